From an optimization exercise on the open Yosys and OpenROAD flow, aimed at small area, a short achievable clock period and few clock cycles per item; shortcuts taken in it are not production practice. Where RTL was checked, it was by simulation tests only, not by an equivalence proof against the original. The runs stand in the order in which they began. Some may have run side by side, so a run need not build on the results above it, and the first need not be the original design. Some runs may be left out. An edit can pass the tests and still lose a function that they never use. No functional check of the RTL was part of runs 2 and 4. Power figures rest on the tool's default switching activity, not on a simulated workload.

--- config.mk ---
export PLATFORM = sky130hd
export DESIGN_NAME = ncq_dither
export DESIGN_NICKNAME = ncq_dither
export VERILOG_FILES = /design/flow/design.v
export SDC_FILE = /design/flow/constraint.sdc
export NUM_CORES = 4
export LEC_CHECK = 0
export CAP_MARGIN = 20
export CORE_MARGIN = 2
export CORE_UTILIZATION = 40
export PLACE_DENSITY = 0.6
export SLEW_MARGIN = 20
--- constraint.sdc ---
create_clock -name core_clock -period 21.0 [get_ports {clk}]
set_input_delay 4.2000 -clock core_clock [delete_from_list [all_inputs] [get_ports {clk}]]
set_output_delay 4.2000 -clock core_clock [all_outputs]
set_load 0.01 [all_outputs]
--- design.v ---
module ncq_dither #(
    parameter MAXW = 32
) (
    input  wire        clk,
    input  wire        rst,           
    input  wire        start,
    output wire        busy,
    input  wire [1:0]  kind,          
    input  wire [7:0]  strength,      
    input  wire        has_t,         
    input  wire [15:0] img_w,
    input  wire [15:0] img_h,
    input  wire [31:0] nseed,
    input  wire        in_valid,
    output wire        in_ready,
    input  wire [31:0] in_pixel,
    output wire        out_valid,
    input  wire        out_ready,
    output wire [31:0] out_pixel,
    output wire [14:0] lut_addr,
    input  wire [7:0]  lut_data,
    output wire [7:0]  pal_addr,
    input  wire [31:0] pal_data
);
    localparam K_SOLID = 2'd0;
    localparam K_DEF   = 2'd1;
    localparam K_HVY   = 2'd2;
    localparam K_NSY   = 2'd3;
    localparam S_IDLE  = 4'd0;
    localparam S_ZERO  = 4'd1;
    localparam S_ROW   = 4'd2;
    localparam S_ROT   = 4'd3;
    localparam S_RD    = 4'd4;
    localparam S_LOOK  = 4'd5;
    localparam S_LUT   = 4'd6;
    localparam S_PAL   = 4'd7;
    localparam S_OUT   = 4'd8;
    localparam S_NOISE = 4'd9;
    localparam S_TAP   = 4'd10;
    reg [1:0]  k_q;
    reg [7:0]  str_q;
    reg        hast_q;
    reg [15:0] w_q;
    reg [15:0] h_q;
    reg [3:0]  state;
    reg [15:0] px;
    reg [15:0] py;
    reg [15:0] cidx;           
    reg [2:0]  tap;
    reg [31:0] nstate;
    reg [31:0] p_q;            
    reg        tr_q;           
    reg [31:0] u_q;            
    reg [8:0]  m0, m1, m2, m3;
    reg [47:0] cur [0:MAXW-1];
    reg [47:0] nxt [0:MAXW-1];
    assign busy      = (state != S_IDLE);
    assign in_ready  = (state == S_RD);
    assign out_valid = (state == S_OUT);
    assign out_pixel = u_q;
    function [7:0] work8;
        input [7:0] v;
        work8 = {v[7:3], v[7:5]};
    endfunction
    function [7:0] add_err;
        input [7:0]  w;
        input [15:0] cv;
        reg signed [16:0] rc;
        reg signed [11:0] s;
        begin
            rc = $signed({cv[15], cv}) + 17'sd32;
            s  = $signed({4'b0000, w}) + $signed(rc[16:6]);
            if (s < 0)
                add_err = 8'd0;
            else if (s > 255)
                add_err = 8'd255;
            else
                add_err = s[7:0];
        end
    endfunction
    function [31:0] xs32;
        input [31:0] t;
        reg [31:0] a;
        begin
            a = t ^ (t << 13);
            a = a ^ (a >> 17);
            xs32 = a ^ (a << 5);
        end
    endfunction
    function [15:0] sat_add;
        input [15:0] cv;
        input signed [31:0] con;
        reg signed [31:0] s;
        begin
            s = $signed({{16{cv[15]}}, cv}) + con;
            if (s > 32767)
                sat_add = 16'h7FFF;
            else if (s < -32768)
                sat_add = 16'h8000;
            else
                sat_add = s[15:0];
        end
    endfunction
    wire [7:0] wr = work8(p_q[31:24]);
    wire [7:0] wg = work8(p_q[23:16]);
    wire [7:0] wb = work8(p_q[15:8]);
    wire [47:0] cur_x = cur[px[4:0]];
    wire [7:0]  ar = (k_q == K_SOLID) ? wr : add_err(wr, cur_x[47:32]);
    wire [7:0]  ag = (k_q == K_SOLID) ? wg : add_err(wg, cur_x[31:16]);
    wire [7:0]  ab = (k_q == K_SOLID) ? wb : add_err(wb, cur_x[15:0]);
    assign lut_addr = (state == S_LOOK) ? {ar[7:3], ag[7:3], ab[7:3]} : 15'd0;
    assign pal_addr = (state == S_LUT && !tr_q) ? lut_data : 8'd0;
    wire in_transp = ~in_pixel[7] & hast_q;
    wire signed [9:0] dr = $signed({2'b00, wr}) - $signed({2'b00, u_q[31:24]});
    wire signed [9:0] dg = $signed({2'b00, wg}) - $signed({2'b00, u_q[23:16]});
    wire signed [9:0] db = $signed({2'b00, wb}) - $signed({2'b00, u_q[15:8]});
    wire [31:0] d1 = xs32(nstate + {wr, wg, wb, 8'h00});
    wire [31:0] d2 = xs32(d1 + 32'h9E3779B9);
    reg signed [2:0] t_dx;
    reg              t_dy;
    reg [3:0]        t_k;
    reg [2:0]        n_taps;
    always @(*) begin
        t_dx = 3'sd0; t_dy = 1'b0; t_k = 4'd0;
        case (k_q)
            K_DEF: begin
                n_taps = 3'd3;
                case (tap)
                    3'd0: begin t_dx =  3'sd1; t_dy = 1'b0; t_k = 4'd8; end
                    3'd1: begin t_dx = -3'sd1; t_dy = 1'b1; t_k = 4'd4; end
                    default: begin t_dx = 3'sd0; t_dy = 1'b1; t_k = 4'd4; end
                endcase
            end
            K_HVY: begin
                n_taps = 3'd7;
                case (tap)
                    3'd0: begin t_dx =  3'sd1; t_dy = 1'b0; t_k = 4'd4; end
                    3'd1: begin t_dx =  3'sd2; t_dy = 1'b0; t_k = 4'd2; end
                    3'd2: begin t_dx = -3'sd2; t_dy = 1'b1; t_k = 4'd1; end
                    3'd3: begin t_dx = -3'sd1; t_dy = 1'b1; t_k = 4'd2; end
                    3'd4: begin t_dx =  3'sd0; t_dy = 1'b1; t_k = 4'd4; end
                    3'd5: begin t_dx =  3'sd1; t_dy = 1'b1; t_k = 4'd2; end
                    default: begin t_dx = 3'sd2; t_dy = 1'b1; t_k = 4'd1; end
                endcase
            end
            default: begin
                n_taps = 3'd4;
                case (tap)
                    3'd0: begin t_dx =  3'sd1; t_dy = 1'b0; t_k = 4'd7; end
                    3'd1: begin t_dx = -3'sd1; t_dy = 1'b1; t_k = 4'd3; end
                    3'd2: begin t_dx =  3'sd0; t_dy = 1'b1; t_k = 4'd5; end
                    default: begin t_dx = 3'sd1; t_dy = 1'b1; t_k = 4'd1; end
                endcase
            end
        endcase
    end
    reg [8:0] t_m;
    always @(*) begin
        case (tap[1:0])
            2'd0: t_m = m0;
            2'd1: t_m = m1;
            2'd2: t_m = m2;
            default: t_m = m3;
        endcase
    end
    wire signed [17:0] tx = $signed({2'b00, px}) + t_dx;
    wire tap_in = (tx >= 0) && (tx < $signed({2'b00, w_q})) &&
                  (!t_dy || ({1'b0, py} + 17'd1 < {1'b0, h_q}));
    wire [4:0] tcell = tx[4:0];
    wire signed [31:0] sk = $signed({1'b0, str_q}) * $signed({1'b0, t_k});
    wire signed [31:0] pr_r = dr * sk;
    wire signed [31:0] pr_g = dg * sk;
    wire signed [31:0] pr_b = db * sk;
    wire signed [31:0] nm_r = pr_r * $signed({1'b0, t_m});
    wire signed [31:0] nm_g = pr_g * $signed({1'b0, t_m});
    wire signed [31:0] nm_b = pr_b * $signed({1'b0, t_m});
    wire signed [31:0] con_r = (k_q == K_NSY) ? (nm_r >>> 12) : (pr_r >>> 4);
    wire signed [31:0] con_g = (k_q == K_NSY) ? (nm_g >>> 12) : (pr_g >>> 4);
    wire signed [31:0] con_b = (k_q == K_NSY) ? (nm_b >>> 12) : (pr_b >>> 4);
    wire [47:0] tcell_old = t_dy ? nxt[tcell] : cur[tcell];
    wire [47:0] tcell_new = {sat_add(tcell_old[47:32], con_r),
                             sat_add(tcell_old[31:16], con_g),
                             sat_add(tcell_old[15:0],  con_b)};
    wire last_px  = (px == w_q - 16'd1);
    wire last_tap = (tap == n_taps - 3'd1);
    always @(posedge clk) begin
        if (rst) begin
            state <= S_IDLE;
        end else begin
            case (state)
                S_IDLE: begin
                    if (start) begin
                        k_q    <= kind;
                        str_q  <= strength;
                        hast_q <= has_t;
                        w_q    <= img_w;
                        h_q    <= img_h;
                        nstate <= nseed;
                        cidx   <= 16'd0;
                        py     <= 16'd0;
                        state  <= (kind == K_SOLID || img_w == 16'd0) ? S_ROW : S_ZERO;
                    end
                end
                S_ZERO: begin
                    cur[cidx[4:0]] <= 48'd0;
                    nxt[cidx[4:0]] <= 48'd0;
                    cidx <= cidx + 16'd1;
                    if (cidx == w_q - 16'd1)
                        state <= S_ROW;
                end
                S_ROW: begin
                    cidx <= 16'd0;
                    px   <= 16'd0;
                    if (py == h_q || w_q == 16'd0)
                        state <= S_IDLE;
                    else if (k_q == K_SOLID)
                        state <= S_RD;
                    else
                        state <= S_ROT;
                end
                S_ROT: begin
                    cur[cidx[4:0]] <= nxt[cidx[4:0]];
                    nxt[cidx[4:0]] <= 48'd0;
                    cidx <= cidx + 16'd1;
                    if (cidx == w_q - 16'd1)
                        state <= S_RD;
                end
                S_RD: begin
                    if (in_valid) begin
                        p_q   <= in_pixel;
                        tr_q  <= in_transp;
                        state <= S_LOOK;
                    end
                end
                S_LOOK: state <= S_LUT;      
                S_LUT:  state <= S_PAL;      
                S_PAL: begin
                    u_q   <= pal_data;
                    state <= S_OUT;
                end
                S_OUT: begin
                    if (out_ready) begin
                        tap <= 3'd0;
                        if (tr_q || k_q == K_SOLID) begin
                            px <= px + 16'd1;
                            if (last_px) begin
                                py    <= py + 16'd1;
                                state <= S_ROW;
                            end else
                                state <= S_RD;
                        end else if (k_q == K_NSY)
                            state <= S_NOISE;
                        else
                            state <= S_TAP;
                    end
                end
                S_NOISE: begin
                    m0 <= 9'd256 + {{1{d1[31]}}, d1[31:24]};
                    m1 <= 9'd256 + {{1{d1[23]}}, d1[23:16]};
                    m2 <= 9'd256 + {{1{d2[31]}}, d2[31:24]};
                    m3 <= 9'd256 + {{1{d2[23]}}, d2[23:16]};
                    nstate <= d2;
                    state  <= S_TAP;
                end
                S_TAP: begin
                    if (tap_in) begin
                        if (t_dy)
                            nxt[tcell] <= tcell_new;
                        else
                            cur[tcell] <= tcell_new;
                    end
                    tap <= tap + 3'd1;
                    if (last_tap) begin
                        px <= px + 16'd1;
                        if (last_px) begin
                            py    <= py + 16'd1;
                            state <= S_ROW;
                        end else
                            state <= S_RD;
                    end
                end
                default: state <= S_IDLE;
            endcase
        end
    end
endmodule
--- run.sh ---
#!/bin/bash
# synth_recipe.tcl (not shown) runs the flow's synth.tcl, then flattens the netlist and writes it again
# the make line also repeats each setting of config.mk as NAME=value (left out here)
make -C /OpenROAD-flow-scripts/flow DESIGN_CONFIG=/design/flow/config.mk WORK_HOME=/design/flow/orfs CLKGATE_MAP_FILE= SYNTH_SCRIPT=/design/flow/synth_recipe.tcl finish
==> summary.md, run 1 <==
| Metric | Value |
|---|---|
| Outcome | `finished clean` |
| Cell chosen for the clock root | `sky130_fd_sc_hd__clkbuf_16` |
| Number of nets with antenna violations after routing | `0` |
| Final hold violation count | `0` |
| Core outline area | `0.4739 sq mm` |
| Flip-flop and latch count after synthesis | `3,296` |
| Overall die width | `693.3 microns` |
| Global-route wire length before repair | `873,100 microns` |
| Total via count in the routed design | `115,700` |
| Hold Startpoint | `cidx[15]$_SDFFCE_PP0P_` |
| Most used cell along the critical path | `sky130_fd_sc_hd__fa_1` |
| Minimum setup slack among reg-to-reg paths | `1180 ps` |
| Achievable clock frequency | `50.45 MHz` |
| Number of port buffers | `193` |
| Compound-gate portion of the synthesized area | `3.425%` |
| Mean number of vias per cell | `6.156` |
| Minimum period implied by the final worst setup slack | `19,820 ps` |
| Global-route usage over all layers | `25.22%` |
| Std cell rows | `253` |
| Worst-case clock buffer depth | `4` |
| Post-Route Skew | `127.5 ps` |
| Post-layout net count | `13,710` |
| CP max-delay cell | `sky130_fd_sc_hd__a21oi_1` |
| Critical path launch point | `tap[0]$_SDFFCE_PN0P_` |
| Post-layout util | `45.27%` |
| Insertion delay to the later sink of the worst-skew pair | `1030 ps` |
| Number of enable flip-flop cells after synthesis | `3,282` |
| Worst hold path type | `reg2reg` |
| Worst-case headroom to the max-slew limit | `18.96%` |
| Area share of the largest cell type after synthesis | `51.86%` |
| DRT Wirelength | `610,000 microns` |
| Most used flip-flop cell after synthesis | `sky130_fd_sc_hd__edfxtp_1` |
| Floorplan die height | `693.3 microns` |
| Clock transition at the registers of the reported paths | `60 ps` |
| Clock tree from TritonCTS | `built` |
| Final-report setup violation count | `0` |
| Maximum cell stage delay along the critical path | `670 ps` |
| Final total negative setup slack | `0 ps` |
| Data required time of the critical path | `21,730 ps` |
| Most used standard cell by instance count after synthesis | `sky130_fd_sc_hd__edfxtp_1` |
| Avg Cell Area, Syn | `16.01 sq um` |
| WP data arrival | `20,550 ps` |
| WL per Instance | `32.46 microns` |
| Post-synthesis mux area share | `21.78%` |
| DP Wirelength | `391,500 microns` |
| Iteration-0 DRC Markers | `13,790` |
| Launch point of the worst reg-to-reg path | `tap[0]$_SDFFCE_PN0P_` |
| Number of global-route vias before repair | `119,500` |
| Number of top-level pins | `210` |
| Maximum fanout encountered on the critical timing path | `32` |
| Pin count of the biggest net entering global routing | `118` |
| Worst setup path class | `reg2reg` |
| Share of the synthesized netlist area taken by xor and xnor gates | `2.790%` |
| Fraction of layout cells with a size suffix above 1 | `24.93%` |
| Number of warnings printed during yosys synthesis | `1` |
| Final slew viol count | `0` |
| FFs w/ async S/R, synth | `0%` |
| Total overflow reported by the global router | `0` |
| Post-placement setup slack | `437.6 ps` |
| Initial core utilization | `40.11%` |
| Adder-cell share of the synthesized area | `11.56%` |
| Worst-case setup margin in the final layout | `1180 ps` |
| Residual DRC count | `0` |
| Cts bufs inserted | `358` |
| Slew at the pin closest to its max-slew limit | `1207 ps` |
| Startpoint type of the worst setup path | `register` |
| Cell area after technology mapping | `0.1901 sq mm` |
| Detailed Routing Iterations Pass 1 | `6` |
| Total of max-cap violations | `0` |
| Routability congestion estimate from global placement | `0.8950` |
| Dominant cells by area after synthesis | `sky130_fd_sc_hd__edfxtp_1 (52%), sky130_fd_sc_hd__mux4_2 (21%), sky130_fd_sc_hd__fa_1 (7.6%), sky130_fd_sc_hd__ha_1 (4.0%), sky130_fd_sc_hd__inv_1 (2.0%)` |
| Number of antenna violations at the first check in global routing | `25` |
| Fraction of the mapped netlist area in simple logic gates | `5.144%` |
| Leading cell types by count after synthesis | `sky130_fd_sc_hd__edfxtp_1 (3,282), sky130_fd_sc_hd__mux4_2 (1,770), sky130_fd_sc_hd__inv_1 (1,011), sky130_fd_sc_hd__nand2_1 (839), sky130_fd_sc_hd__fa_1 (721)` |
| Sequential area share after synthesis | `52.00%` |
| Area growth from synthesis to final layout | `12.88%` |
| Main combinational cell family by area after synthesis | `multiplexers` |
| Die Area | `0.4807 sq mm` |
| TritonCTS Sinks | `3,296` |
| Number of library cell types mapped by synthesis | `107` |
| Post-Syn Instances | `11,870` |
| Nature of the critical path endpoint | `register` |
| CTS H-tree depth | `5` |
| Share of the clock period used by the worst path after layout | `94.38%` |
| Biggest area consumer among synthesized cells | `sky130_fd_sc_hd__edfxtp_1` |
-- per-stage QoR --
step	hold WS, ps	cell area (sq um)	cells
floorplan	509.1	190100	11870
global placement	624.9	202400	18120
detailed placement	650.7	202500	18120
CTS	662.7	214300	18770
global route	700.5	214500	18780
finish	664.1	214500	18790
-- final cells by class --
cell class	count	area (sq um)
Clock inverter	232	2530
Multi-Input combinational cell	6921	86280
Timing Repair Buffer	645	5899
Fill cell	40630	259400
Antenna cell	16	40.04
Inverter	1014	3806
Sequential cell	3296	98870
Clock buffer	421	9280
Tap cell	6247	7816
-- what timing repair did --
action                                  in CTS  in global routing
hold buffers                                 0                  0
endpoints found under the setup margin       0               2912
setup buffers                                0                  1
gates resized for setup                      0                 11
-- placed cells by master (no fill, tap or decap), types with 154 or more instances in the layout --
cell type,count
sky130_fd_sc_hd__xnor2_1,301
sky130_fd_sc_hd__fa_1,720
sky130_fd_sc_hd__ha_1,598
sky130_fd_sc_hd__mux4_2,1770
sky130_fd_sc_hd__o21ai_0,157
sky130_fd_sc_hd__nand2_1,837
sky130_fd_sc_hd__nor2_1,545
sky130_fd_sc_hd__buf_4,406
sky130_fd_sc_hd__inv_1,1010
sky130_fd_sc_hd__a21oi_1,206
sky130_fd_sc_hd__clkbuf_16,362
sky130_fd_sc_hd__clkdlybuf4s50_1,193
sky130_fd_sc_hd__edfxtp_1,3282
sky130_fd_sc_hd__xor2_1,203
sky130_fd_sc_hd__and2_1,154
-- worst paths after layout --
path                                 end  depth (start not counted)
hold / removal    cidx[15]$_SDFFCE_PP0P_                          2
setup / recovery    cur[8][16]$_DFFE_PP_                         68
setup reg to reg    cur[8][16]$_DFFE_PP_                         68
hold reg to reg   cidx[15]$_SDFFCE_PP0P_                          2
-- worst max-delay path, delay by kind of cell, from the launching register on --
| family | cells | cell delay (ps) |
|---|---|---|
| adder cells (fa/ha/maj) | 17 | 7760 |
| AO/OA/AOI/OAI | 26 | 7040 |
| buffers and inverters | 13 | 1690 |
| AND/OR/NAND/NOR | 9 | 1620 |
| XOR/XNOR | 3 | 950 |
| flip-flops | 1 | 510 |
-- flip-flops by register name (all words and copies together), names as in the netlist, named ones only --
| register | count |
|---|---|
| hast_q | 1 |
| px | 16 |
| k_q | 2 |
| p_q | 15 |
| nxt | 1536 |
| tap | 3 |
| py | 16 |
| str_q | 8 |
| m0 | 9 |
| tr_q | 1 |
| nstate | 32 |
| state | 4 |
| m2 | 9 |
| u_q | 32 |
| m3 | 9 |
| w_q | 16 |
| cidx | 16 |
| m1 | 9 |
| cur | 1536 |
| h_q | 16 |
-- per-layer routing --
metal	routed length, microns	GRT usage, %
met1	231800	33.22
met2	290000	40.74
met3	56860	4.936
met4	31240	11.18
met5	29	0
-- cells by family (layout without fill, tap and decap cells) --
logic type	after synthesis	count (layout)
compound gates	980	980
xor+xnor	553	553
fa+ha+maj	1324	1324
buf+inv	1651	2312
flops	3296	3296
mux	1912	1912
other cells	0	16
simple gates	2152	2152
Testbench counts, summed over its fixed seeds: cycles 78,721, pixels 8,192.
Power of run 1 is left out: the tool's default activity adds up to more than one toggle a clock period on the data nets, which glitch-free logic cannot reach.
==> inputs of run 2 (changes only) <==
==> design.v (replaced) <==
module ncq_dither #(
    parameter MAXW = 32
) (
    input  wire        clk,
    input  wire        rst,           
    input  wire        start,
    output wire        busy,
    input  wire [1:0]  kind,          
    input  wire [7:0]  strength,      
    input  wire        has_t,         
    input  wire [15:0] img_w,
    input  wire [15:0] img_h,
    input  wire [31:0] nseed,
    input  wire        in_valid,
    output wire        in_ready,
    input  wire [31:0] in_pixel,
    output wire        out_valid,
    input  wire        out_ready,
    output wire [31:0] out_pixel,
    output wire [14:0] lut_addr,
    input  wire [7:0]  lut_data,
    output wire [7:0]  pal_addr,
    input  wire [31:0] pal_data
);
    localparam [2:0] PH_WAIT = 3'd4;
    localparam SD = 27;                   
    function [31:0] xs32;
        input [31:0] t;
        reg [31:0] a;
        begin
            a = t ^ (t << 13);
            a = a ^ (a >> 17);
            xs32 = a ^ (a << 5);
        end
    endfunction
    function [15:0] sat_add;
        input [15:0] cv;
        input [15:0] con;
        reg [16:0] s;
        begin
            s = {cv[15], cv} + {con[15], con};
            if (s[16] != s[15])
                sat_add = s[16] ? 16'h8000 : 16'h7FFF;
            else
                sat_add = s[15:0];
        end
    endfunction
    reg [1:0]  k_q;
    reg [7:0]  s_q;
    reg        hast_q;
    reg [15:0] wm1_q;          
    reg [15:0] hm1_q;          
    reg        act;            
    wire sol = (k_q == 2'd0);
    wire dfl = (k_q == 2'd1);
    wire hvy = (k_q == 2'd2);
    wire nsy = (k_q == 2'd3);
    assign busy = act;
    wire accept = start & ~act;
    reg [15:0] ix, iy;
    reg        in_done;
    reg        hv;
    reg [14:0] hw;             
    reg        htr, heor, hlast;
    assign in_ready = act & ~in_done & ~hv;
    wire take = in_valid & in_ready;
    wire [14:0] inw   = {in_pixel[31:27], in_pixel[23:19], in_pixel[15:11]};
    wire        in_tr = hast_q & ~in_pixel[7];
    wire        in_eor  = (ix == wm1_q);
    wire        in_last = in_eor & (iy == hm1_q);
    wire        pix_avail = hv | take;
    wire [14:0] nw    = hv ? hw    : inw;
    wire        ntr   = hv ? htr   : in_tr;
    wire        neor  = hv ? heor  : in_eor;
    wire        nlast = hv ? hlast : in_last;
    reg        sv;             
    reg [14:0] cw;
    reg        ctr, ceor, clast;
    reg [1:0]  qn, wp, rp;
    reg [31:0] q0, q1, q2;
    reg        v1, v2, tr1;
    assign out_valid = (qn != 2'd0);
    assign out_pixel = (rp == 2'd0) ? q0 : (rp == 2'd1) ? q1 : q2;
    wire hs = out_valid & out_ready;
    wire [2:0] cnt = {1'b0, qn} + {2'b00, v1} + {2'b00, v2};
    wire credit = (cnt <= 3'd2) | (hs & (cnt == 3'd3));
    wire issue = sv & credit;
    assign pal_addr = tr1 ? 8'd0 : lut_data;
    reg [4:0] x;               
    reg [2:0] ph;              
    reg       iss;             
    reg       pv;              
    reg       flush;           
    reg       zrow;            
    reg       mk_m2, mk_m1, mk_p1, mk_p2;    
    wire [2:0] ph_done = nsy ? 3'd3 : 3'd2;
    wire done   = (iss | pv) ? (ph >= ph_done) : 1'b1;
    wire x31    = (x == 5'd31);
    wire nflush = (iss ? ceor : flush) & ~x31;
    wire trans  = act & ~sol & done & (nflush | hv);
    wire leave0 = (ph == 3'd0) & (issue | ~sv) & ~trans;
    wire x_in   = (x < wm1_q[4:0]);            
    wire x_in2  = ({1'b0, x} + 6'd1 < {1'b0, wm1_q[4:0]});   
    wire ld_sol = act & sol & pix_avail & (~sv | issue);
    wire ld     = ld_sol | (trans & ~nflush);
    reg [31:0] ns;             
    reg [31:0] mreg;           
    wire [7:0] cw8r = {cw[14:10], cw[14:12]};
    wire [7:0] cw8g = {cw[9:5],   cw[9:7]};
    wire [7:0] cw8b = {cw[4:0],   cw[4:2]};
    wire [31:0] d1 = xs32(ns + {cw8r, cw8g, cw8b, 8'h00});
    wire [31:0] d2 = xs32(d1 + 32'h9E3779B9);
    wire [8:0] m0 = 9'd256 + {mreg[31], mreg[31:24]};
    wire [8:0] m1 = 9'd256 + {mreg[23], mreg[23:16]};
    wire [8:0] m2 = 9'd256 + {mreg[15], mreg[15:8]};
    wire [8:0] m3 = 9'd256 + {mreg[7],  mreg[7:0]};
    reg [11:0] ysel;
    always @(*) begin
        if (nsy) begin
            case (ph)
                3'd0:    ysel = {2'b00, m1, 1'b0} + {3'b000, m1};      
                3'd1:    ysel = {1'b0, m2, 2'b00} + {3'b000, m2};      
                3'd2:    ysel = {3'b000, m3};                          
                default: ysel = {m0, 3'b000} - {3'b000, m0};           
            endcase
        end else begin
            ysel = (dfl && ph >= 3'd2) ? 12'd2048 : 12'd1024;
        end
    end
    wire [19:0] fmul = s_q * ysel;
    reg [19:0] fop;            
    reg [47:0]      nm2, nm1, n0, np1, np2, c2;
    reg [48*SD-1:0] st;
    reg [16:0]      cwr, cwg, cwb;     
    reg [9:0]       dqr, dqg, dqb;     
    wire [47:0] st_top = st[48*SD-1 -: 48];
    wire tp = ~sol & pv;
    wire ph1 = (ph == 3'd1);
    wire ph2 = (ph == 3'd2);
    wire ph3 = (ph == 3'd3);
    wire en_c2  = tp & hvy & ph1 & mk_p2;
    wire en_nm2 = tp & hvy & ph1 & mk_m2;
    wire en_nm1 = tp & ph1 & mk_m1;
    wire en_n0  = tp & (nsy ? ph2 : ph1);
    wire en_np1 = tp & hvy & ph1 & mk_p1;
    wire en_np2h = tp & hvy & ph1 & mk_p2;
    wire en_np2n = nsy & iss & ~ctr & ph3 & x_in;    
    wire [47:0] nm2n, nm1n, n0n, np1n, np2n, c2n;
    wire [14:0] vb;            
    genvar c;
    generate
        for (c = 0; c < 3; c = c + 1) begin : ch
            wire [16:0] cwc = (c == 0) ? cwr : (c == 1) ? cwg : cwb;
            wire [9:0]  dqc = (c == 0) ? dqr : (c == 1) ? dqg : dqb;
            wire signed [30:0] v = $signed(dqc) * $signed({1'b0, fop}) +
                                   $signed({cwc, 12'b0});
            wire [15:0] con12 = v[27:12];
            wire [15:0] con13 = v[28:13];
            wire [15:0] con14 = v[29:14];
            assign vb[14-5*c -: 5] = v[30] ? 5'd0 :
                                     (v[29:26] != 4'd0) ? 5'd31 : v[25:21];
            localparam H = 47 - 16 * c;
            assign nm2n[H -: 16] = en_nm2 ? sat_add(nm2[H -: 16], con14) : nm2[H -: 16];
            assign nm1n[H -: 16] = en_nm1 ? sat_add(nm1[H -: 16], hvy ? con13 : con12)
                                          : nm1[H -: 16];
            assign n0n[H -: 16]  = en_n0  ? sat_add(n0[H -: 16], con12) : n0[H -: 16];
            assign np1n[H -: 16] = en_np1 ? sat_add(np1[H -: 16], con13) : np1[H -: 16];
            assign np2n[H -: 16] = en_np2h ? con14 : en_np2n ? con12 : np2[H -: 16];
            assign c2n[H -: 16]  = en_c2  ? sat_add(c2[H -: 16], con13) : c2[H -: 16];
        end
    endgenerate
    assign lut_addr = vb;
    wire [13:0] nwr = {nw[14:10], nw[14:12], 6'b100000};
    wire [13:0] nwg = {nw[9:5],   nw[9:7],   6'b100000};
    wire [13:0] nwb = {nw[4:0],   nw[4:2],   6'b100000};
    wire [9:0] dr = {2'b00, cw8r} - {2'b00, pal_data[31:24]};
    wire [9:0] dg = {2'b00, cw8g} - {2'b00, pal_data[23:16]};
    wire [9:0] db = {2'b00, cw8b} - {2'b00, pal_data[15:8]};
    always @(posedge clk) begin
        if (rst) begin
            act <= 1'b0;
            hv  <= 1'b0;
            sv  <= 1'b0;
            v1  <= 1'b0;
            v2  <= 1'b0;
            qn  <= 2'd0;
            wp  <= 2'd0;
            rp  <= 2'd0;
        end else begin
            if (accept)
                act <= (img_w != 16'd0) && (img_h != 16'd0);
            else if (issue && clast)
                act <= 1'b0;
            if (ld) begin
                if (hv && !take)
                    hv <= 1'b0;
            end else if (take) begin
                hv <= 1'b1;
            end
            if (ld)
                sv <= 1'b1;
            else if (issue)
                sv <= 1'b0;
            v1 <= issue;
            v2 <= v1;
            if (v2)
                wp <= (wp == 2'd2) ? 2'd0 : wp + 2'd1;
            if (hs)
                rp <= (rp == 2'd2) ? 2'd0 : rp + 2'd1;
            qn <= qn + {1'b0, v2} - {1'b0, hs};
        end
    end
    always @(posedge clk) begin
        if (accept) begin
            k_q    <= kind;
            s_q    <= strength;
            hast_q <= has_t;
            wm1_q  <= img_w - 16'd1;
            hm1_q  <= img_h - 16'd1;
            ix     <= 16'd0;
            iy     <= 16'd0;
            in_done <= 1'b0;
        end else if (take) begin
            if (in_eor) begin
                ix <= 16'd0;
                iy <= iy + 16'd1;
            end else
                ix <= ix + 16'd1;
            in_done <= in_last;
        end
        if (take && !ld) begin
            hw    <= inw;
            htr   <= in_tr;
            heor  <= in_eor;
            hlast <= in_last;
        end
        if (ld) begin
            cw    <= nw;
            ctr   <= ntr;
            ceor  <= neor;
            clast <= nlast;
        end
        tr1 <= ctr;
        if (v2) begin
            case (wp)
                2'd0: q0 <= pal_data;
                2'd1: q1 <= pal_data;
                default: q2 <= pal_data;
            endcase
            dqr <= dr;
            dqg <= dg;
            dqb <= db;
        end
        if (accept) begin
            x     <= 5'd31;
            ph    <= PH_WAIT;
            iss   <= 1'b0;
            pv    <= 1'b0;
            flush <= 1'b0;
            zrow  <= 1'b1;
            ns    <= nseed;
        end else if (trans) begin
            x     <= x + 5'd1;
            ph    <= 3'd0;
            iss   <= ~nflush;
            flush <= nflush;
            pv    <= iss & ~ctr;
            mk_m2 <= (x >= 5'd2);
            mk_m1 <= (x >= 5'd1);
            mk_p1 <= x_in;
            mk_p2 <= x_in2;
            if (x == 5'd30)
                zrow <= 1'b0;
        end else if (ph == 3'd0) begin
            if (issue || !sv)
                ph <= 3'd1;
        end else if (ph != PH_WAIT) begin
            ph <= ph + 3'd1;
        end
        if (!accept && act && nsy && iss && !ctr && ph1) begin
            mreg <= {d1[31:16], d2[31:16]};
            ns   <= d2;
        end
        if (accept)
            fop <= 20'd0;
        else if (trans)
            fop <= (iss && !ctr && x_in) ? fmul : 20'd0;
        else if (act && !sol && (leave0 || ph1 || (ph2 && nsy)))
            fop <= fmul;
        if (ld) begin
            cwr <= (sol ? 17'd0 : {c2[47], c2[47:32]}) + {3'b000, nwr};
            cwg <= (sol ? 17'd0 : {c2[31], c2[31:16]}) + {3'b000, nwg};
            cwb <= (sol ? 17'd0 : {c2[15], c2[15:0]})  + {3'b000, nwb};
        end else if (leave0) begin
            cwr <= 17'd0;
            cwg <= 17'd0;
            cwb <= 17'd0;
        end
        if (accept) begin
            nm2 <= 48'd0;
            nm1 <= 48'd0;
            n0  <= 48'd0;
            np1 <= 48'd0;
            np2 <= 48'd0;
            c2  <= 48'd0;
        end else if (trans) begin
            nm2 <= nm1n;
            nm1 <= n0n;
            n0  <= np1n;
            np1 <= np2n;
            np2 <= 48'd0;
            st  <= {st[48*(SD-1)-1:0], nm2n};
            c2  <= (zrow && x != 5'd30) ? 48'd0 : st_top;
        end else begin
            nm2 <= nm2n;
            nm1 <= nm1n;
            n0  <= n0n;
            np1 <= np1n;
            np2 <= np2n;
            c2  <= c2n;
        end
    end
endmodule
==> summary.md, run 2 <==
| Metric | Value |
|---|---|
| Avg Cell Area, Syn | `12.06 sq um (-25%)` |
| Number of port buffers | `193 (unchanged)` |
| Total power | `15.54 mW` |
| Share of total power consumed by net switching | `40.59%` |
| Post-Syn Instances | `8,685 (-27%)` |
| Portion of total power attributed to combinational logic | `47.4%` |
| Most used cell along the critical path | `sky130_fd_sc_hd__inv_1` |
| Setup bufs post-CTS | `0 (unchanged)` |
| FFs w/ async S/R, synth | `0% (unchanged)` |
| Post-route cell area | `0.1180 sq mm (-45%)` |
| Post-placement setup slack | `8572 ps (+8134 ps)` |
| Share of the clock period used by the worst path after layout | `63.28% (-31 points)` |
| Most used flip-flop cell after synthesis | `sky130_fd_sc_hd__edfxtp_1` |
| WL per Instance | `18.98 microns (-42%)` |
| Global-route usage over all layers | `17.88% (-7.3 points)` |
| WP data arrival | `9090 ps (-11,460 ps)` |
| Final instance count without filler cells | `12,540 (-33%)` |
| Number of warnings printed during yosys synthesis | `1 (unchanged)` |
| Mean number of vias per cell | `5.149 (-16%)` |
| Total of max-cap violations | `0 (unchanged)` |
| Worst-case clock buffer depth | `3 (-1)` |
| Cell chosen for the clock root | `sky130_fd_sc_hd__clkbuf_16` |
| Hold Startpoint | `st[156]$_DFFE_PP_` |
| Number of global-route vias before repair | `64,920 (-46%)` |
| Register bank with the most flops | `st` |
| Sequential fraction of design power | `28.5%` |
| Number of enable flip-flop cells after synthesis | `1,617 (-51%)` |
| TritonCTS Sinks | `1,982 (-40%)` |
| Floorplan die height | `515.8 microns (-26%)` |
| Worst-case headroom to the max-slew limit | `22.92% (+4.0 points)` |
| Data required time of the critical path | `16,800 ps (-4930 ps)` |
| Minimum period implied by the final worst setup slack | `13,290 ps (-6531 ps)` |
| Die Area | `0.2660 sq mm (-45%)` |
| Routed wl met2 | `108,300 microns (-63%)` |
| Global-route wire length before repair | `372,000 microns (-57%)` |
| Placed Instance Area | `0.1108 sq mm (-45%)` |
| Endpoint of the worst register-to-register path | `nm2[17]$_SDFF_PP0_` |
| Final total negative setup slack | `0 ps (unchanged)` |
| Met1 Wirelength | `109,900 microns (-53%)` |
| Worst setup path class | `reg2out` |
| Max FFs per register | `1,296` |
| Cell count after placement | `12,140 (-33%)` |
| Final-report setup violation count | `0 (unchanged)` |
| Overall die width | `515.8 microns (-26%)` |
| CP max-delay cell | `sky130_fd_sc_hd__edfxtp_1` |
| Minimum setup slack among reg-to-reg paths | `8850 ps (+7670 ps)` |
| Final hold violation count | `0 (unchanged)` |
| Clock transition at the registers of the reported paths | `60 ps (about the same)` |
| Launch point of the worst reg-to-reg path | `dqg[0]$_DFFE_PP_` |
| Total overflow reported by the global router | `0 (unchanged)` |
| Area growth from synthesis to final layout | `12.68%` |
| Instance count along the most critical hold path | `0 (-2)` |
| Number of nets with antenna violations after routing | `0 (unchanged)` |
| Post-route worst hold slack | `357.6 ps (-306.5 ps)` |
| Number of antenna violations at the first check in global routing | `18 (-28%)` |
| Outcome | `finished clean` |
| Maximum cell stage delay along the critical path | `830 ps (+160 ps)` |
| Total via count in the routed design | `64,580 (-44%)` |
| Area share of the largest cell type after synthesis | `46.35% (-5.5 points)` |
| Most used standard cell by instance count after synthesis | `sky130_fd_sc_hd__edfxtp_1` |
| Worst-case setup margin in the final layout | `7711 ps (+6531 ps)` |
| NetSw | `6.307 mW` |
| Post-Route Skew | `82.57 ps (-44.92 ps)` |
| Residual DRC count | `0 (unchanged)` |
| Number of buffers inserted by hold repair at cts | `0 (unchanged)` |
| Cell internal pwr | `9.230 mW` |
| Worst hold path type | `reg2reg` |
| Startpoint type of the worst setup path | `register` |
| Flip-flop and latch count after synthesis | `1,982 (-40%)` |
| Number of library cell types mapped by synthesis | `96 (-10%)` |
| Insertion delay to the later sink of the worst-skew pair | `900 ps (-130 ps)` |
| Total power per unit cell area | `131.6 mW/mm^2` |
| Critical path launch point | `dqb[0]$_DFFE_PP_` |
| Final slew viol count | `0 (unchanged)` |
| Number of top-level pins | `210 (unchanged)` |
| Cts bufs inserted | `206 (-42%)` |
| Biggest area consumer among synthesized cells | `sky130_fd_sc_hd__edfxtp_1` |
| CTS H-tree depth | `4 (-1)` |
| Cell leakage power | `46.53 nW` |
| Most frequent cells in the layout | `sky130_fd_sc_hd__edfxtp_1 (1,617), sky130_fd_sc_hd__inv_1 (886), sky130_fd_sc_hd__nand2_1 (715), sky130_fd_sc_hd__ha_1 (591), sky130_fd_sc_hd__fa_1 (518)` |
| Slew at the pin closest to its max-slew limit | `1148 ps (-58.98 ps)` |
| Achievable clock frequency | `75.25 MHz (+49%)` |
| Pin count of the biggest net entering global routing | `223 (+89%)` |
| WL met3 | `13,190 microns (-77%)` |
| Cell area after technology mapping | `0.1048 sq mm (-45%)` |
| DRT Wirelength | `238,000 microns (-61%)` |
| Fraction of layout cells with a size suffix above 1 | `6.229% (-19 points)` |
| Sequential area share after synthesis | `53.33% (+1.3 points)` |
| DP Wirelength | `165,700 microns (-58%)` |
| Detailed Routing Iterations Pass 1 | `7 (+1)` |
| Initial core utilization | `40.30% (+0.20 points)` |
| Uppermost layer routed | `met5` |
| Dominant cells by area after synthesis | `sky130_fd_sc_hd__edfxtp_1 (46%), sky130_fd_sc_hd__fa_1 (9.9%), sky130_fd_sc_hd__ha_1 (7.1%), sky130_fd_sc_hd__dfxtp_1 (7.0%), sky130_fd_sc_hd__inv_1 (3.2%)` |
| Worst hold path endpoint | `st[204]$_DFFE_PP_` |
| Routability congestion estimate from global placement | `0.8744 (-2.3%)` |
| Depth of the most critical reg-to-reg path | `41 (-40%)` |
| Leading cell types by count after synthesis | `sky130_fd_sc_hd__edfxtp_1 (1,617), sky130_fd_sc_hd__inv_1 (887), sky130_fd_sc_hd__nand2_1 (718), sky130_fd_sc_hd__ha_1 (591), sky130_fd_sc_hd__fa_1 (518)` |
| Fill cells | `23,200 (-43%)` |
| Most frequent standard cell in the layout excluding fill and tap cells | `sky130_fd_sc_hd__edfxtp_1` |
| Clock tree from TritonCTS | `built` |
| Post-layout net count | `10,120 (-26%)` |
| Nature of the critical path endpoint | `output port` |
| Post-layout util | `45.41% (+0.14 points)` |
| Max VDD drop | `0.1397 mV` |
| Maximum fanout encountered on the critical timing path | `19 (-41%)` |
| Core outline area | `0.2599 sq mm (-45%)` |
| Power share of the clock group | `24.0%` |
| Iteration-0 DRC Markers | `4,957 (-64%)` |
| Post_cts resized | `0 (unchanged)` |
| Setup repair after global routing missed its margin | `false` |
| Std cell rows | `187 (-26%)` |
[run 2: changes by cell type in the layout (fill, tap and decap cells not counted), moves of 202 or more]
| cell | before | now |
|---|---|---|
| sky130_fd_sc_hd__mux4_2 | 1770 | 0 |
| sky130_fd_sc_hd__edfxtp_1 | 3282 | 1617 |
| sky130_fd_sc_hd__dfxtp_1 | 4 | 363 |
| sky130_fd_sc_hd__o21ai_0 | 157 | 457 |
| sky130_fd_sc_hd__buf_4 | 406 | 119 |
| sky130_fd_sc_hd__a21oi_1 | 206 | 444 |
| sky130_fd_sc_hd__fa_1 | 720 | 518 |
[run 2: logic make-up (layout without fill, tap and decap cells)]
| group | Yosys count | count (layout) | synth area share, % |
|---|---|---|---|
| buffers and inverters | 1243 | 1596 | 4.464 |
| adders and majority gates | 1110 | 1110 | 16.97 |
| muxes | 70 | 70 | 0.6915 |
| AOI/OAI and AO/OA | 1748 | 1748 | 10.52 |
| xor gates and xnor gates | 579 | 579 | 5.194 |
| and+or+nand+nor | 1953 | 1953 | 8.835 |
| DFF | 1982 | 1982 | 53.33 |
| other | 0 | 9 | 0 |
[run 2: per-layer routing]
layer	up-vias	GRT usage (%)
li1	30570	-
met1	32160	25.21
met2	1525	28.30
met3	332	2.807
met4	4	5.483
met5	-	0
[run 2: worst max path at each step]
stage                              endpoint  slack, ps  depth (start not counted)
after CTS                       lut_addr[3]       7540                         26
after global routing            lut_addr[3]       6920                         26
final                           lut_addr[3]       7710                         26
after floorplan           x[0]$_SDFFE_PP1P_       1010                         11
after detailed placement        lut_addr[3]       8570                         23
after global placement          lut_addr[4]       8570                         26
[run 2: worst max-delay path: cells and delay by family (launching register included)]
kind	cells	cell delay, ps
buffers and inverters	5	980
xor gates and xnor gates	1	420
adders and majority gates	6	2320
and+or+nand+nor	5	2010
DFF	1	830
AOI/OAI and AO/OA	9	1640
[run 2: power groups by stage]
stage / Combinational, mW / Clock [mW] / Sequential (mW)
2_1_floorplan: 4.95 / 0 / 4.55
3_3_place_gp: 7.12 / 0 / 4.51
3_5_place_dp: 7.27 / 0 / 4.52
4_1_cts: 7.33 / 3.85 / 4.43
5_1_grt: 8.10 / 4.00 / 4.44
6_report: 7.37 / 3.73 / 4.43
[run 2: area by class of cell]
class	instances	area, sq um	share of cell area, %
antenna	9	22.52	0.01908
inverter	892	3358	2.845
sequential	1982	55870	47.33
multi-input combinational	5460	44420	37.63
clock inverter	145	1745	1.479
timing repair buffer	316	2895	2.453
tap	3496	4374	3.706
clock buffer	243	5365	4.545
==> inputs of run 3 (changes only) <==
==> design.v (replaced) <==
module ncq_dither #(
    parameter MAXW = 32
) (
    input  wire        clk,
    input  wire        rst,           
    input  wire        start,
    output wire        busy,
    input  wire [1:0]  kind,          
    input  wire [7:0]  strength,      
    input  wire        has_t,         
    input  wire [15:0] img_w,
    input  wire [15:0] img_h,
    input  wire [31:0] nseed,
    input  wire        in_valid,
    output wire        in_ready,
    input  wire [31:0] in_pixel,
    output wire        out_valid,
    input  wire        out_ready,
    output wire [31:0] out_pixel,
    output wire [14:0] lut_addr,
    input  wire [7:0]  lut_data,
    output wire [7:0]  pal_addr,
    input  wire [31:0] pal_data
);
    localparam [2:0] PH_WAIT = 3'd3;
    localparam RD = 26;                   
    function [31:0] xs32;
        input [31:0] t;
        reg [31:0] a;
        begin
            a = t ^ (t << 13);
            a = a ^ (a >> 17);
            xs32 = a ^ (a << 5);
        end
    endfunction
    function [3:0] sdig;
        input [1:0] a;
        input [1:0] b;
        reg [2:0] dd;
        reg [1:0] m;
        begin
            dd = {1'b0, a} - {1'b0, b};
            m  = dd[2] ? (2'd0 - dd[1:0]) : dd[1:0];
            sdig = {dd[2], m == 2'd3, m == 2'd2, m == 2'd1};
        end
    endfunction
    function [15:0] sdig4;
        input [7:0] w;
        input [7:0] u;
        begin
            sdig4 = {sdig(w[7:6], u[7:6]), sdig(w[5:4], u[5:4]),
                     sdig(w[3:2], u[3:2]), sdig(w[1:0], u[1:0])};
        end
    endfunction
    function [20:0] sdrow;
        input [3:0]  dg;
        input [19:0] f;
        input [20:0] f3x;
        begin
            sdrow = (({21{dg[0]}} & {1'b0, f}) | ({21{dg[1]}} & {f, 1'b0}) |
                     ({21{dg[2]}} & f3x)) ^ {21{dg[3]}};
        end
    endfunction
    function [15:0] sat_add;
        input [15:0] cv;
        input [15:0] con;
        reg [16:0] s;
        begin
            s = {cv[15], cv} + {con[15], con};
            if (s[16] != s[15])
                sat_add = s[16] ? 16'h8000 : 16'h7FFF;
            else
                sat_add = s[15:0];
        end
    endfunction
    reg [1:0]  k_q;
    reg [7:0]  s_q;
    reg        hast_q;
    reg [15:0] w_q;
    reg [15:0] h_q;
    reg        act;            
    wire sol = (k_q == 2'd0);
    wire dfl = (k_q == 2'd1);
    wire hvy = (k_q == 2'd2);
    wire nsy = (k_q == 2'd3);
    assign busy = act;
    wire accept = start & ~act;
    reg [15:0] ix, iy;
    reg        in_done;
    reg        hv;
    reg [14:0] hw;             
    reg        htr, heor, hlast;
    assign in_ready = act & ~in_done & ~hv;
    wire take = in_valid & in_ready;
    wire [14:0] inw   = {in_pixel[31:27], in_pixel[23:19], in_pixel[15:11]};
    wire        in_tr = hast_q & ~in_pixel[7];
    wire [15:0] ix1 = ix + 16'd1;
    wire [15:0] iy1 = iy + 16'd1;
    wire        in_eor  = (ix1 == w_q);
    wire        in_last = in_eor & (iy1 == h_q);
    wire        pix_avail = hv | take;
    wire [14:0] nw    = hv ? hw    : inw;
    wire        ntr   = hv ? htr   : in_tr;
    wire        neor  = hv ? heor  : in_eor;
    wire        nlast = hv ? hlast : in_last;
    reg        sv;             
    reg [14:0] cw;
    reg        ctr, ceor, clast;
    reg [14:0] breg;           
    reg [1:0]  qn, wp, rp;
    reg [31:0] q0, q1, q2;
    reg        v1, v2, tr1;
    assign out_valid = (qn != 2'd0);
    assign out_pixel = (rp == 2'd0) ? q0 : (rp == 2'd1) ? q1 : q2;
    wire hs = out_valid & out_ready;
    wire [2:0] cnt = {1'b0, qn} + {2'b00, v1} + {2'b00, v2};
    wire credit = (cnt <= 3'd2) | (hs & (cnt == 3'd3));
    wire issue = sv & credit;
    wire [14:0] vb;            
    assign lut_addr = sol ? breg : vb;
    assign pal_addr = tr1 ? 8'd0 : lut_data;
    reg [4:0] x;               
    reg [2:0] ph;              
    reg       iss;             
    reg       pv;              
    reg       flush;           
    reg       zrow;            
    reg       mk_m2, mk_m1, mk_p1, mk_p2;    
    reg [4:0] tc;              
    reg       first;           
    wire ph0 = (ph == 3'd0);
    wire ph1 = (ph == 3'd1);
    wire ph2 = (ph == 3'd2);
    wire late = ph[1];         
    wire ph0x = ph0 & (issue | ~sv);    
    wire done   = (iss ? late : 1'b1) & (first | (tc == 5'd3));
    wire x31    = (x == 5'd31);
    wire nflush = (iss ? ceor : flush) & ~x31;
    wire qroom  = ({1'b0, qn} + {2'b00, v2} - {2'b00, hs}) <= 3'd2;
    wire trans  = act & ~sol & done & (nflush | (hv & qroom));
    wire x_in   = ({1'b0, x} + 6'd1 < w_q[5:0]);    
    wire x_in2  = ({1'b0, x} + 6'd2 < w_q[5:0]);    
    wire ld_sol = act & sol & pix_avail & (~sv | issue);
    wire ld     = ld_sol | (trans & ~nflush);
    reg [31:0] ns;             
    reg [31:0] mreg;           
    wire [7:0] cw8r = {cw[14:10], cw[14:12]};
    wire [7:0] cw8g = {cw[9:5],   cw[9:7]};
    wire [7:0] cw8b = {cw[4:0],   cw[4:2]};
    wire [31:0] d1 = xs32(ns + {cw8r, cw8g, cw8b, 8'h00});
    wire [31:0] d2 = xs32(d1 + 32'h9E3779B9);
    wire [8:0] m0 = 9'd256 + {mreg[31], mreg[31:24]};
    wire [8:0] m1 = 9'd256 + {mreg[23], mreg[23:16]};
    wire [8:0] m2 = 9'd256 + {mreg[15], mreg[15:8]};
    wire [8:0] m3 = 9'd256 + {mreg[7],  mreg[7:0]};
    reg [11:0] ysel;
    always @(*) begin
        if (nsy) begin
            case (ph)
                3'd0:    ysel = {1'b0, m2, 2'b00} + {3'b000, m2};      
                3'd1:    ysel = {m0, 3'b000} - {3'b000, m0};           
                default: ysel = {2'b00, m1, 1'b0} + {3'b000, m1};      
            endcase
        end else begin
            ysel = (dfl && ph1) ? 12'd2048 : 12'd1024;
        end
    end
    wire [19:0] fmul  = s_q * ysel;
    wire [20:0] fmul3 = {1'b0, fmul} + {fmul, 1'b0};
    wire [16:0] fm3   = s_q * m3;
    wire [18:0] fm33  = {2'b00, fm3} + {1'b0, fm3, 1'b0};
    reg [19:0] fop;            
    reg [20:0] fop3;           
    reg [16:0] f3;             
    reg [18:0] f33;            
    reg [47:0]      nm2, nm1, n0, np1, np2, c2;
    reg [48*RD-1:0] ring;
    reg [47:0]      est;
    reg [15:0]      dqr, dqg, dqb;     
    wire [47:0] ring_top = ring[48*RD-1 -: 48];
    wire tp = ~sol & pv;
    wire en_a1   = tp & ph1 & mk_m1;
    wire en_a2   = tp & ph2;
    wire en_b1   = tp & hvy & ph1 & mk_p2;
    wire en_b2   = tp & hvy & ph2 & mk_p1;
    wire en_c1   = tp & hvy & ph1 & mk_m2;
    wire en_np2  = tp & hvy & ph2 & mk_p2;
    wire en_np1n = tp & nsy & mk_p1;                  
    wire [15:0] dsel = ph0 ? dqr : ph1 ? dqg : dqb;
    wire [18:0] t0 = sdrow(dsel[3:0],   {3'b000, f3}, {2'b00, f33});
    wire [18:0] t1 = sdrow(dsel[7:4],   {3'b000, f3}, {2'b00, f33});
    wire [18:0] t2 = sdrow(dsel[11:8],  {3'b000, f3}, {2'b00, f33});
    wire [18:0] t3 = sdrow(dsel[15:12], {3'b000, f3}, {2'b00, f33});
    wire [27:0] p3 = {8'b0, ~dsel[3],  t0} + {6'b0, ~dsel[7],  t1, 2'b0} +
                     {4'b0, ~dsel[11], t2, 4'b0} + {2'b0, ~dsel[15], t3, 6'b0} +
                     {21'b0, dsel[15], 1'b0, dsel[11], 1'b0, dsel[7], 1'b0, dsel[3]} +
                     28'hD580000;
    wire [15:0] con3 = p3[27:12];
    wire [15:0] dr = sdig4(cw8r, pal_data[31:24]);
    wire [15:0] dg = sdig4(cw8g, pal_data[23:16]);
    wire [15:0] db = sdig4(cw8b, pal_data[15:8]);
    wire [47:0] nm2n, nm1n, n0n, np1n, np2n, c2n;
    genvar c;
    generate
        for (c = 0; c < 3; c = c + 1) begin : ch
            localparam H = 47 - 16 * c;
            wire [15:0] dqc = (c == 0) ? dqr : (c == 1) ? dqg : dqb;
            wire [15:0] dnc = (c == 0) ? dr  : (c == 1) ? dg  : db;
            wire [15:0] dm  = v2 ? dnc : dqc;
            wire [16:0] cwc = late ? ({c2[H], c2[H -: 16]} +
                                      {3'b000, hw[14-5*c -: 5], hw[14-5*c -: 3], 6'b100000})
                                   : 17'd0;
            wire [20:0] r0 = sdrow(dm[3:0],   fop, fop3);
            wire [20:0] r1 = sdrow(dm[7:4],   fop, fop3);
            wire [20:0] r2 = sdrow(dm[11:8],  fop, fop3);
            wire [20:0] r3 = sdrow(dm[15:12], fop, fop3);
            wire [30:0] q0 = {9'b0, ~dm[3],  r0};
            wire [30:0] q1 = {7'b0, ~dm[7],  r1, 2'b0};
            wire [30:0] q2 = {5'b0, ~dm[11], r2, 4'b0};
            wire [30:0] q3 = {3'b0, ~dm[15], r3, 6'b0};
            wire [30:0] q4 = {2'b0, ~cwc[16], cwc[15:0], 12'b0};
            wire [30:0] q5 = {24'b0, dm[15], 1'b0, dm[11], 1'b0, dm[7], 1'b0, dm[3]} |
                             31'h65600000;
            wire [30:0] sa = q0 ^ q1 ^ q2;
            wire [30:0] ca = {(q0[29:0] & q1[29:0]) | (q0[29:0] & q2[29:0]) |
                              (q1[29:0] & q2[29:0]), 1'b0};
            wire [30:0] sb = q3 ^ q4 ^ q5;
            wire [30:0] cb = {(q3[29:0] & q4[29:0]) | (q3[29:0] & q5[29:0]) |
                              (q4[29:0] & q5[29:0]), 1'b0};
            wire [30:0] sc = sa ^ ca ^ sb;
            wire [30:0] cc = {(sa[29:0] & ca[29:0]) | (sa[29:0] & sb[29:0]) |
                              (ca[29:0] & sb[29:0]), 1'b0};
            wire [30:0] sd = sc ^ cc ^ cb;
            wire [30:0] cd = {(sc[29:0] & cc[29:0]) | (sc[29:0] & cb[29:0]) |
                              (cc[29:0] & cb[29:0]), 1'b0};
            wire [12:0] lo = {1'b0, sd[11:0]} + {1'b0, cd[11:0]};
            reg [18:0] sq, cq;
            reg        kq;
            always @(posedge clk) begin
                sq <= sd[30:12];
                cq <= cd[30:12];
                kq <= lo[12];
            end
            wire [18:0] vh = sq + cq + {18'd0, kq};      
            wire [15:0] con12 = vh[15:0];
            wire [15:0] con13 = vh[16:1];
            wire [15:0] con14 = vh[17:2];
            assign vb[14-5*c -: 5] = vh[18] ? 5'd0 :
                                     (vh[17:14] != 4'd0) ? 5'd31 : vh[13:9];
            wire [15:0] ao = sat_add(ph1 ? nm1[H -: 16] : n0[H -: 16],
                                     (ph1 && hvy) ? con13 : con12);
            wire [15:0] bo = sat_add(ph1 ? c2[H -: 16] : np1[H -: 16], con13);
            wire [15:0] co = sat_add(nm2[H -: 16], con14);
            assign nm2n[H -: 16] = en_c1 ? co : nm2[H -: 16];
            assign nm1n[H -: 16] = en_a1 ? ao : nm1[H -: 16];
            assign n0n[H -: 16]  = en_a2 ? ao : n0[H -: 16];
            assign np1n[H -: 16] = en_b2 ? bo :
                                   (en_np1n && ph == c) ? con3 : np1[H -: 16];
            assign np2n[H -: 16] = en_np2 ? con14 : np2[H -: 16];
            assign c2n[H -: 16]  = en_b1 ? bo : c2[H -: 16];
        end
    endgenerate
    always @(posedge clk) begin
        if (rst) begin
            act <= 1'b0;
            hv  <= 1'b0;
            sv  <= 1'b0;
            v1  <= 1'b0;
            v2  <= 1'b0;
            qn  <= 2'd0;
            wp  <= 2'd0;
            rp  <= 2'd0;
        end else begin
            if (accept)
                act <= (img_w != 16'd0) && (img_h != 16'd0);
            else if (issue && clast)
                act <= 1'b0;
            if (ld) begin
                if (hv && !take)
                    hv <= 1'b0;
            end else if (take) begin
                hv <= 1'b1;
            end
            if (ld)
                sv <= 1'b1;
            else if (issue)
                sv <= 1'b0;
            v1 <= issue;
            v2 <= v1;
            if (v2)
                wp <= (wp == 2'd2) ? 2'd0 : wp + 2'd1;
            if (hs)
                rp <= (rp == 2'd2) ? 2'd0 : rp + 2'd1;
            qn <= qn + {1'b0, v2} - {1'b0, hs};
        end
    end
    always @(posedge clk) begin
        if (accept) begin
            k_q    <= kind;
            s_q    <= strength;
            hast_q <= has_t;
            w_q    <= img_w;
            h_q    <= img_h;
            ix     <= 16'd0;
            iy     <= 16'd0;
            in_done <= 1'b0;
        end else if (take) begin
            if (in_eor) begin
                ix <= 16'd0;
                iy <= iy1;
            end else
                ix <= ix1;
            in_done <= in_last;
        end
        if (take && !ld) begin
            hw    <= inw;
            htr   <= in_tr;
            heor  <= in_eor;
            hlast <= in_last;
        end
        if (ld) begin
            cw    <= nw;
            ctr   <= ntr;
            ceor  <= neor;
            clast <= nlast;
        end
        if (ld_sol)
            breg  <= nw;
        tr1 <= ctr;
        if (v2) begin
            case (wp)
                2'd0: q0 <= pal_data;
                2'd1: q1 <= pal_data;
                default: q2 <= pal_data;
            endcase
            dqr <= dr;
            dqg <= dg;
            dqb <= db;
        end
        ring <= {ring[48*(RD-1)-1:0], trans ? nm2n : ring_top};
        if (trans)
            tc <= 5'd1;
        else
            tc <= (tc == 5'd25) ? 5'd0 : tc + 5'd1;
        if (accept)
            first <= 1'b1;
        else if (trans)
            first <= 1'b0;
        if (accept) begin
            x     <= 5'd31;
            ph    <= PH_WAIT;
            iss   <= 1'b0;
            pv    <= 1'b0;
            flush <= 1'b0;
            zrow  <= 1'b1;
            ns    <= nseed;
        end else if (trans) begin
            x     <= x + 5'd1;
            ph    <= 3'd0;
            iss   <= ~nflush;
            flush <= nflush;
            pv    <= iss & ~ctr;
            mk_m2 <= (x >= 5'd2);
            mk_m1 <= (x >= 5'd1);
            mk_p1 <= x_in;
            mk_p2 <= x_in2;
            if (x == 5'd30)
                zrow <= 1'b0;
        end else if (ph0) begin
            if (issue || !sv)
                ph <= 3'd1;
        end else if (ph != PH_WAIT) begin
            ph <= ph + 3'd1;
        end
        if (!accept && act && nsy && iss && !ctr && ph0x) begin
            mreg <= {d1[31:16], d2[31:16]};
            ns   <= d2;
        end
        if (accept) begin
            fop  <= 20'd0;
            fop3 <= 21'd0;
        end else if (trans || (act && !sol && ph0x)) begin
            fop  <= fmul;
            fop3 <= fmul3;
        end else if (act && !sol && ph1) begin
            fop  <= (iss && !ctr && x_in) ? fmul  : 20'd0;
            fop3 <= (iss && !ctr && x_in) ? fmul3 : 21'd0;
        end
        if (trans) begin
            f3  <= fm3;
            f33 <= fm33;
        end
        if (accept) begin
            nm2 <= 48'd0;
            nm1 <= 48'd0;
            n0  <= 48'd0;
            np1 <= 48'd0;
            np2 <= 48'd0;
            c2  <= 48'd0;
        end else if (trans) begin
            nm2 <= nm1n;
            nm1 <= n0n;
            n0  <= np1n;
            np1 <= np2n;
            np2 <= 48'd0;
            est <= ring_top;
            c2  <= (zrow && x != 5'd30) ? 48'd0 : est;
        end else begin
            nm2 <= nm2n;
            nm1 <= nm1n;
            n0  <= n0n;
            np1 <= np1n;
            np2 <= np2n;
            c2  <= c2n;
        end
    end
endmodule
==> summary.md, run 3 <==
| Metric | Value |
|---|---|
| WP data arrival | `6370 ps (-2720 ps)` |
| DP Wirelength | `194,100 microns (+17%)` |
| Fill cells | `21,870 (-5.7%)` |
| Pin count of the biggest net entering global routing | `184 (-17%)` |
| Slew at the pin closest to its max-slew limit | `1255 ps (+107.1 ps)` |
| Most frequent cells in the layout | `sky130_fd_sc_hd__dfxtp_1 (1,791), sky130_fd_sc_hd__nand2_1 (800), sky130_fd_sc_hd__xnor2_1 (643), sky130_fd_sc_hd__ha_1 (609), sky130_fd_sc_hd__inv_1 (608)` |
| Combined area of the multi-input logic cells | `0.04594 sq mm (+3.4%)` |
| Dominant cells by area after synthesis | `sky130_fd_sc_hd__dfxtp_1 (37%), sky130_fd_sc_hd__edfxtp_1 (11%), sky130_fd_sc_hd__ha_1 (7.9%), sky130_fd_sc_hd__fa_1 (6.9%), sky130_fd_sc_hd__xnor2_1 (5.9%)` |
| Post_cts resized | `0 (unchanged)` |
| Number of library cell types mapped by synthesis | `95 (-1.0%)` |
| Maximum fanout encountered on the critical timing path | `6 (-13)` |
| Worst hold path type | `reg2reg` |
| Std cell rows | `179 (-4.3%)` |
| Post-placement setup slack | `10,420 ps (+1846 ps)` |
| Number of antenna violations at the first check in global routing | `19 (+1)` |
| TritonCTS Sinks | `2,136 (+7.8%)` |
| Number of nets with antenna violations after routing | `0 (unchanged)` |
| Worst setup path class | `reg2out` |
| Final-report setup violation count | `0 (unchanged)` |
| DRT Wirelength | `274,600 microns (+15%)` |
| Most used flip-flop cell after synthesis | `sky130_fd_sc_hd__dfxtp_1` |
| Leading cell types by count after synthesis | `sky130_fd_sc_hd__dfxtp_1 (1,795), sky130_fd_sc_hd__nand2_1 (806), sky130_fd_sc_hd__xnor2_1 (647), sky130_fd_sc_hd__inv_1 (611), sky130_fd_sc_hd__ha_1 (609)` |
| Launch point of the worst reg-to-reg path | `ph[1]$_SDFFE_PP1P_` |
| Post-Route Skew | `118.1 ps (+35.54 ps)` |
| Setup repair after global routing missed its margin | `false` |
| Cts bufs inserted | `213 (+3.4%)` |
| Cell chosen for the clock root | `sky130_fd_sc_hd__clkbuf_16` |
| Final hold violation count | `0 (unchanged)` |
| Instance count along the most critical hold path | `0 (unchanged)` |
| Minimum setup slack among reg-to-reg paths | `11,330 ps (+2480 ps)` |
| Number of port buffers | `193 (unchanged)` |
| Placed Instance Area | `0.1016 sq mm (-8.3%)` |
| Mean number of vias per cell | `5.434 (+5.5%)` |
| Share of the clock period used by the worst path after layout | `50.35% (-13 points)` |
| Achievable clock frequency | `94.57 MHz (+26%)` |
| Initial core utilization | `40.29% (about the same)` |
| Register bank with the most flops | `ring` |
| Number of top-level pins | `210 (unchanged)` |
| Outcome | `finished clean` |
| Most frequent standard cell in the layout excluding fill and tap cells | `sky130_fd_sc_hd__dfxtp_1` |
| Startpoint type of the worst setup path | `register` |
| Post-layout net count | `10,220 (+0.98%)` |
| Cell area after technology mapping | `0.09601 sq mm (-8.3%)` |
| Clock transition at the registers of the reported paths | `70 ps (about the same)` |
| Avg Cell Area, Syn | `10.59 sq um (-12%)` |
| Global-route wire length before repair | `416,400 microns (+12%)` |
| Iteration-0 DRC Markers | `7,519 (+52%)` |
| Sequential standard cell area | `0.04618 sq mm (-17%)` |
| Nature of the critical path endpoint | `output port` |
| Clock tree from TritonCTS | `built` |
| Data required time of the critical path | `16,800 ps (about the same)` |
| Critical path launch point | `ch[2].sq[0]$_DFF_P_` |
| Area share of the largest cell type after synthesis | `37.43% (-8.9 points)` |
| Post-Syn Instances | `9,063 (+4.4%)` |
| Worst-case headroom to the max-slew limit | `16.34% (-6.6 points)` |
| Routability congestion estimate from global placement | `0.9235 (+5.6%)` |
| Setup bufs post-CTS | `0 (unchanged)` |
| CTS H-tree depth | `4 (unchanged)` |
| Detailed Routing Iterations Pass 1 | `17 (+10)` |
| Residual DRC count | `0 (unchanged)` |
| Endpoint of the worst register-to-register path | `fop3[19]$_SDFFE_PP0P_` |
| Core outline area | `0.2383 sq mm (-8.3%)` |
| Post-route worst hold slack | `258.5 ps (-99.09 ps)` |
| Max FFs per register | `1,248 (-3.7%)` |
| Total overflow reported by the global router | `0 (unchanged)` |
| Worst hold path endpoint | `ring[457]$_DFF_P_` |
| Worst-case clock buffer depth | `3 (unchanged)` |
| Worst-case setup margin in the final layout | `10,430 ps (+2715 ps)` |
| Post-route cell area | `0.1095 sq mm (-7.2%)` |
| Fraction of layout cells with a size suffix above 1 | `7.717% (+1.5 points)` |
| Most used standard cell by instance count after synthesis | `sky130_fd_sc_hd__dfxtp_1` |
| Insertion delay to the later sink of the worst-skew pair | `930 ps (+30 ps)` |
| Total of max-cap violations | `0 (unchanged)` |
| Total via count in the routed design | `67,890 (+5.1%)` |
| WL per Instance | `21.98 microns (+16%)` |
| Hold Startpoint | `ring[409]$_DFF_P_` |
| Number of buffers inserted by hold repair at cts | `0 (unchanged)` |
| Largest registers ranked by flip-flop count | `ring: 1248 flops, ch.cq: 54 flops, ch.sq: 51 flops` |
| Final total negative setup slack | `0 ps (unchanged)` |
| Biggest area consumer among synthesized cells | `sky130_fd_sc_hd__dfxtp_1` |
| Overall die width | `493.9 microns (-4.2%)` |
| Flip-flop and latch count after synthesis | `2,136 (+7.8%)` |
| Number of warnings printed during yosys synthesis | `1 (unchanged)` |
| Floorplan die height | `493.9 microns (-4.2%)` |
| Die Area | `0.2440 sq mm (-8.3%)` |
| Depth of the most critical reg-to-reg path | `31 (-24%)` |
| FFs w/ async S/R, synth | `0% (unchanged)` |
| Minimum period implied by the final worst setup slack | `10,570 ps (-2715 ps)` |
| Global-route usage over all layers | `22.26% (+4.4 points)` |
| Area growth from synthesis to final layout | `14.09%` |
| Sequential area share after synthesis | `48.09% (-5.2 points)` |
| Number of enable flip-flop cells after synthesis | `341 (-79%)` |
| Number of global-route vias before repair | `68,110 (+4.9%)` |
| Final slew viol count | `0 (unchanged)` |
## run 3: cell count changes after synthesis, sizes merged, moves of 114 or more
cell,change
dfxtp,+1430
edfxtp,-1276
xnor2,+305
a222oi,+285
inv,-261
and2,-194
fa,-186
clkbuf,+114
## run 3: critical path: stages (launching register included)
cell and delay (ps):
sky130_fd_sc_hd__dfxtp_1 310, sky130_fd_sc_hd__fa_1 450, sky130_fd_sc_hd__inv_1 90, sky130_fd_sc_hd__fa_1 220, sky130_fd_sc_hd__nor2b_1 60, sky130_fd_sc_hd__o21ai_0 220, sky130_fd_sc_hd__a21oi_1 120, sky130_fd_sc_hd__o21ai_0 240
sky130_fd_sc_hd__a21oi_1 120, sky130_fd_sc_hd__o21ai_0 250, sky130_fd_sc_hd__a21oi_1 120, sky130_fd_sc_hd__o21ai_0 220, sky130_fd_sc_hd__a21boi_0 160, sky130_fd_sc_hd__o21a_1 260, sky130_fd_sc_hd__o21a_1 200, sky130_fd_sc_hd__o211ai_1 830
sky130_fd_sc_hd__nor3_1 90, sky130_fd_sc_hd__a221oi_1 620, sky130_fd_sc_hd__a221o_1 310, sky130_fd_sc_hd__clkdlybuf4s50_1 590
## run 3: per-stage QoR
step                cells  utilization [%]
floorplan            9064                -
global placement    12080            42.62
detailed placement  12080            42.64
CTS                 12480            45.95
global route        12490            45.96
finish              12490            45.97
## run 3: kinds of logic (layout without fill, tap and decap cells)
| group | after synthesis | after routing | synth area share (%) |
|---|---|---|---|
| compound gates | 1992 | 1992 | 14.19 |
| other cells | 1 | 12 | 0.003906 |
| mux | 149 | 149 | 1.598 |
| fa+ha+maj | 945 | 945 | 14.90 |
| buf+inv | 1132 | 1385 | 4.455 |
| flops | 2136 | 2136 | 48.09 |
| simple gates | 1863 | 1863 | 8.728 |
| xor+xnor | 845 | 845 | 8.038 |
## run 3: worst max-delay path by stage
stage / cells past startpoint / endpoint
floorplan: 25 / ch[2].kq$_DFF_P_
detailed placement: 24 / ch[1].kq$_DFF_P_
finish: 19 / lut_addr[4]
global route: 20 / lut_addr[1]
CTS: 19 / lut_addr[4]
global placement: 24 / ch[1].kq$_DFF_P_
## run 3: layout make-up
cell class | count | area share (%)
clock buffer | 274 | 5.521
multi-input combinational | 5796 | 41.94
timing repair buffer | 352 | 2.906
tap | 3167 | 3.617
inverter | 626 | 2.152
antenna | 10 | 0.02284
sequential | 2136 | 42.16
clock inverter | 133 | 1.685
## run 3: per-layer routing
metal  wire length (microns)  vias to the layer above  part of all wire (%)  GRT usage [%]
met5                       7                        -                0.0025              0
met2                  121000                     2587                    44          34.57
met4                   13580                        2                   4.9          10.74
met1                  120400                    33100                    44          30.02
li1                        -                    31660                     -              -
met3                   19650                      543                   7.2          3.832
Testbench counts for the RTL of run 3, summed over its fixed seeds: cycles 20,536, pixels 8,192.
Power of run 3 is not shown: default switching activity piles up to over one toggle a cycle in this logic, so the estimate is an artifact.
==> inputs of run 4 (changes only) <==
--- a/design.v
+++ b/design.v
@@ -107,14 +107,15 @@
     reg [14:0] cw;
     reg        ctr, ceor, clast;
     reg [14:0] breg;           
-    reg [1:0]  qn, wp, rp;
-    reg [31:0] q0, q1, q2;
+    reg [1:0]  qn;             
+    reg        wp, rp;
+    reg [31:0] oq0, oq1;
     reg        v1, v2, tr1;
-    assign out_valid = (qn != 2'd0);
-    assign out_pixel = (rp == 2'd0) ? q0 : (rp == 2'd1) ? q1 : q2;
+    assign out_valid = (qn != 2'd0) | v2;
+    assign out_pixel = (qn == 2'd0) ? pal_data : rp ? oq1 : oq0;
     wire hs = out_valid & out_ready;
     wire [2:0] cnt = {1'b0, qn} + {2'b00, v1} + {2'b00, v2};
-    wire credit = (cnt <= 3'd2) | (hs & (cnt == 3'd3));
+    wire credit = (cnt <= 3'd1) | (hs & (cnt == 3'd2));
     wire issue = sv & credit;
     wire [14:0] vb;            
     assign lut_addr = sol ? breg : vb;
@@ -136,7 +137,7 @@
     wire done   = (iss ? late : 1'b1) & (first | (tc == 5'd3));
     wire x31    = (x == 5'd31);
     wire nflush = (iss ? ceor : flush) & ~x31;
-    wire qroom  = ({1'b0, qn} + {2'b00, v2} - {2'b00, hs}) <= 3'd2;
+    wire qroom  = ({1'b0, qn} + {2'b00, v2} - {2'b00, hs}) <= 3'd1;
     wire trans  = act & ~sol & done & (nflush | (hv & qroom));
     wire x_in   = ({1'b0, x} + 6'd1 < w_q[5:0]);    
     wire x_in2  = ({1'b0, x} + 6'd2 < w_q[5:0]);    
@@ -268,8 +269,8 @@
             v1  <= 1'b0;
             v2  <= 1'b0;
             qn  <= 2'd0;
-            wp  <= 2'd0;
-            rp  <= 2'd0;
+            wp  <= 1'b0;
+            rp  <= 1'b0;
         end else begin
             if (accept)
                 act <= (img_w != 16'd0) && (img_h != 16'd0);
@@ -288,9 +289,9 @@
             v1 <= issue;
             v2 <= v1;
             if (v2)
-                wp <= (wp == 2'd2) ? 2'd0 : wp + 2'd1;
+                wp <= ~wp;
             if (hs)
-                rp <= (rp == 2'd2) ? 2'd0 : rp + 2'd1;
+                rp <= ~rp;
             qn <= qn + {1'b0, v2} - {1'b0, hs};
         end
     end
@@ -328,11 +329,10 @@
             breg  <= nw;
         tr1 <= ctr;
         if (v2) begin
-            case (wp)
-                2'd0: q0 <= pal_data;
-                2'd1: q1 <= pal_data;
-                default: q2 <= pal_data;
-            endcase
+            if (wp)
+                oq1 <= pal_data;
+            else
+                oq0 <= pal_data;
             dqr <= dr;
             dqg <= dg;
             dqb <= db;
@@ -390,28 +390,25 @@
             f3  <= fm3;
             f33 <= fm33;
         end
-        if (accept) begin
-            nm2 <= 48'd0;
-            nm1 <= 48'd0;
-            n0  <= 48'd0;
-            np1 <= 48'd0;
-            np2 <= 48'd0;
-            c2  <= 48'd0;
-        end else if (trans) begin
+        if (trans) begin
             nm2 <= nm1n;
             nm1 <= n0n;
             n0  <= np1n;
-            np1 <= np2n;
+            np1 <= first ? 48'd0 : np2n;
             np2 <= 48'd0;
             est <= ring_top;
-            c2  <= (zrow && x != 5'd30) ? 48'd0 : est;
         end else begin
             nm2 <= nm2n;
             nm1 <= nm1n;
             n0  <= n0n;
             np1 <= np1n;
             np2 <= np2n;
-            c2  <= c2n;
         end
+        if (accept)
+            c2 <= 48'd0;
+        else if (trans)
+            c2 <= (zrow && x != 5'd30) ? 48'd0 : est;
+        else
+            c2 <= c2n;
     end
 endmodule
==> flow/run.sh (new file) <==
#!/bin/bash
set -euo pipefail

MARGIN=12.5

# standard synthesis, unchanged
bash standard.sh synth > synth.log 2>&1

# the rest of the standard layout, with the setup margin
sed 's|"${@:-finish}"|SETUP_SLACK_MARGIN='"$MARGIN"' "${@:-finish}"|' standard.sh > standard_margin.sh
grep -q "SETUP_SLACK_MARGIN=$MARGIN" standard_margin.sh
bash standard_margin.sh > layout.log 2>&1
==> standard.sh (new file) <==
#!/bin/bash
# synth_recipe.tcl (not shown) runs the flow's synth.tcl, then flattens the netlist and writes it again
# the make line also repeats each setting of config.mk as NAME=value (left out here)
make -C /OpenROAD-flow-scripts/flow DESIGN_CONFIG=/design/flow/config.mk WORK_HOME=/design/flow/orfs CLKGATE_MAP_FILE= SYNTH_SCRIPT=/design/flow/synth_recipe.tcl "${@:-finish}"
removed: run.sh
==> summary.md, run 4 <==
| Metric | Value |
|---|---|
| Flip-flop and latch count after synthesis | `2,102 (-1.6%)` |
| Cts bufs inserted | `210 (-1.4%)` |
| Cell area after technology mapping | `0.09548 sq mm (-0.56%)` |
| Routability congestion estimate from global placement | `0.9399 (+1.8%)` |
| Number of port buffers | `193 (unchanged)` |
| Most frequent standard cell in the layout excluding fill and tap cells | `sky130_fd_sc_hd__dfxtp_1` |
| Post-Syn Instances | `8,897 (-1.8%)` |
| WL per Instance | `21.85 microns (-0.56%)` |
| Clock tree from TritonCTS | `built` |
| WL met3 | `20,550 microns (+4.6%)` |
| CP max-delay cell | `sky130_fd_sc_hd__o41a_1` |
| Minimum period implied by the final worst setup slack | `9248 ps (-1326 ps)` |
| Core outline area | `0.2376 sq mm (-0.28%)` |
| Number of warnings printed during yosys synthesis | `1 (unchanged)` |
| Startpoint type of the worst setup path | `register` |
| Final total negative setup slack | `0 ps (unchanged)` |
| DRT Wirelength | `273,900 microns (-0.26%)` |
| Number of top-level pins | `210 (unchanged)` |
| Most frequent cells in the layout | `sky130_fd_sc_hd__dfxtp_1 (1,784), sky130_fd_sc_hd__nand2_1 (729), sky130_fd_sc_hd__xnor2_1 (625), sky130_fd_sc_hd__ha_1 (598), sky130_fd_sc_hd__inv_1 (574)` |
| Outcome | `finished clean` |
| Total via count in the routed design | `68,040 (+0.23%)` |
| Worst hold path type | `reg2reg` |
| Avg Cell Area, Syn | `10.73 sq um (+1.3%)` |
| TritonCTS Sinks | `2,102 (-1.6%)` |
| Number of library cell types mapped by synthesis | `106 (+12%)` |
| Residual DRC count | `0 (unchanged)` |
| Fill cells | `21,450 (-1.9%)` |
| Largest registers ranked by flip-flop count | `ring: 1248 flops, ch.cq: 54 flops, ch.sq: 51 flops` |
| Number of enable flip-flop cells after synthesis | `309 (-9.4%)` |
| Number of nets with antenna violations after routing | `0 (unchanged)` |
| Area growth from synthesis to final layout | `17.53%` |
| Dominant cells by area after synthesis | `sky130_fd_sc_hd__dfxtp_1 (38%), sky130_fd_sc_hd__edfxtp_1 (9.7%), sky130_fd_sc_hd__ha_1 (8.0%), sky130_fd_sc_hd__fa_1 (7.0%), sky130_fd_sc_hd__xnor2_1 (6.0%)` |
| Nature of the critical path endpoint | `output port` |
| Share of the clock period used by the worst path after layout | `44.04% (-6.3 points)` |
| Total of max-cap violations | `0 (unchanged)` |
| Biggest area consumer among synthesized cells | `sky130_fd_sc_hd__dfxtp_1` |
| Worst setup path class | `reg2out` |
| Final hold violation count | `0 (unchanged)` |
| FFs w/ async S/R, synth | `0% (unchanged)` |
| Final-report setup violation count | `0 (unchanged)` |
| Area share of the largest cell type after synthesis | `37.59% (+0.17 points)` |
| Pin count of the biggest net entering global routing | `143 (-22%)` |
| Worst-case clock buffer depth | `3 (unchanged)` |
| Maximum cell stage delay along the critical path | `460 ps (-370 ps)` |
| Most used flip-flop cell after synthesis | `sky130_fd_sc_hd__dfxtp_1` |
| Register bank with the most flops | `ring` |
| Detailed Routing Iterations Pass 1 | `16 (-1)` |
| Sequential area share after synthesis | `47.31% (-0.78 points)` |
| Max FFs per register | `1,248 (unchanged)` |
| Setup repair after global routing missed its margin | `true` |
| Initial core utilization | `40.18% (-0.11 points)` |
| Overall die width | `492.6 microns (-0.28%)` |
| Iteration-0 DRC Markers | `7,200 (-4.2%)` |
| Ordered list of cells on the worst path | `fa_2 -> a21o_1 -> a21oi_2 -> o21ai_1 -> a21oi_1 -> o21ai_1 -> a21oi_1 -> o21ai_1 -> a21oi_2 -> o21ai_1 -> a31oi_1 -> buf_4 -> buf_4 -> o21bai_1 -> a211oi_2 -> a21oi_4 -> o41a_1 -> buf_4 -> a221o_1 -> buf_2` |
| Fraction of layout cells with a size suffix above 1 | `14.21% (+6.5 points)` |
| Routed wl met2 | `122,100 microns (+0.92%)` |
| Cell chosen for the clock root | `sky130_fd_sc_hd__clkbuf_16` |
| Mean number of vias per cell | `5.430 (about the same)` |
| Post-layout net count | `10,260 (+0.40%)` |
| Leading cell types by count after synthesis | `sky130_fd_sc_hd__dfxtp_1 (1,793), sky130_fd_sc_hd__nand2_1 (737), sky130_fd_sc_hd__xnor2_1 (651), sky130_fd_sc_hd__ha_1 (609), sky130_fd_sc_hd__inv_1 (596)` |
| Most used standard cell by instance count after synthesis | `sky130_fd_sc_hd__dfxtp_1` |
| Final slew viol count | `0 (unchanged)` |
| Data required time of the critical path | `16,800 ps (about the same)` |
| Uppermost layer routed | `met5` |
| Achievable clock frequency | `108.1 MHz (+14%)` |
| CTS H-tree depth | `4 (unchanged)` |
| Global-route wire length before repair | `409,800 microns (-1.6%)` |
| Most used cell along the critical path | `sky130_fd_sc_hd__o21ai_1` |
| WP data arrival | `5050 ps (-1320 ps)` |
| Post-Route Skew | `91.87 ps (-26.24 ps)` |
| DP Wirelength | `187,400 microns (-3.5%)` |
| Die Area | `0.2426 sq mm (-0.55%)` |
| Slew at the pin closest to its max-slew limit | `1307 ps (+52.19 ps)` |
| Floorplan die height | `492.6 microns (-0.28%)` |
| Maximum fanout encountered on the critical timing path | `3 (-3)` |
| Global-route usage over all layers | `21.85% (-0.41 points)` |
| Worst-case headroom to the max-slew limit | `12.74% (-3.6 points)` |
| Std cell rows | `179 (unchanged)` |
| Met1 Wirelength | `116,700 microns (-3.1%)` |
| Total overflow reported by the global router | `0 (unchanged)` |
| Insertion delay to the later sink of the worst-skew pair | `910 ps (-20 ps)` |
| Number of antenna violations at the first check in global routing | `25 (+6)` |
| Number of global-route vias before repair | `67,900 (-0.30%)` |
| Clock transition at the registers of the reported paths | `60 ps (about the same)` |
| Number of buffers inserted by hold repair at cts | `0 (unchanged)` |
run 4: cell types whose count changed after synthesis, moves of 15 or more:
cell                        change
sky130_fd_sc_hd__inv_1         -15
sky130_fd_sc_hd__nor2_1        -41
sky130_fd_sc_hd__clkbuf_1      -23
sky130_fd_sc_hd__edfxtp_1      -32
sky130_fd_sc_hd__o21ai_1       +15
sky130_fd_sc_hd__mux2_2        +64
sky130_fd_sc_hd__a2bb2oi_1     -16
sky130_fd_sc_hd__o21ai_0       -37
sky130_fd_sc_hd__xor2_1        -29
sky130_fd_sc_hd__a21oi_1       +23
sky130_fd_sc_hd__nand2_1       -69
sky130_fd_sc_hd__xnor2_2       +19
sky130_fd_sc_hd__o22ai_1      -130
sky130_fd_sc_hd__mux2i_1       +81
run 4: worst paths after layout:
path / from / to / slack (ps) / cells past startpoint
setup / recovery: ch[1].kq$_DFF_P_ / lut_addr[6] / 11750 / 20
hold / removal: ring[250]$_DFF_P_ / ring[298]$_DFF_P_ / 260 / 0
setup reg to reg: ch[0].kq$_DFF_P_ / nm1[43]$_DFF_P_ / 12640 / 51
hold reg to reg: ring[250]$_DFF_P_ / ring[298]$_DFF_P_ / 260 / 0
run 4: repair_timing:
| action | in CTS | in global routing |
|---|---|---|
| endpoints found under the setup margin | 150 | 198 |
| setup buffers | 99 | 74 |
| gates cloned | 7 | 9 |
| pin swaps | 94 | 142 |
| gates resized for setup | 702 | 200 |
run 4: worst max-delay path: cells and delay by family (launching register included):
family / cells / cell delay (ps)
compound gates: 15 / 2810
buf+inv: 4 / 620
flops: 1 / 330
fa+ha+maj: 1 / 420
run 4: cell type report:
type                       count  area [sq um]  area share (%)
sequential                  2102         45190           40.27
tap                         3167          3963           3.531
timing repair buffer         523          4679           4.170
clock buffer                 286          6116           5.450
multi-input combinational   5717         48380           43.11
clock inverter               107          1509           1.345
inverter                     612          2335           2.081
antenna                       18         45.04         0.04014
run 4: layer usage:
metal / track usage (%) / vias up
li1: - / 31530
met2: 34.37 / 2560
met4: 10.57 / 8
met3: 4.247 / 684
met1: 28.80 / 33260
met5: 0 / -
run 4: cell families (layout without fill, tap and decap cells):
family                   count (synthesis)  in the layout  synth area share [%]
flip-flops                            2102           2102                 47.31
AND/OR/NAND/NOR                       1743           1744                 8.266
multiplexers                           295            295                 3.225
AO/OA/AOI/OAI                         1877           1884                 13.55
XOR/XNOR                               848            848                 8.366
other                                    1             20              0.003928
buffers and inverters                 1087           1528                 4.303
adder cells (fa/ha/maj)                944            944                 14.97
run 4: per-stage QoR:
step	cell area, sq um	util [%]	setup slack [ps]	hold WS, ps	instances
3_5_place_dp	101500	42.71	10160	312.1	11930
5_1_grt	112200	47.22	11570	259.8	12530
4_1_cts	110700	46.57	11710	252.2	12430
2_1_floorplan	95970	-	11940	309.6	8898
6_report	112200	47.22	11750	258.2	12530
3_3_place_gp	101500	42.71	10160	310.1	11930
Power of run 4 is left out for the same reason.
==> inputs of run 5 (changes only) <==
--- a/design.v
+++ b/design.v
@@ -242,12 +242,16 @@
                 cq <= cd[30:12];
                 kq <= lo[12];
             end
-            wire [18:0] vh = sq + cq + {18'd0, kq};      
+            wire [9:0]  lw  = {1'b0, sq[8:0]} + {1'b0, cq[8:0]} + {9'd0, kq};
+            wire [9:0]  hi0 = sq[18:9] + cq[18:9];
+            wire [9:0]  hi1 = sq[18:9] + cq[18:9] + 10'd1;
+            wire [18:0] vh  = {lw[9] ? hi1 : hi0, lw[8:0]};
             wire [15:0] con12 = vh[15:0];
             wire [15:0] con13 = vh[16:1];
             wire [15:0] con14 = vh[17:2];
-            assign vb[14-5*c -: 5] = vh[18] ? 5'd0 :
-                                     (vh[17:14] != 4'd0) ? 5'd31 : vh[13:9];
+            wire [4:0] b0 = hi0[9] ? 5'd0 : (hi0[8:5] != 4'd0) ? 5'd31 : hi0[4:0];
+            wire [4:0] b1 = hi1[9] ? 5'd0 : (hi1[8:5] != 4'd0) ? 5'd31 : hi1[4:0];
+            assign vb[14-5*c -: 5] = lw[9] ? b1 : b0;
             wire [15:0] ao = sat_add(ph1 ? nm1[H -: 16] : n0[H -: 16],
                                      (ph1 && hvy) ? con13 : con12);
             wire [15:0] bo = sat_add(ph1 ? c2[H -: 16] : np1[H -: 16], con13);
--- a/config.mk
+++ b/config.mk
@@ -7,6 +7,8 @@
 export LEC_CHECK = 0
 export CAP_MARGIN = 20
 export CORE_MARGIN = 2
-export CORE_UTILIZATION = 40
-export PLACE_DENSITY = 0.6
+export CORE_UTILIZATION = 55
+export CTS_CLUSTER_DIAMETER = 100
+export CTS_CLUSTER_SIZE = 30
+export PLACE_DENSITY = 0.7
 export SLEW_MARGIN = 20
==> summary.md, run 5 <==
| Metric | Value |
|---|---|
| Fill cells | `14,060 (-34%)` |
| Biggest area consumer among synthesized cells | `sky130_fd_sc_hd__dfxtp_1` |
| Die Area | `0.1773 sq mm (-27%)` |
| Cts bufs inserted | `86 (-59%)` |
| CTS H-tree depth | `3 (-1)` |
| Dominant cells by area after synthesis | `sky130_fd_sc_hd__dfxtp_1 (38%), sky130_fd_sc_hd__edfxtp_1 (9.7%), sky130_fd_sc_hd__ha_1 (8.0%), sky130_fd_sc_hd__fa_1 (7.0%), sky130_fd_sc_hd__xnor2_1 (6.0%)` |
| Cell chosen for the clock root | `sky130_fd_sc_hd__clkbuf_16` |
| CP max-delay cell | `sky130_fd_sc_hd__buf_2` |
| WP buf/inv | `2 (-2)` |
| Cell count after placement | `11,170 (-6.4%)` |
| Gate family responsible for the most delay along the worst path | `buffers and inverters` |
| Leading cell types by count after synthesis | `sky130_fd_sc_hd__dfxtp_1 (1,793), sky130_fd_sc_hd__nand2_1 (683), sky130_fd_sc_hd__xnor2_1 (655), sky130_fd_sc_hd__ha_1 (612), sky130_fd_sc_hd__inv_1 (573)` |
| Most used standard cell by instance count after synthesis | `sky130_fd_sc_hd__dfxtp_1` |
| Endpoint of the worst register-to-register path | `fop3[19]$_SDFFE_PP0P_` |
| Minimum period implied by the final worst setup slack | `8812 ps (-435.8 ps)` |
| Cell area after technology mapping | `0.09566 sq mm (+0.19%)` |
| Number of buffers inserted by hold repair at cts | `0 (unchanged)` |
| Worst-case setup margin in the final layout | `12,190 ps (+435.8 ps)` |
| Max FFs per register | `1,248 (unchanged)` |
| Sequential area share after synthesis | `47.22% (-0.089 points)` |
| Number of global-route vias before repair | `66,700 (-1.8%)` |
| Depth of the most critical reg-to-reg path | `34 (-33%)` |
| Minimum setup slack among reg-to-reg paths | `12,650 ps (about the same)` |
| Number of warnings printed during yosys synthesis | `1 (unchanged)` |
| Avg Cell Area, Syn | `10.63 sq um (-0.99%)` |
| Total of max-cap violations | `0 (unchanged)` |
| Most frequent cells in the layout | `sky130_fd_sc_hd__dfxtp_1 (1,785), sky130_fd_sc_hd__nand2_1 (678), sky130_fd_sc_hd__xnor2_1 (629), sky130_fd_sc_hd__ha_1 (601), sky130_fd_sc_hd__inv_1 (563)` |
| Core outline area | `0.1732 sq mm (-27%)` |
| Insertion delay to the later sink of the worst-skew pair | `830 ps (-80 ps)` |
| Post-Route Skew | `67.12 ps (-24.75 ps)` |
| WP data arrival | `4610 ps (-440 ps)` |
| GR Layer Usage met2 | `44.45% (+10 points)` |
| Total overflow reported by the global router | `0 (unchanged)` |
| Residual DRC count | `0 (unchanged)` |
| Data required time of the critical path | `16,800 ps (about the same)` |
| Hold Startpoint | `ring[977]$_DFF_P_` |
| Number of enable flip-flop cells after synthesis | `309 (unchanged)` |
| Final total negative setup slack | `0 ps (unchanged)` |
| Most used flip-flop cell after synthesis | `sky130_fd_sc_hd__dfxtp_1` |
| FFs w/ async S/R, synth | `0% (unchanged)` |
| Worst hold path type | `reg2reg` |
| Combined area of the multi-input logic cells | `0.04859 sq mm (+0.42%)` |
| Clock transition at the registers of the reported paths | `120 ps (+60 ps)` |
| Area share of the largest cell type after synthesis | `37.52% (-0.071 points)` |
| Nature of the critical path endpoint | `output port` |
| Slew at the pin closest to its max-slew limit | `1272 ps (-35.16 ps)` |
| Floorplan die height | `421.0 microns (-15%)` |
| Routability congestion estimate from global placement | `0.9568 (+1.8%)` |
| Maximum fanout encountered on the critical timing path | `2 (-1)` |
| Instance count along the most critical hold path | `0 (unchanged)` |
| DRT Wirelength | `263,400 microns (-3.8%)` |
| Critical path launch point | `pal_data[13]` |
| Number of nets with antenna violations after routing | `0 (unchanged)` |
| Clock tree from TritonCTS | `built` |
| Post-layout net count | `10,150 (-1.0%)` |
| Post-layout util | `61.03% (+14 points)` |
| Worst-case headroom to the max-slew limit | `15.08% (+2.3 points)` |
| DP Wirelength | `184,300 microns (-1.7%)` |
| Worst setup path class | `in2out` |
| Startpoint type of the worst setup path | `input pin` |
| Most Used Layer, Global Route | `met2` |
| Post-Syn Instances | `9,003 (+1.2%)` |
| Flip-flop and latch count after synthesis | `2,102 (unchanged)` |
| Ordered list of cells on the worst path | `buf_8 -> nor2_4 -> a21oi_2 -> buf_2` |
| Sequential standard cell area | `0.04518 sq mm (about the same)` |
| Final hold violation count | `0 (unchanged)` |
| Global-route usage over all layers | `28.87% (+7.0 points)` |
| TritonCTS Sinks | `2,102 (unchanged)` |
| Fraction of layout cells with a size suffix above 1 | `9.870% (-4.3 points)` |
| Pin count of the biggest net entering global routing | `150 (+4.9%)` |
| Std cell rows | `153 (-15%)` |
| Overall die width | `421.0 microns (-15%)` |
| Mean number of vias per cell | `5.897 (+8.6%)` |
| Final slew viol count | `0 (unchanged)` |
| Register bank with the most flops | `ring` |
| Number of port buffers | `193 (unchanged)` |
| Met3 Use GR | `4.841% (+0.59 points)` |
| Share of the clock period used by the worst path after layout | `41.96% (-2.1 points)` |
| Iteration-0 DRC Markers | `7,899 (+9.7%)` |
| Maximum cell stage delay along the critical path | `160 ps (-300 ps)` |
| Worst hold path endpoint | `ring[1025]$_DFF_P_` |
| Outcome | `finished clean` |
| Global-route wire length before repair | `397,900 microns (-2.9%)` |
| Final instance count without filler cells | `11,430 (-8.8%)` |
| Launch point of the worst reg-to-reg path | `mreg[24]$_DFFE_PP_` |
| Setup repair after global routing missed its margin | `true` |
| Most frequent standard cell in the layout excluding fill and tap cells | `sky130_fd_sc_hd__dfxtp_1` |
| Final-report setup violation count | `0 (unchanged)` |
| Worst-case clock buffer depth | `3 (unchanged)` |
| WL per Instance | `23.05 microns (+5.5%)` |
| Number of antenna violations at the first check in global routing | `15 (-40%)` |
| Number of top-level pins | `210 (unchanged)` |
| Total via count in the routed design | `67,390 (-0.95%)` |
| Detailed Routing Iterations Pass 1 | `14 (-2)` |
| Initial core utilization | `55.22% (+15 points)` |
| Area growth from synthesis to final layout | `10.53%` |
| GR Util met1 | `39.94% (+11 points)` |
| Largest registers ranked by flip-flop count | `ring: 1248 flops, ch.cq: 54 flops, ch.sq: 51 flops` |
| Post-placement setup slack | `10,340 ps (+179.9 ps)` |
| Achievable clock frequency | `113.5 MHz (+4.9%)` |
| Number of library cell types mapped by synthesis | `102 (-3.8%)` |
==> run 5: changes by cell type after synthesis, moves of 23 or more <==
cell                      change
sky130_fd_sc_hd__nor2_1     +122
sky130_fd_sc_hd__a21oi_1     +83
sky130_fd_sc_hd__nand2_1     -54
sky130_fd_sc_hd__xor2_1      +45
sky130_fd_sc_hd__mux2_2      -39
sky130_fd_sc_hd__o21ai_0     -33
sky130_fd_sc_hd__a221o_1     -27
sky130_fd_sc_hd__inv_1       -23
==> run 5: kinds of logic after synthesis <==
group / Yosys count / synth area share (%)
DFF: 2102 / 47.22
AOI/OAI and AO/OA: 1920 / 13.71
and+or+nand+nor: 1823 / 8.609
buffers and inverters: 1071 / 4.236
adders and majority gates: 949 / 15.04
xor gates and xnor gates: 872 / 8.326
muxes: 265 / 2.851
other: 1 / 0.003920
==> run 5: worst register-to-register path: cells and delay by family (launching register included) <==
| kind | cells | cell delay [ps] |
|---|---|---|
| xor gates and xnor gates | 2 | 250 |
| adders and majority gates | 8 | 3410 |
| AOI/OAI and AO/OA | 18 | 3330 |
| DFF | 1 | 460 |
| and+or+nand+nor | 3 | 670 |
| buffers and inverters | 3 | 150 |
==> run 5: area by class of cell <==
| type | instances | share of cell area, % |
|---|---|---|
| Antenna cell | 6 | 0.01420 |
| Timing Repair Buffer | 434 | 3.832 |
| Sequential cell | 2102 | 42.73 |
| Clock buffer | 111 | 2.203 |
| Multi-Input combinational cell | 5838 | 45.95 |
| Tap cell | 2325 | 2.751 |
| Clock inverter | 22 | 0.3964 |
| Inverter | 591 | 2.122 |
==> run 5: how the worst max path moves through the flow <==
stage | endpoint | cells past startpoint | slack [ps]
floorplan | ch[0].kq$_DFF_P_ | 25 | 11970
global placement | ch[2].kq$_DFF_P_ | 24 | 10330
detailed placement | ch[2].kq$_DFF_P_ | 24 | 10340
CTS | out_pixel[6] | 4 | 12180
global route | out_pixel[13] | 4 | 12170
finish | out_pixel[13] | 4 | 12190
==> run 5: metal layers <==
metal  vias up  share of wire (%)
li1      31170                  -
met1     32880                 43
met2      2781                 44
met3       560                8.4
met4         8                5.0
met5         -              0.030
==> run 5: metrics by stage <==
| stage | instance area, sq um | hold slack (ps) |
|---|---|---|
| after global placement | 100500 | 309.5 |
| after floorplan | 96140 | 309.6 |
| final | 105700 | 301.9 |
| after CTS | 104800 | 306.2 |
| after global routing | 105700 | 314.9 |
| after detailed placement | 100500 | 312.1 |
==> run 5: what timing repair did <==
item / in CTS / in global routing
endpoints found under the setup margin: 128 / 86
setup buffers: 69 / 32
resized for setup: 688 / 132
pin swaps: 106 / 129
cloned: 8 / 7
Testbench counts for the RTL of run 5, summed over its fixed seeds: cycles 20,528, pixels 8,192.
Power of run 5 is left out for the same reason.
==> inputs of run 6 (changes only) <==
--- a/config.mk
+++ b/config.mk
@@ -7,8 +7,6 @@
 export LEC_CHECK = 0
 export CAP_MARGIN = 20
 export CORE_MARGIN = 2
-export CORE_UTILIZATION = 55
-export CTS_CLUSTER_DIAMETER = 100
-export CTS_CLUSTER_SIZE = 30
-export PLACE_DENSITY = 0.7
+export CORE_UTILIZATION = 40
+export PLACE_DENSITY = 0.6
 export SLEW_MARGIN = 20
==> summary.md, run 6 <==
| Metric | Value |
|---|---|
| Outcome | `finished clean` |
| Cell chosen for the clock root | `sky130_fd_sc_hd__clkbuf_16` |
| Number of library cell types mapped by synthesis | `102 (unchanged)` |
| Leading cell types by count after synthesis | `sky130_fd_sc_hd__dfxtp_1 (1,793), sky130_fd_sc_hd__nand2_1 (683), sky130_fd_sc_hd__xnor2_1 (655), sky130_fd_sc_hd__ha_1 (612), sky130_fd_sc_hd__inv_1 (573)` |
| Number of antenna violations at the first check in global routing | `17 (+2)` |
| Number of nets with antenna violations after routing | `0 (unchanged)` |
| Core outline area | `0.2379 sq mm (+37%)` |
| TritonCTS Sinks | `2,102 (unchanged)` |
| Instance count along the most critical hold path | `0 (unchanged)` |
| Global-route wire length before repair | `404,100 microns (+1.6%)` |
| Worst-case setup margin in the final layout | `12,180 ps (-11.50 ps)` |
| Pin count of the biggest net entering global routing | `77 (-49%)` |
| Post-layout net count | `10,300 (+1.5%)` |
| Worst-case clock buffer depth | `3 (unchanged)` |
| Std cell rows | `179 (+17%)` |
| Clock transition at the registers of the reported paths | `60 ps (-60 ps)` |
| Share of the clock period used by the worst path after layout | `42.02% (+0.055 points)` |
| Number of port buffers | `193 (unchanged)` |
| Post-Syn Instances | `9,003 (unchanged)` |
| CP max-delay cell | `sky130_fd_sc_hd__buf_2` |
| Flip-flop and latch count after synthesis | `2,102 (unchanged)` |
| CTS H-tree depth | `4 (+1)` |
| Met1 Wirelength | `119,000 microns (+4.9%)` |
| Sequential area share after synthesis | `47.22% (unchanged)` |
| Residual DRC count | `0 (unchanged)` |
| Number of warnings printed during yosys synthesis | `1 (unchanged)` |
| Clock tree from TritonCTS | `built` |
| Cell area after technology mapping | `0.09566 sq mm (unchanged)` |
| Startpoint type of the worst setup path | `input pin` |
| Fraction of layout cells with a size suffix above 1 | `12.42% (+2.5 points)` |
| Routability congestion estimate from global placement | `0.9080 (-5.1%)` |
| Nature of the critical path endpoint | `output port` |
| Mean number of vias per cell | `5.402 (-8.4%)` |
| Initial core utilization | `40.22% (-15 points)` |
| WP data arrival | `4620 ps (about the same)` |
| Total of max-cap violations | `0 (unchanged)` |
| Iteration-0 DRC Markers | `7,827 (-0.91%)` |
| Maximum fanout encountered on the critical timing path | `2 (unchanged)` |
| DRT Wirelength | `268,600 microns (+2.0%)` |
| Cts bufs inserted | `207 (+140%)` |
| Die Area | `0.2431 sq mm (+37%)` |
| Post-Route Skew | `94.75 ps (+27.63 ps)` |
| Depth of the most critical reg-to-reg path | `34 (unchanged)` |
| Post-route cell area | `0.1115 sq mm (+5.4%)` |
| WL met3 | `21,110 microns (-4.1%)` |
| Placed Instance Area | `0.1016 sq mm (+1.1%)` |
| Biggest area consumer among synthesized cells | `sky130_fd_sc_hd__dfxtp_1` |
| Number of top-level pins | `210 (unchanged)` |
| Slew at the pin closest to its max-slew limit | `1194 ps (-77.73 ps)` |
| Most used flip-flop cell after synthesis | `sky130_fd_sc_hd__dfxtp_1` |
| Number of global-route vias before repair | `66,950 (+0.37%)` |
| Avg Cell Area, Syn | `10.63 sq um (unchanged)` |
| Ordered list of cells on the worst path | `buf_8 -> nor2_4 -> a21oi_2 -> buf_2` |
| Post-placement setup slack | `10,280 ps (-67.60 ps)` |
| Maximum cell stage delay along the critical path | `180 ps (+20 ps)` |
| Most frequent cells in the layout | `sky130_fd_sc_hd__dfxtp_1 (1,784), sky130_fd_sc_hd__nand2_1 (677), sky130_fd_sc_hd__xnor2_1 (628), sky130_fd_sc_hd__ha_1 (601), sky130_fd_sc_hd__inv_1 (560)` |
| Insertion delay to the later sink of the worst-skew pair | `890 ps (+60 ps)` |
| FFs w/ async S/R, synth | `0% (unchanged)` |
| Floorplan die height | `493.0 microns (+17%)` |
| Global-route usage over all layers | `21.41% (-7.5 points)` |
| Worst hold path type | `reg2reg` |
| Max FFs per register | `1,248 (unchanged)` |
| Most used standard cell by instance count after synthesis | `sky130_fd_sc_hd__dfxtp_1` |
| Detailed Routing Iterations Pass 1 | `22 (+8)` |
| Data required time of the critical path | `16,800 ps (about the same)` |
| Minimum period implied by the final worst setup slack | `8824 ps (+11.50 ps)` |
| WL per Instance | `21.41 microns (-7.1%)` |
| Total overflow reported by the global router | `0 (unchanged)` |
| Overall die width | `493.0 microns (+17%)` |
| Worst setup path class | `in2out` |
| Achievable clock frequency | `113.3 MHz (-0.13%)` |
| Setup repair after global routing missed its margin | `true` |
| DP Wirelength | `185,900 microns (+0.86%)` |
| Final slew viol count | `0 (unchanged)` |
| Number of buffers inserted by hold repair at cts | `0 (unchanged)` |
| Area share of the largest cell type after synthesis | `37.52% (unchanged)` |
| Final total negative setup slack | `0 ps (unchanged)` |
| Largest registers ranked by flip-flop count | `ring: 1248 flops, ch.cq: 54 flops, ch.sq: 51 flops` |
| Area growth from synthesis to final layout | `16.52%` |
| Uppermost layer routed | `met5` |
| Final hold violation count | `0 (unchanged)` |
| Routed wl met2 | `115,900 microns (+0.89%)` |
| Most frequent standard cell in the layout excluding fill and tap cells | `sky130_fd_sc_hd__dfxtp_1` |
| Dominant cells by area after synthesis | `sky130_fd_sc_hd__dfxtp_1 (38%), sky130_fd_sc_hd__edfxtp_1 (9.7%), sky130_fd_sc_hd__ha_1 (8.0%), sky130_fd_sc_hd__fa_1 (7.0%), sky130_fd_sc_hd__xnor2_1 (6.0%)` |
| Total via count in the routed design | `67,790 (+0.59%)` |
| Worst-case headroom to the max-slew limit | `20.27% (+5.2 points)` |
| Final-report setup violation count | `0 (unchanged)` |
| Number of enable flip-flop cells after synthesis | `309 (unchanged)` |
| Register bank with the most flops | `ring` |
[run 6: changes by cell type in the layout (fill, tap and decap cells not counted), moves of 16 or more]
cell                        delta
sky130_fd_sc_hd__buf_4        +34
sky130_fd_sc_hd__bufinv_16    +16
sky130_fd_sc_hd__clkbuf_1     +18
sky130_fd_sc_hd__clkinv_2     +35
sky130_fd_sc_hd__clkbuf_8     +29
sky130_fd_sc_hd__clkbuf_16   +123
[run 6: logic make-up after synthesis]
| kind of cell | after synthesis | share of synthesized area, % |
|---|---|---|
| flops | 2102 | 47.22 |
| compound gates | 1920 | 13.71 |
| simple gates | 1823 | 8.609 |
| buf+inv | 1071 | 4.236 |
| fa+ha+maj | 949 | 15.04 |
| xor+xnor | 872 | 8.326 |
| mux | 265 | 2.851 |
| other cells | 1 | 0.003920 |
[run 6: worst max-delay path: cells and delay by family]
family / cells / cell delay (ps)
buffers and inverters: 2 / 280
AO/OA/AOI/OAI: 1 / 50
AND/OR/NAND/NOR: 1 / 90
[run 6: worst paths after layout]
| path | endpoint | slack, ps | start |
|---|---|---|---|
| setup reg to reg | fop3[19]$_SDFFE_PP0P_ | 12540 | mreg[24]$_DFFE_PP_ |
| hold reg to reg | ring[1117]$_DFF_P_ | 300 | ring[1069]$_DFF_P_ |
| setup / recovery | out_pixel[17] | 12180 | pal_data[17] |
| hold / removal | ring[1117]$_DFF_P_ | 300 | ring[1069]$_DFF_P_ |
[run 6: routing by layer]
layer | track usage, % | up-vias
li1 | - | 31650
met2 | 32.50 | 2515
met4 | 9.242 | 4
met1 | 29.50 | 33100
met3 | 4.387 | 524
met5 | 0 | -
[run 6: stage by stage]
step                std cells  hold WS [ps]  util (%)
finish                  12550         300.4     46.86
global route            12550         310.0     46.86
CTS                     12490         290.4     46.36
detailed placement      12030         312.1     42.73
global placement        12030         309.7     42.73
floorplan                9004         309.6         -
[run 6: cell type report]
cell class                      instances  area [sq um]
Clock buffer                          282          5899
Tap cell                             3167          3963
Sequential cell                      2102         45180
Inverter                              591          2247
Antenna cell                            7         17.52
Timing Repair Buffer                  461          4159
Clock inverter                        101          1336
Multi-Input combinational cell       5838         48650
Fill cell                           21730        126400
[run 6: timing repair]
item,4_1_cts,5_1_grt
gates cloned,6,7
setup buffers,67,49
setup endpoints to repair,143,91
resized for setup,683,158
pin swaps,101,134
Power of run 6 is left out for the same reason.
==> inputs of run 7 (changes only) <==
==> flow/run.sh (replaced) <==
#!/bin/bash
set -euo pipefail

MARGIN=12.5

# standard synthesis, unchanged
bash standard.sh synth > synth.log 2>&1

# the rest of the standard layout, with the setup margin
sed 's|"${@:-finish}"|SETUP_SLACK_MARGIN='"$MARGIN"' BUFFER_PORTS_ARGS="-buffer_cell sky130_fd_sc_hd__buf_1" "${@:-finish}"|' standard.sh > standard_margin.sh
grep -q "SETUP_SLACK_MARGIN=$MARGIN" standard_margin.sh
bash standard_margin.sh > layout.log 2>&1
--- a/config.mk
+++ b/config.mk
@@ -7,6 +7,8 @@
 export LEC_CHECK = 0
 export CAP_MARGIN = 20
 export CORE_MARGIN = 2
-export CORE_UTILIZATION = 40
-export PLACE_DENSITY = 0.6
+export CORE_UTILIZATION = 55
+export CTS_CLUSTER_DIAMETER = 60
+export CTS_CLUSTER_SIZE = 20
+export PLACE_DENSITY = 0.7
 export SLEW_MARGIN = 20
==> summary.md, run 7 <==
| Metric | Value |
|---|---|
| Number of enable flip-flop cells after synthesis | `309 (unchanged)` |
| Setup repair after global routing missed its margin | `true` |
| WL per Instance | `21.92 microns (+2.4%)` |
| Worst-case setup margin in the final layout | `12,170 ps (-7.400 ps)` |
| DRT Wirelength | `253,200 microns (-5.7%)` |
| DP Wirelength | `177,000 microns (-4.8%)` |
| Flip-flop and latch count after synthesis | `2,102 (unchanged)` |
| Final-report setup violation count | `0 (unchanged)` |
| Total of max-cap violations | `0 (unchanged)` |
| Instance count along the most critical hold path | `0 (unchanged)` |
| Core outline area | `0.1732 sq mm (-27%)` |
| Routability congestion estimate from global placement | `0.9833 (+8.3%)` |
| Pin count of the biggest net entering global routing | `150 (+95%)` |
| Iteration-0 DRC Markers | `7,564 (-3.4%)` |
| Nature of the critical path endpoint | `output port` |
| Cell chosen for the clock root | `sky130_fd_sc_hd__clkbuf_16` |
| Post-layout net count | `10,210 (-0.85%)` |
| Depth of the most critical reg-to-reg path | `36 (+5.9%)` |
| Most frequent cells in the layout | `sky130_fd_sc_hd__dfxtp_1 (1,789), sky130_fd_sc_hd__nand2_1 (679), sky130_fd_sc_hd__xnor2_1 (633), sky130_fd_sc_hd__ha_1 (601), sky130_fd_sc_hd__inv_1 (559)` |
| Most frequent standard cell in the layout excluding fill and tap cells | `sky130_fd_sc_hd__dfxtp_1` |
| Global-route usage over all layers | `27.93% (+6.5 points)` |
| Sequential standard cell area | `0.04518 sq mm (about the same)` |
| TritonCTS Sinks | `2,102 (unchanged)` |
| Hold Startpoint | `ring[155]$_DFF_P_` |
| Register bank with the most flops | `ring` |
| WP data arrival | `4630 ps (about the same)` |
| Final total negative setup slack | `0 ps (unchanged)` |
| Detailed Routing Iterations Pass 1 | `16 (-27%)` |
| Global-route wire length before repair | `388,200 microns (-3.9%)` |
| Most used standard cell by instance count after synthesis | `sky130_fd_sc_hd__dfxtp_1` |
| Slew at the pin closest to its max-slew limit | `1218 ps (+24.09 ps)` |
| Worst hold path endpoint | `ring[203]$_DFF_P_` |
| Number of library cell types mapped by synthesis | `102 (unchanged)` |
| Floorplan die height | `421.0 microns (-15%)` |
| Area growth from synthesis to final layout | `12.17%` |
| Sequential area share after synthesis | `47.22% (unchanged)` |
| Area share of the largest cell type after synthesis | `37.52% (unchanged)` |
| Number of warnings printed during yosys synthesis | `1 (unchanged)` |
| Worst setup path class | `in2out` |
| Total via count in the routed design | `67,240 (-0.82%)` |
| Launch point of the worst reg-to-reg path | `mreg[8]$_DFFE_PP_` |
| Clock tree from TritonCTS | `built` |
| Number of antenna violations at the first check in global routing | `13 (-4)` |
| Post-Syn Instances | `9,003 (unchanged)` |
| Max FFs per register | `1,248 (unchanged)` |
| Avg Cell Area, Syn | `10.63 sq um (unchanged)` |
| Number of global-route vias before repair | `67,180 (+0.34%)` |
| WP buf/inv | `2 (unchanged)` |
| Minimum period implied by the final worst setup slack | `8831 ps (+7.400 ps)` |
| Post-Route Skew | `71.14 ps (-23.61 ps)` |
| Combined area of the multi-input logic cells | `0.04838 sq mm (-0.56%)` |
| Number of top-level pins | `210 (unchanged)` |
| Cts bufs inserted | `159 (-23%)` |
| Data required time of the critical path | `16,800 ps (about the same)` |
| Worst-case headroom to the max-slew limit | `18.66% (-1.6 points)` |
| Maximum cell stage delay along the critical path | `180 ps (about the same)` |
| Worst-case clock buffer depth | `3 (unchanged)` |
| Leading cell types by count after synthesis | `sky130_fd_sc_hd__dfxtp_1 (1,793), sky130_fd_sc_hd__nand2_1 (683), sky130_fd_sc_hd__xnor2_1 (655), sky130_fd_sc_hd__ha_1 (612), sky130_fd_sc_hd__inv_1 (573)` |
| Overall die width | `421.0 microns (-15%)` |
| Total overflow reported by the global router | `0 (unchanged)` |
| Worst hold path type | `reg2reg` |
| Std cell rows | `153 (-15%)` |
| Clock transition at the registers of the reported paths | `80 ps (+20 ps)` |
| Die Area | `0.1773 sq mm (-27%)` |
| Initial core utilization | `55.22% (+15 points)` |
| Biggest area consumer among synthesized cells | `sky130_fd_sc_hd__dfxtp_1` |
| CTS H-tree depth | `4 (unchanged)` |
| Post-placement setup slack | `10,720 ps (+442.7 ps)` |
| Final slew viol count | `0 (unchanged)` |
| Mean number of vias per cell | `5.820 (+7.7%)` |
| Achievable clock frequency | `113.2 MHz (about the same)` |
| Startpoint type of the worst setup path | `input pin` |
| FFs w/ async S/R, synth | `0% (unchanged)` |
| Most used flip-flop cell after synthesis | `sky130_fd_sc_hd__dfxtp_1` |
| Gate family responsible for the most delay along the worst path | `buffers and inverters` |
| Minimum setup slack among reg-to-reg paths | `12,650 ps (+110 ps)` |
| CP max-delay cell | `sky130_fd_sc_hd__buf_2` |
| Endpoint of the worst register-to-register path | `fop3[19]$_SDFFE_PP0P_` |
| Number of nets with antenna violations after routing | `0 (unchanged)` |
| Fraction of layout cells with a size suffix above 1 | `10.79% (-1.6 points)` |
| Residual DRC count | `0 (unchanged)` |
| Fill cells | `13,910 (-36%)` |
| Ordered list of cells on the worst path | `buf_8 -> nor2_4 -> a21oi_2 -> buf_2` |
| Number of port buffers | `193 (unchanged)` |
| Outcome | `finished clean` |
| Maximum fanout encountered on the critical timing path | `3 (+1)` |
| Insertion delay to the later sink of the worst-skew pair | `850 ps (-40 ps)` |
| Largest registers ranked by flip-flop count | `ring: 1248 flops, ch.cq: 54 flops, ch.sq: 51 flops` |
| Share of the clock period used by the worst path after layout | `42.05% (about the same)` |
| Dominant cells by area after synthesis | `sky130_fd_sc_hd__dfxtp_1 (38%), sky130_fd_sc_hd__edfxtp_1 (9.7%), sky130_fd_sc_hd__ha_1 (8.0%), sky130_fd_sc_hd__fa_1 (7.0%), sky130_fd_sc_hd__xnor2_1 (6.0%)` |
| Cell area after technology mapping | `0.09566 sq mm (unchanged)` |
| Final hold violation count | `0 (unchanged)` |
[run 7: final cells by class]
type | instances | share of cell area [%]
Timing Repair Buffer | 426 | 2.950
Clock buffer | 189 | 3.959
Multi-Input combinational cell | 5833 | 45.09
Antenna cell | 11 | 0.02565
Sequential cell | 2102 | 42.11
Clock inverter | 75 | 1.044
Tap cell | 2325 | 2.711
Inverter | 591 | 2.114
[run 7: worst max-delay path by stage]
stage	startpoint	slack, ps	cells after the start	to
after floorplan	pal_data[24]	11970	25	ch[0].kq$_DFF_P_
after global placement	pal_data[12]	10690	24	ch[2].kq$_DFF_P_
after detailed placement	pal_data[12]	10720	24	ch[2].kq$_DFF_P_
after CTS	pal_data[26]	12190	4	out_pixel[26]
after global routing	ch[0].cq[9]$_DFF_P_	12120	19	lut_addr[12]
final	pal_data[0]	12170	4	out_pixel[0]
[run 7: cell families after synthesis]
logic type,synth area share [%]
mux,2.851
other cells,0.003920
xor+xnor,8.326
compound gates,13.71
buf+inv,4.236
simple gates,8.609
flops,47.22
fa+ha+maj,15.04
[run 7: what timing repair did]
item,CTS,global route
setup buffers,47,42
setup endpoints to repair,188,129
gates cloned,4,5
gates resized for setup,334,164
pin swaps,84,112
hold buffers,0,0
[run 7: through the flow]
stage	std cells	util, %	area [sq um]	hold slack (ps)
global route	11550	61.93	107300	311.9
CTS	11490	61.31	106200	294.9
global placement	11180	57.32	99300	309.6
floorplan	9004	-	96140	309.6
finish	11550	61.93	107300	289.4
detailed placement	11180	57.32	99310	312.1
[run 7: routing by layer]
metal  part of all wire, %  up-vias  track usage (%)
met5                0.0067        -                0
met4                   5.3        2            14.33
met3                   8.5      571            5.509
met2                    44     2618            42.81
met1                    42    32670            37.60
li1                      -    31380                -
[run 7: worst reg2reg max path: cells and delay by family, from the launching register on]
family | cells | cell delay, ps
DFF | 1 | 420
AOI/OAI and AO/OA | 17 | 2920
xor gates and xnor gates | 1 | 90
buffers and inverters | 4 | 210
and+or+nand+nor | 5 | 960
adders and majority gates | 9 | 3640
Power of run 7 is left out for the same reason.
==> inputs of run 8 (changes only) <==
--- a/config.mk
+++ b/config.mk
@@ -8,7 +8,7 @@
 export CAP_MARGIN = 20
 export CORE_MARGIN = 2
 export CORE_UTILIZATION = 55
-export CTS_CLUSTER_DIAMETER = 60
-export CTS_CLUSTER_SIZE = 20
+export CTS_CLUSTER_DIAMETER = 80
+export CTS_CLUSTER_SIZE = 25
 export PLACE_DENSITY = 0.7
 export SLEW_MARGIN = 20
==> summary.md, run 8 <==
| Metric | Value |
|---|---|
| Final-report setup violation count | `0 (unchanged)` |
| Dominant cells by area after synthesis | `sky130_fd_sc_hd__dfxtp_1 (38%), sky130_fd_sc_hd__edfxtp_1 (9.7%), sky130_fd_sc_hd__ha_1 (8.0%), sky130_fd_sc_hd__fa_1 (7.0%), sky130_fd_sc_hd__xnor2_1 (6.0%)` |
| Minimum setup slack among reg-to-reg paths | `12,710 ps (+60 ps)` |
| Flip-flop and latch count after synthesis | `2,102 (unchanged)` |
| Initial core utilization | `55.22% (unchanged)` |
| Post-layout util | `61.03% (-0.90 points)` |
| Outcome | `finished clean` |
| CTS H-tree depth | `3 (-1)` |
| Number of nets with antenna violations after routing | `0 (unchanged)` |
| Data required time of the critical path | `16,800 ps (about the same)` |
| Slew at the pin closest to its max-slew limit | `1208 ps (-10.80 ps)` |
| Minimum period implied by the final worst setup slack | `8837 ps (+5.900 ps)` |
| Post-Route Skew | `80.26 ps (+9.124 ps)` |
| Overall die width | `421.0 microns (unchanged)` |
| Worst-case clock buffer depth | `3 (unchanged)` |
| FFs w/ async S/R, synth | `0% (unchanged)` |
| Cell chosen for the clock root | `sky130_fd_sc_hd__clkbuf_16` |
| Leading cell types by count after synthesis | `sky130_fd_sc_hd__dfxtp_1 (1,793), sky130_fd_sc_hd__nand2_1 (683), sky130_fd_sc_hd__xnor2_1 (655), sky130_fd_sc_hd__ha_1 (612), sky130_fd_sc_hd__inv_1 (573)` |
| Std cell rows | `153 (unchanged)` |
| Worst-case headroom to the max-slew limit | `19.39% (+0.72 points)` |
| Clock transition at the registers of the reported paths | `90 ps (about the same)` |
| Worst hold path type | `reg2reg` |
| Residual DRC count | `0 (unchanged)` |
| Number of buffers inserted by hold repair at cts | `0 (unchanged)` |
| Total overflow reported by the global router | `0 (unchanged)` |
| Cell area after technology mapping | `0.09566 sq mm (unchanged)` |
| Launch point of the worst reg-to-reg path | `mreg[24]$_DFFE_PP_` |
| Final slew viol count | `0 (unchanged)` |
| Share of the clock period used by the worst path after layout | `42.08% (about the same)` |
| Floorplan die height | `421.0 microns (unchanged)` |
| DRT Wirelength | `252,200 microns (-0.40%)` |
| Worst setup path class | `in2out` |
| Final total negative setup slack | `0 ps (unchanged)` |
| Register bank with the most flops | `ring` |
| Iteration-0 DRC Markers | `7,724 (+2.1%)` |
| Pin count of the biggest net entering global routing | `150 (unchanged)` |
| Number of port buffers | `193 (unchanged)` |
| Number of global-route vias before repair | `66,440 (-1.1%)` |
| Nature of the critical path endpoint | `output port` |
| Total of max-cap violations | `0 (unchanged)` |
| Number of enable flip-flop cells after synthesis | `309 (unchanged)` |
| Detailed Routing Iterations Pass 1 | `17 (+1)` |
| Global-route usage over all layers | `27.73% (-0.20 points)` |
| Setup repair after global routing missed its margin | `true` |
| Insertion delay to the later sink of the worst-skew pair | `840 ps (about the same)` |
| Critical path launch point | `pal_data[14]` |
| Number of warnings printed during yosys synthesis | `1 (unchanged)` |
| WP data arrival | `4640 ps (about the same)` |
| Mean number of vias per cell | `5.844 (+0.40%)` |
| Fraction of layout cells with a size suffix above 1 | `10.01% (-0.77 points)` |
| Global-route wire length before repair | `385,800 microns (-0.60%)` |
| Most frequent standard cell in the layout excluding fill and tap cells | `sky130_fd_sc_hd__dfxtp_1` |
| Area growth from synthesis to final layout | `10.53%` |
| Cts bufs inserted | `113 (-29%)` |
| Most used standard cell by instance count after synthesis | `sky130_fd_sc_hd__dfxtp_1` |
| Core outline area | `0.1732 sq mm (unchanged)` |
| DP Wirelength | `177,000 microns (unchanged)` |
| Post-Syn Instances | `9,003 (unchanged)` |
| Area share of the largest cell type after synthesis | `37.52% (unchanged)` |
| Startpoint type of the worst setup path | `input pin` |
| WL per Instance | `21.98 microns (+0.30%)` |
| Biggest area consumer among synthesized cells | `sky130_fd_sc_hd__dfxtp_1` |
| Number of top-level pins | `210 (unchanged)` |
| Total via count in the routed design | `67,030 (-0.30%)` |
| Avg Cell Area, Syn | `10.63 sq um (unchanged)` |
| Max FFs per register | `1,248 (unchanged)` |
| Final hold violation count | `0 (unchanged)` |
| Maximum fanout encountered on the critical timing path | `4 (+1)` |
| Die Area | `0.1773 sq mm (unchanged)` |
| Post-layout net count | `10,170 (-0.43%)` |
| Number of library cell types mapped by synthesis | `102 (unchanged)` |
| Number of antenna violations at the first check in global routing | `10 (-3)` |
| TritonCTS Sinks | `2,102 (unchanged)` |
| Clock tree from TritonCTS | `built` |
| Achievable clock frequency | `113.2 MHz (about the same)` |
| Most frequent cells in the layout | `sky130_fd_sc_hd__dfxtp_1 (1,788), sky130_fd_sc_hd__nand2_1 (679), sky130_fd_sc_hd__xnor2_1 (631), sky130_fd_sc_hd__ha_1 (603), sky130_fd_sc_hd__inv_1 (565)` |
| Hold Startpoint | `ring[352]$_DFF_P_` |
| Most used flip-flop cell after synthesis | `sky130_fd_sc_hd__dfxtp_1` |
| Routability congestion estimate from global placement | `0.9833 (unchanged)` |
| Largest registers ranked by flip-flop count | `ring: 1248 flops, ch.cq: 54 flops, ch.sq: 51 flops` |
| Sequential area share after synthesis | `47.22% (unchanged)` |
==> run 8: final timing paths <==
| check | endpoint | depth (start not counted) |
|---|---|---|
| worst min-delay path | ring[400]$_DFF_P_ | 0 |
| worst min register to register | ring[400]$_DFF_P_ | 0 |
| worst max-delay path | out_pixel[14] | 4 |
| worst max register to register | fop3[19]$_SDFFE_PP0P_ | 34 |
==> run 8: cell type report <==
type / count / area, sq um
Fill cell: 14070 / 67510
Multi-Input combinational cell: 5834 / 48370
Sequential cell: 2102 / 45180
Timing Repair Buffer: 427 / 3204
Clock buffer: 135 / 2973
Tap cell: 2325 / 2909
Inverter: 591 / 2261
Clock inverter: 51 / 815.8
Antenna cell: 6 / 15.01
==> run 8: worst max-delay path, cell delays in order <==
cell	delay [ps]
sky130_fd_sc_hd__buf_12	130
sky130_fd_sc_hd__nor2_4	100
sky130_fd_sc_hd__a21oi_2	40
sky130_fd_sc_hd__buf_2	170
==> run 8: what timing repair did <==
item	in CTS	in global routing
gates resized for setup	342	149
gates cloned	5	4
endpoints found under the setup margin	190	117
setup buffers	45	46
pin swaps	90	112
==> run 8: layer usage <==
layer	GRT usage (%)	part of all wire, %	up-vias
li1	-	-	31240
met1	37.60	43	32650
met2	42.94	44	2581
met3	4.986	7.9	561
met4	13.41	5.4	2
met5	0	0.0052	-
==> run 8: per-stage QoR <==
step	cells	worst slack [ps]	area, sq um	hold slack [ps]
3_3_place_gp	11180	10690	99300	309.6
4_1_cts	11420	12180	104700	282.0
5_1_grt	11470	12150	105700	297.4
3_5_place_dp	11180	10720	99310	312.1
2_1_floorplan	9004	11970	96140	309.6
6_report	11470	12160	105700	295.5
==> run 8: cells by family (layout without fill, tap and decap cells) <==
family,after synthesis,after routing,share of synthesized area [%]
buf+inv,1071,1204,4.236
fa+ha+maj,949,949,15.04
mux,265,265,2.851
simple gates,1823,1823,8.609
flops,2102,2102,47.22
compound gates,1920,1923,13.71
other cells,1,8,0.003920
xor+xnor,872,872,8.326
Power of run 8 is left out for the same reason.

re-timing with driven ports:
In the flow no input, the clock included, has a driving cell. The finished layouts below were timed again as built, in two steps.
Step 1: set_driving_cell puts a clkbuf_16 on clk and a buf_2 on each other input, an assumption about the parent block.
Step 2 moves the port delays by t, midway between the first and last clock arrival at a register: inputs arrive t later, outputs are due t later. That takes back most of the time a late clock gives input paths.
Three values: ideal ports, drivers, drivers and shift; two values: the first two.
run	t, ns	setup slack, ns	hold WS [ns]	slew at the worst register clock pin (ns)
run 1	1.084	1.180 / 1.180 / 1.180	0.664 / 0.664 / 0.664	0.07 / 0.07
run 2	0.952	7.711 / 7.619 / 8.571	0.358 / 0.358 / 0.358	0.07 / 0.07
run 3	0.960	10.426 / 10.338 / 10.241	0.259 / 0.259 / 0.259	0.07 / 0.07
run 4	0.947	11.752 / 11.663 / 11.462	0.258 / 0.258 / 0.258	0.07 / 0.07
run 5	0.885	12.188 / 12.108 / 11.532	0.302 / 0.302 / 0.302	0.12 / 0.12
run 6	0.935	12.176 / 12.114 / 11.484	0.300 / 0.300 / 0.300	0.07 / 0.07
run 7	0.899	12.169 / 12.106 / 11.491	0.289 / 0.289 / 0.289	0.08 / 0.08
run 8	0.881	12.163 / 12.111 / 11.497	0.295 / 0.295 / 0.295	0.10 / 0.10
After both steps every run listed still meets setup and hold. The setup slack of run 6, which loses most, moves by -0.062 ns with the drivers and by -0.692 ns with both steps.
